This design comes from an exercise in tuning for small area on the open sky130 flow, not from production work. Function was checked by simulation only, so behaviour that the tests miss may differ from the original. Order is by start time. A run may have started before the one above it ended, and the first run may already hold edits. Some runs may be left out. An edit can pass the tests and still lose a function that they never use. The flow treats the clock pin as an ideal source. Dropping or thinning the clock tree relies on that and would not hold on a real chip. Power and IR drop assume default switching activity.

$ cat design/flow/run.sh
#!/bin/bash
# synth_recipe.tcl (not shown) runs the flow's synth.tcl, then flattens the netlist and writes it again
# the make line also repeats each setting of config.mk as NAME=value (left out here)
make -C /OpenROAD-flow-scripts/flow DESIGN_CONFIG=/design/flow/config.mk WORK_HOME=/design/flow/orfs CLKGATE_MAP_FILE= SYNTH_SCRIPT=/design/flow/synth_recipe.tcl finish
$ cat design/flow/config.mk
export PLATFORM = sky130hd
export DESIGN_NAME = bte
export DESIGN_NICKNAME = bte
export VERILOG_FILES = /design/flow/design.v
export SDC_FILE = /design/flow/constraint.sdc
export NUM_CORES = 4
export LEC_CHECK = 0
export CAP_MARGIN = 20
export CORE_MARGIN = 2
export CORE_UTILIZATION = 40
export SLEW_MARGIN = 20
$ cat design/flow/constraint.sdc
create_clock -name core_clock -period 10.0 [get_ports {clk}]
set_input_delay 2.0000 -clock core_clock [delete_from_list [all_inputs] [get_ports {clk}]]
set_output_delay 2.0000 -clock core_clock [all_outputs]
set_load 0.01 [all_outputs]
$ cat design/flow/design.v
module bte (
    input             clk,
    input             rst,            
    input             cmd_we,
    input      [31:0] cmd,
    input             i2c_ch_valid,
    input             spi_ch_valid,
    input      [7:0]  i2c_budget,     
    input      [7:0]  spi_budget,     
    output reg        res_done,
    output reg [7:0]  res_status,
    output reg [15:0] res_data,
    output reg        res_busy,
    output reg [7:0]  res_retries,
    output reg        ch_req,
    output reg        ch_bus,         
    output reg [1:0]  ch_kind,        
    output reg [6:0]  ch_slave,
    output     [15:0] ch_buf,         
    output reg [3:0]  ch_size,
    output reg [7:0]  ch_opts,
    input             ch_ack,
    input      [7:0]  ch_st,
    input      [7:0]  ch_n,
    input      [15:0] ch_rdata,
    input             ch_busy
);
    localparam OP_I2C_WR = 2'd0;
    localparam OP_I2C_RD = 2'd1;
    localparam OP_SPI_WR = 2'd2;
    localparam OP_SPI_RD = 2'd3;
    localparam [7:0] ST_OK        = 8'd0;
    localparam [7:0] ST_NOTOPENED = 8'd3;
    localparam [7:0] ST_INVALID   = 8'd6;
    localparam [7:0] ST_OTHER     = 8'd18;
    localparam [1:0] K_WRITE  = 2'd0;
    localparam [1:0] K_READ   = 2'd1;
    localparam [1:0] K_ISBUSY = 2'd2;
    localparam [2:0] S_IDLE    = 3'd0;
    localparam [2:0] S_CHECK   = 3'd1;   
    localparam [2:0] S_PREP    = 3'd2;   
    localparam [2:0] S_CALL    = 3'd3;   
    localparam [2:0] S_RDONE   = 3'd4;   
    localparam [2:0] S_ILLEGAL = 3'd5;   
    reg [2:0]  state;
    reg [1:0]  arg_op;
    reg [6:0]  arg_dev;
    reg [10:0] arg_loc;
    reg [7:0]  arg_addr;
    reg [15:0] arg_data;
    reg        arg_chv;     
    reg [3:0]  phase;
    reg        polling;     
    reg [7:0]  retry;
    reg        busylast;
    reg [7:0]  fb0, fb1;
    assign ch_buf = {fb1, fb0};
    wire [6:0] slave = arg_dev | {3'b000, arg_loc[10:8], 1'b0};
    wire [7:0] regad = arg_loc[7:0];
    wire [1:0] c_op = cmd[31:30];
    reg        c_legal;
    always @(*) begin
        case (c_op)
            OP_I2C_WR: c_legal = (cmd[22:19] == 4'd0);
            OP_I2C_RD: c_legal = (cmd[22:19] == 4'd0) && (cmd[7:0] == 8'd0);
            OP_SPI_WR: c_legal = (cmd[29:24] == 6'd0);
            default:   c_legal = (cmd[29:24] == 6'd0) && (cmd[15:0] == 16'd0);
        endcase
    end
    function [7:0] norm_st;
        input [7:0] s;
        case (s)
            8'd0, 8'd2, 8'd3, 8'd4, 8'd5, 8'd6, 8'd18: norm_st = s;
            default: norm_st = ST_OTHER;
        endcase
    endfunction
    wire [7:0] st_n   = norm_st(ch_st);
    wire [7:0] eff    = (ch_kind == K_ISBUSY) ? st_n :
                        (st_n != ST_OK)        ? st_n :
                        (ch_n != {4'd0, ch_size}) ? ST_OTHER : ST_OK;
    wire       eff_ok = (eff == ST_OK);
    wire [7:0] retry_inc = retry + 8'd1;
    always @(posedge clk) begin
        if (rst) begin
            state    <= S_IDLE;
            res_done <= 1'b0;
            ch_req   <= 1'b0;
            phase    <= 4'd0;
            retry    <= 8'd0;
            busylast <= 1'b0;
            polling  <= 1'b0;
        end else begin
            case (state)
                S_IDLE: begin
                    if (cmd_we) begin
                        res_done <= 1'b0;
                        phase    <= 4'd0;
                        retry    <= 8'd0;
                        busylast <= 1'b0;
                        polling  <= 1'b0;
                        if (c_legal) begin
                            arg_op <= c_op;
                            if (c_op[1] == 1'b0) begin
                                arg_dev  <= cmd[29:23];
                                arg_loc  <= cmd[18:8];
                                arg_data <= {8'd0, cmd[7:0]};
                                arg_addr <= 8'd0;
                                arg_chv  <= i2c_ch_valid;
                            end else begin
                                arg_dev  <= 7'd0;
                                arg_loc  <= 11'd0;
                                arg_data <= cmd[15:0];
                                arg_addr <= cmd[23:16];
                                arg_chv  <= spi_ch_valid;
                            end
                            state <= S_CHECK;
                        end else begin
                            state <= S_ILLEGAL;
                        end
                    end
                end
                S_ILLEGAL: begin
                    res_status  <= ST_INVALID;
                    res_data    <= 16'd0;
                    res_busy    <= 1'b0;
                    res_retries <= 8'd0;
                    res_done    <= 1'b1;
                    state       <= S_IDLE;
                end
                S_CHECK: begin
                    if (!arg_chv) begin
                        res_status  <= ST_NOTOPENED;
                        res_data    <= 16'd0;
                        res_busy    <= 1'b0;
                        res_retries <= 8'd0;
                        res_done    <= 1'b1;
                        state       <= S_IDLE;
                    end else begin
                        phase <= 4'd1;
                        state <= S_PREP;
                    end
                end
                S_PREP: begin
                    fb0      <= 8'd0;
                    fb1      <= 8'd0;
                    ch_slave <= 7'd0;
                    ch_kind  <= K_WRITE;
                    ch_size  <= 4'd0;
                    ch_opts  <= 8'h00;
                    ch_bus   <= arg_op[1];
                    case (arg_op)
                        OP_I2C_WR: begin
                            ch_slave <= slave;
                            if (phase == 4'd1) begin
                                fb0 <= regad; fb1 <= arg_data[7:0];
                                ch_size <= 4'd2; ch_opts <= 8'h03;
                            end else begin
                                fb0 <= regad;
                                ch_size <= 4'd1; ch_opts <= 8'h05;
                            end
                        end
                        OP_I2C_RD: begin
                            ch_slave <= slave;
                            if (phase == 4'd1) begin
                                fb0 <= regad;
                                ch_size <= 4'd1; ch_opts <= 8'h01;
                            end else begin
                                ch_kind <= K_READ;
                                ch_size <= 4'd1; ch_opts <= 8'h09;
                            end
                        end
                        OP_SPI_WR: begin
                            case (phase)
                                4'd1: begin fb0 <= 8'h9F; ch_size <= 4'd9; ch_opts <= 8'h07; end
                                4'd2: begin fb0 <= 8'hA0 | {3'b000, arg_addr[7:3]}; ch_size <= 4'd1; ch_opts <= 8'h02; end
                                4'd3: begin fb0 <= {arg_addr[2:0], 5'd0}; ch_size <= 4'd3; ch_opts <= 8'h01; end
                                4'd4: begin fb0 <= arg_data[7:0]; fb1 <= arg_data[15:8]; ch_size <= 4'd2; ch_opts <= 8'h04; end
                                4'd5: begin
                                    if (polling) ch_kind <= K_ISBUSY;
                                    else         ch_opts <= 8'h02;
                                end
                                4'd6: begin ch_opts <= 8'h04; end
                                default: begin fb0 <= 8'h87; ch_size <= 4'd9; ch_opts <= 8'h07; end
                            endcase
                        end
                        default: begin  
                            case (phase)
                                4'd1: begin fb0 <= 8'hC0 | {3'b000, arg_addr[7:3]}; ch_size <= 4'd1; ch_opts <= 8'h02; end
                                4'd2: begin fb0 <= {arg_addr[2:0], 5'd0}; ch_size <= 4'd4; ch_opts <= 8'h01; end
                                default: begin ch_kind <= K_READ; ch_size <= 4'd2; ch_opts <= 8'h04; end
                            endcase
                        end
                    endcase
                    ch_req <= 1'b1;
                    state  <= S_CALL;
                end
                S_CALL: begin
                    if (ch_ack) begin
                        ch_req <= 1'b0;
                        state  <= S_PREP;
                        case (arg_op)
                            OP_I2C_WR: begin
                                if (phase == 4'd1) begin
                                    if (!eff_ok) begin
                                        res_status  <= eff;
                                        res_data    <= 16'd0;
                                        res_busy    <= 1'b0;
                                        res_retries <= 8'd0;
                                        res_done    <= 1'b1;
                                        state       <= S_IDLE;
                                    end else begin
                                        phase <= 4'd2;
                                        retry <= 8'd0;
                                    end
                                end else begin
                                    retry <= retry_inc;
                                    if (eff_ok || retry_inc == i2c_budget) begin
                                        res_status  <= eff;
                                        res_data    <= 16'd0;
                                        res_busy    <= 1'b0;
                                        res_retries <= retry_inc;
                                        res_done    <= 1'b1;
                                        state       <= S_IDLE;
                                    end
                                end
                            end
                            OP_I2C_RD: begin
                                if (!eff_ok) begin
                                    res_status  <= eff;
                                    res_data    <= 16'd0;
                                    res_busy    <= 1'b0;
                                    res_retries <= 8'd0;
                                    res_done    <= 1'b1;
                                    state       <= S_IDLE;
                                end else if (phase == 4'd1) begin
                                    phase <= 4'd2;
                                end else begin
                                    fb0   <= ch_rdata[7:0];
                                    fb1   <= 8'd0;
                                    state <= S_RDONE;
                                end
                            end
                            OP_SPI_WR: begin
                                if (phase == 4'd5 && polling) begin
                                    retry <= retry_inc;
                                    if (st_n != ST_OK) begin
                                        res_status  <= st_n;
                                        res_data    <= 16'd0;
                                        res_busy    <= busylast;
                                        res_retries <= retry_inc;
                                        res_done    <= 1'b1;
                                        state       <= S_IDLE;
                                    end else begin
                                        busylast <= ch_busy;
                                        if (!(ch_busy && retry_inc < spi_budget)) begin
                                            polling <= 1'b0;
                                            phase   <= 4'd6;
                                        end
                                    end
                                end else if (!eff_ok) begin
                                    res_status  <= eff;
                                    res_data    <= 16'd0;
                                    res_busy    <= busylast;
                                    res_retries <= retry;
                                    res_done    <= 1'b1;
                                    state       <= S_IDLE;
                                end else if (phase == 4'd5) begin
                                    polling <= 1'b1;
                                    retry   <= 8'd0;
                                end else if (phase == 4'd7) begin
                                    res_status  <= ST_OK;
                                    res_data    <= 16'd0;
                                    res_busy    <= busylast;
                                    res_retries <= retry;
                                    res_done    <= 1'b1;
                                    state       <= S_IDLE;
                                end else begin
                                    phase <= phase + 4'd1;
                                end
                            end
                            default: begin  
                                if (!eff_ok) begin
                                    res_status  <= eff;
                                    res_data    <= 16'd0;
                                    res_busy    <= 1'b0;
                                    res_retries <= 8'd0;
                                    res_done    <= 1'b1;
                                    state       <= S_IDLE;
                                end else if (phase == 4'd3) begin
                                    fb0   <= ch_rdata[7:0];
                                    fb1   <= ch_rdata[15:8];
                                    state <= S_RDONE;
                                end else begin
                                    phase <= phase + 4'd1;
                                end
                            end
                        endcase
                    end
                end
                S_RDONE: begin
                    res_status  <= ST_OK;
                    res_data    <= {fb1, fb0};
                    res_busy    <= 1'b0;
                    res_retries <= 8'd0;
                    res_done    <= 1'b1;
                    state       <= S_IDLE;
                end
                default: state <= S_IDLE;
            endcase
        end
    end
endmodule
==> qor.yml, run 1 <==
synthesis:
  synth_comb_area_leader: "simple AND/OR/NAND/NOR gates"
  yosys.area.top_type: "edfxtp_1"
  synth_common_cells: "edfxtp_1, nor2_1, a21oi_1, nand2_1, o21ai_0"
  ys_top_cells_by_area: "edfxtp_1, dfxtp_1, a21oi_1, nor2_1, o21ai_0"
  yosysSeqAreaShare_pct: 51.7
  synth_edf_count: 112
  synth_compound_area_share_pct: 18.9
  ys_async_sr_fraction_pct: 0
  yosysMostFrequentCell: "edfxtp_1"
  synth-xor-area-share_pct: 1.82
  synthCells: 724
  synth_area_per_cell_um2: 10.0
  muxShareOfSynthArea_pct: 0.311
  syn_area_um2: 7240
  ys_types: 75
  ys_seq_elements: 131
  synth_fa_ha_area_share_pct: 2.25
  ys_warn_count: 1
  synth_top_area_share_pct: 46.5
  synth-simple-area-share_pct: 20.1
  synth_ff_type: "edfxtp_1"
power:
  intPower_mw: 1.10
  leakage_nw: 3.35
  p_sw_uw: 319
  powerDensity_nw_per_um2: 149
  clockPowerShare_pct: 45.7
  share_seq_of_total_power_pct: 43.8
  power_frac_comb_pct: 10.5
  ir_worst_vdd_mv: 0.112
  p_sw_share_pct: 22.4
layout:
  n_antenna_cell: 0
  top_regs: "arg_data (16), res_data (16), arg_loc (11)"
  finish.net_count: 957
  drive_gt1_share_pct: 8.05
  area_growth_pct: 32.0
  fin_cells: 1099
clock_network:
  clock_path_buffers: 2
  cts_resized: 0
  cts.htree.levels: 4
  root_buffer: "clkbuf_16"
  clkTransAtPathRegs_ps: 60
  clkSinkCount: 131
  cts_buffers: 17
  postCtsSetupBuffers: 0
  clock_latency_ps: 420
  cts_hold_buf: 0
  cts_tree: "done"
drt:
  top_layer: "met4"
  drc: 0
  ant_nets: 0
  wl_met3_mm: 1.48
  vias: 6254
  routed_via_density: 5.69
  wl_met2_mm: 9.79
  wl_per_cell_um: 19.4
  met1Wirelength_mm: 9.55
  drt-pass1-iter-count: 6
  wl_mm: 21.4
  drtIter0Drc: 705
setup_path:
  critPathMaxFanout: 17
  path_cells: "clkdlybuf4s50_1, or4_4, nor4_2, a22o_2, o21a_2, and2_1, nand2_1, o31ai_1"
  r2r_end: "phase[1]"
  worst_setup_path_start_kind: "primary input"
  crit_path_end: "res_retries[2]"
  endpoint_kind: "flip-flop"
  startpoint: "ch_st[0]"
  critical_path_class: "primary input to flip-flop"
  critical_path_arrival_ps: 5020
  reg2reg_slack_ps: 6370
  r2r_cells: 11
  cpPeakStageDelay_ps: 620
  crit_slowest_cell: "and2_1"
  r2r_start: "retry[0]"
  crit_required_ps: 10250
timing:
  fmax_mhz: 209
  min_period_ps: 4780
  rsz0062_at_grt: "no"
  setup_viol: 0
  relSlewSlack_pct: 25.4
  slew_viol_final: 0
  worstMarginPinSlew_ps: 1120
  hold_viol: 0
  clock_skew_ps: 9.09
  fin_setup_tns_ps: 0
  finalCritPeriodShare_pct: 47.8
grt:
  first_global_vias: 5973
  grt_overflow: 0
  antenna_found_initial: 0
  grt_max_degree: 51
  grt_use_total_pct: 22.2
  grt_pass1_wl_mm: 33.5
die:
  design.core.area_um2: 17800
  io_pins: 160
  start_util_pct: 40.6
  die_area_um2: 19200
  rows: 49
  die_h_um: 139
  fp.dieW_um: 139
place:
  place.gp.congestion: 0.970
  dp_hpwl_mm: 15.8
  io_buffers: 155
  placedCellCount: 1067
job:
  cap_violations: 0
hold_path:
  hold_path.class: "flip-flop to flip-flop"
run_status:
  outcome: "complete, no violations"
-- critical path, delay by kind of cell --
| family | cells | cell delay, ps |
|---|---|---|
| and+or+nand+nor | 4 | 1610 |
| buffers and inverters | 1 | 540 |
| AOI/OAI and AO/OA | 3 | 870 |
-- per-layer routing --
metal	track usage (%)	vias to the layer above
li1	-	2953
met1	31.4	3001
met2	33.4	258
met3	5.13	42
met4	8.22	0
met5	0	-
-- final cells by class --
class / count / area, µm²
clock buffers: 19 / 433
clock inverters: 13 / 184
fillers: 1571 / 8290
inverters: 23 / 86.3
multi-input cells: 518 / 3180
flip-flops and latches: 131 / 3740
well taps: 229 / 287
repair buffers: 166 / 1630
-- placed cells by master, fill, tap and decap left out, types with 7 or more instances in the layout --
| cell type | instances |
|---|---|
| buf_4 | 11 |
| edfxtp_1 | 112 |
| nand2_1 | 52 |
| nand3_1 | 22 |
| clkbuf_16 | 17 |
| a22o_1 | 19 |
| nand2b_1 | 9 |
| a21oi_1 | 61 |
| a22oi_1 | 11 |
| xor2_1 | 7 |
| nor3_1 | 18 |
| o21ai_0 | 41 |
| a31oi_1 | 7 |
| nor2_1 | 71 |
| and2_1 | 22 |
| ha_1 | 13 |
| dfxtp_1 | 19 |
| nor2b_1 | 28 |
| clkdlybuf4s50_1 | 155 |
| xnor2_1 | 8 |
| inv_1 | 22 |
| and3_1 | 12 |
-- worst min path at each step --
stage | slack, ps | to | cells past startpoint | startpoint
floorplan | 430 | busylast | 2 | busylast
global placement | 450 | busylast | 2 | busylast
detailed placement | 470 | busylast | 2 | busylast
CTS | 480 | busylast | 2 | busylast
global route | 490 | busylast | 2 | busylast
finish | 490 | busylast | 2 | busylast
-- cell families after synthesis --
kind of cell	Yosys count
AND/OR/NAND/NOR	279
AO/OA/AOI/OAI	205
flip-flops	131
other	1
adder cells (fa/ha/maj)	13
XOR/XNOR	15
multiplexers	2
buffers and inverters	78
-- power by group through the flow --
stage / Combinational, mW / Sequential, mW / Clock, mW
6_report: 0.149 / 0.623 / 0.651
5_1_grt: 0.160 / 0.625 / 0.688
4_1_cts: 0.149 / 0.623 / 0.662
3_5_place_dp: 0.148 / 0.634 / 0
3_3_place_gp: 0.146 / 0.634 / 0
2_1_floorplan: 0.0640 / 0.635 / 0
-- through the flow --
step	util, %	setup slack (ps)	hold slack (ps)	total power, mW	instance area, µm²
final	53.5	5220	491	1.42	9550
after global routing	53.5	5050	490	1.47	9550
after CTS	53.5	4960	483	1.43	9550
after detailed placement	50.0	4520	474	0.782	8930
after global placement	50.0	4760	452	0.780	8930
after floorplan	-	3440	432	0.699	7250
==> inputs of run 2 (changes only) <==
==> design/flow/design.v (replaced) <==
module bte (
    input             clk,
    input             rst,            
    input             cmd_we,
    input      [31:0] cmd,
    input             i2c_ch_valid,
    input             spi_ch_valid,
    input      [7:0]  i2c_budget,     
    input      [7:0]  spi_budget,     
    output reg        res_done,
    output     [7:0]  res_status,
    output     [15:0] res_data,
    output            res_busy,
    output     [7:0]  res_retries,
    output            ch_req,
    output            ch_bus,         
    output     [1:0]  ch_kind,        
    output     [6:0]  ch_slave,
    output     [15:0] ch_buf,         
    output     [3:0]  ch_size,
    output     [7:0]  ch_opts,
    input             ch_ack,
    input      [7:0]  ch_st,
    input      [7:0]  ch_n,
    input      [15:0] ch_rdata,
    input             ch_busy
);
    localparam [3:0] W1  = 4'd0;    
    localparam [3:0] WP  = 4'd1;    
    localparam [3:0] R1  = 4'd2;    
    localparam [3:0] R2  = 4'd3;    
    localparam [3:0] SE  = 4'd4;    
    localparam [3:0] SO  = 4'd5;    
    localparam [3:0] SL  = 4'd6;    
    localparam [3:0] SD  = 4'd7;    
    localparam [3:0] SS  = 4'd8;    
    localparam [3:0] SB  = 4'd9;    
    localparam [3:0] SR  = 4'd10;   
    localparam [3:0] SX  = 4'd11;   
    localparam [3:0] QO  = 4'd12;   
    localparam [3:0] QL  = 4'd13;   
    localparam [3:0] QD  = 4'd14;   
    localparam [3:0] FIN = 4'd15;   
    reg        run;         
    reg [3:0]  st;
    reg [15:0] sd;          
    reg [7:0]  xa;          
    reg [7:0]  retry;
    reg        busylast;
    wire [4:0] hi5 = {xa[0], xa[6:4], xa[7]};
    wire [2:0] lo3 = xa[3:1];
    assign res_status  = {3'b000, xa[4:0]};
    assign res_data    = sd;
    assign res_busy    = busylast;
    assign res_retries = retry;
    assign ch_req   = run & (st != FIN);
    assign ch_bus   = st[3] | st[2];
    assign ch_slave = ch_bus ? 7'd0 : xa[6:0];
    reg [1:0] kind;
    reg [3:0] size;
    reg [3:0] opts;
    reg [7:0] b0, b1;
    always @(*) begin
        kind = 2'd0;
        size = 4'd0;
        opts = 4'h0;
        b0   = 8'h00;
        b1   = 8'h00;
        case (st)
            W1: begin size = 4'd2; opts = 4'h3; b0 = sd[15:8]; b1 = sd[7:0]; end
            WP: begin size = 4'd1; opts = 4'h5; b0 = sd[15:8]; end
            R1: begin size = 4'd1; opts = 4'h1; b0 = sd[15:8]; end
            R2: begin kind = 2'd1; size = 4'd1; opts = 4'h9; end
            SE: begin size = 4'd9; opts = 4'h7; b0 = 8'h9F; end
            SO: begin size = 4'd1; opts = 4'h2; b0 = {3'b101, hi5}; end
            SL: begin size = 4'd3; opts = 4'h1; b0 = {lo3, 5'd0}; end
            SD: begin size = 4'd2; opts = 4'h4; b0 = sd[7:0]; b1 = sd[15:8]; end
            SS: begin opts = 4'h2; end
            SB: begin kind = 2'd2; end
            SR: begin opts = 4'h4; end
            SX: begin size = 4'd9; opts = 4'h7; b0 = 8'h87; end
            QO: begin size = 4'd1; opts = 4'h2; b0 = {3'b110, hi5}; end
            QL: begin size = 4'd4; opts = 4'h1; b0 = {lo3, 5'd0}; end
            QD: begin kind = 2'd1; size = 4'd2; opts = 4'h4; end
            default: ;
        endcase
    end
    assign ch_kind = kind;
    assign ch_size = size;
    assign ch_opts = {4'h0, opts};
    assign ch_buf  = {b1, b0};
    wire [1:0] c_op = cmd[31:30];
    reg        c_legal;
    always @(*) begin
        case (c_op)
            2'd0:    c_legal = (cmd[22:19] == 4'd0);
            2'd1:    c_legal = (cmd[22:19] == 4'd0) && (cmd[7:0] == 8'd0);
            2'd2:    c_legal = (cmd[29:24] == 6'd0);
            default: c_legal = (cmd[29:24] == 6'd0) && (cmd[15:0] == 16'd0);
        endcase
    end
    wire c_chv = c_op[1] ? spi_ch_valid : i2c_ch_valid;
    wire c_ok  = c_legal & c_chv;
    reg [3:0] c_first;
    always @(*) begin
        case (c_op)
            2'd0:    c_first = W1;
            2'd1:    c_first = R1;
            2'd2:    c_first = SE;
            default: c_first = QO;
        endcase
    end
    wire st_zero  = (ch_st == 8'd0);
    wire st_known = (ch_st[7:5] == 3'd0) &&
                    ((ch_st[4:3] == 2'b00 && ch_st[2:0] != 3'd0 &&
                      ch_st[2:0] != 3'd1 && ch_st[2:0] != 3'd7) ||
                     ch_st[4:0] == 5'd18);
    wire n_ok   = (ch_n == {4'd0, size});
    wire eff_ok = st_zero & (n_ok | (st == SB));
    wire [4:0] eff = st_known ? ch_st[4:0] : (eff_ok ? 5'd0 : 5'd18);
    wire [7:0] retry_inc = retry + 8'd1;
    wire [7:0] budget    = (st == WP) ? i2c_budget : spi_budget;
    wire       at_budget = (retry_inc == budget);
    reg last;
    always @(*) begin
        case (st)
            WP:      last = eff_ok | at_budget;
            R2, SX, QD: last = 1'b1;
            default: last = ~eff_ok;
        endcase
    end
    reg [3:0] st_next;
    always @(*) begin
        case (st)
            W1, WP:  st_next = WP;
            R1:      st_next = R2;
            SS:      st_next = SB;
            SB:      st_next = (ch_busy & ~at_budget) ? SB : SR;
            QO:      st_next = QL;
            QL:      st_next = QD;
            default: st_next = st + 4'd1;   
        endcase
    end
    wire acc    = cmd_we & ~run;
    wire answer = ch_ack;                
    wire finish = run & ((st == FIN) | (answer & last));
    always @(posedge clk) begin
        if (rst) begin
            run      <= 1'b0;
            res_done <= 1'b0;
        end else if (acc) begin
            run      <= 1'b1;
            res_done <= 1'b0;
        end else if (finish) begin
            run      <= 1'b0;
            res_done <= 1'b1;
        end
    end
    always @(posedge clk) begin
        if (acc) begin
            st       <= c_ok ? c_first : FIN;
            sd       <= c_ok ? cmd[15:0] : 16'd0;
            xa[0]    <= cmd[23];
            xa[3:1]  <= cmd[26:24] | cmd[18:16];
            xa[6:4]  <= cmd[29:27] | cmd[22:20];
            xa[7]    <= cmd[19];
            if (!c_ok)
                xa[4:0] <= c_legal ? 5'd3 : 5'd6;
            retry    <= 8'd0;
            busylast <= 1'b0;
        end else if (answer) begin
            if (last) begin
                xa[4:0] <= eff;
                sd      <= (st == QD) ? ch_rdata :
                           (st == R2) ? {8'd0, ch_rdata[7:0]} : 16'd0;
            end else begin
                st <= st_next;
            end
            if (st == WP || st == SB)
                retry <= retry_inc;
            if (st == SB && st_zero)
                busylast <= ch_busy;
        end
    end
endmodule
==> qor.yml, run 2 <==
run_status:
  outcome: "complete, no violations"  # unchanged
clock_network:
  root_buffer: "clkbuf_8"  # was clkbuf_16
  clkTransAtPathRegs_ps: 80  # was 60 ps
  postCtsSetupBuffers: 0  # unchanged
  clkSinkCount: 39  # was 131
  cts.htree.levels: 2  # was 4
  clock_latency_ps: 290  # was 420 ps
  cts_hold_buf: 0  # unchanged
  cts_resized: 0  # unchanged
  cts_buffers: 5  # was 17
  clock_path_buffers: 2  # unchanged
  cts_tree: "done"  # unchanged
setup_path:
  crit_required_ps: 8000  # was 10250 ps
  r2r_cells: 11  # unchanged
  r2r_start: "st[1]"  # was retry[0]
  worst_setup_path_start_kind: "flip-flop"  # was primary input
  cpPeakStageDelay_ps: 680  # was 620 ps
  cpMostUsedCell: "nor2_1"
  critical_path_class: "flip-flop to output pin"  # was primary input to flip-flop
  endpoint_kind: "output pin"  # was flip-flop
  crit_slowest_cell: "edfxtp_1"  # was and2_1
  r2r_end: "sd[12]"  # was phase[1]
  critPathMaxFanout: 21  # was 17
  critical_path_arrival_ps: 3010  # was 5020 ps
  reg2reg_slack_ps: 6180  # was 6370 ps
  path_cells: "nor2_1, inv_1, nor2_1, a22oi_1, nand3_1, clkdlybuf4s50_1"  # was clkdlybuf4s50_1, or4_4, nor4_2, a22o_2, o21a_2, and2_1, nand2_1, o31ai_1
layout:
  area_growth_pct: 56.9  # was 32.0%
  n_antenna_cell: 0  # unchanged
  top_regs: "sd (16), retry (8), xa (8)"  # was arg_data (16), res_data (16), arg_loc (11)
  drive_gt1_share_pct: 3.59  # was 8.05%
  design_area_um2: 4540  # was 9550 µm²
  most-common-layout-cells: "clkdlybuf4s50_1, nor2_1, nand2_1, edfxtp_1, a22o_1"  # was clkdlybuf4s50_1, edfxtp_1, nor2_1, a21oi_1, nand2_1
  regMostFlops: "sd"
  fin_cells: 570  # was 1099
  layout_commonest_cell: "clkdlybuf4s50_1"  # unchanged
  largest_reg_flops: 16
  finish.net_count: 565  # was 957
  post-route-util_pct: 65.7  # was 53.5%
  n_fill_cell: 611  # was 1571
synthesis:
  synth_common_cells: "nor2_1, nand2_1, edfxtp_1, a22o_1, o21ai_0"  # was edfxtp_1, nor2_1, a21oi_1, nand2_1, o21ai_0
  ys_top_cells_by_area: "edfxtp_1, dfxtp_1, a22o_1, nor2_1, nand2_1"  # was edfxtp_1, dfxtp_1, a21oi_1, nor2_1, o21ai_0
  ys_types: 53  # was 75
  ys_warn_count: 1  # unchanged
  ys_async_sr_fraction_pct: 0  # unchanged
  synth_edf_count: 28  # was 112
  yosysMostFrequentCell: "nor2_1"  # was edfxtp_1
  yosysSeqAreaShare_pct: 36.7  # was 51.7%
  ys_seq_elements: 39  # was 131
  yosys.area.top_type: "edfxtp_1"  # unchanged
  synth_area_per_cell_um2: 8.74  # was 10.0 µm²
  synth_ff_type: "edfxtp_1"  # unchanged
  synthCells: 331  # was 724
  synth_top_area_share_pct: 29.1  # was 46.5%
  syn_area_um2: 2890  # was 7240 µm²
hold_path:
  hold_depth: 2  # unchanged
  holdPathEnd: "busylast"  # unchanged
  hold_path.class: "flip-flop to flip-flop"  # unchanged
  hp-start: "busylast"  # unchanged
timing:
  clock_skew_ps: 6.71  # was 9.09 ps
  min_period_ps: 5010  # was 4780 ps
  setup_viol: 0  # unchanged
  relSlewSlack_pct: 42.1  # was 25.4%
  worstMarginPinSlew_ps: 866  # was 1120 ps
  hold_viol: 0  # unchanged
  whs_ps: 504  # was 491 ps
  slew_viol_final: 0  # unchanged
  finalCritPeriodShare_pct: 50.1  # was 47.8%
  setup_ws_ps: 4990  # was 5220 ps
  fin_setup_tns_ps: 0  # unchanged
  fmax_mhz: 200  # was 209 MHz
  rsz0062_at_grt: "no"  # unchanged
grt:
  grt_overflow: 0  # unchanged
  antenna_found_initial: 0  # unchanged
  grt_max_degree: 22  # was 51
  first_global_vias: 2845  # was 5973
  grt_use_total_pct: 24.3  # was 22.2%
  grt_pass1_wl_mm: 14.7  # was 33.5 mm
power:
  power_frac_comb_pct: 32.8  # was 10.5%
  p_sw_uw: 146  # was 319 µW
  powerDensity_nw_per_um2: 109  # was 149 nW/µm²
  share_seq_of_total_power_pct: 40.9  # was 43.8%
  p_sw_share_pct: 29.3  # was 22.4%
  intPower_uw: 351  # was 1.10 mW
  ir_worst_vdd_mv: 0.0609  # was 0.112 mV
  leakage_nw: 1.67  # was 3.35 nW
  power_uw: 497  # was 1.42 mW
  clockPowerShare_pct: 26.3  # was 45.7%
job:
  cap_violations: 0  # unchanged
drt:
  drt-pass1-iter-count: 4  # was 6
  vias: 3141  # was 6254
  routed_via_density: 5.51  # was 5.69
  drc: 0  # unchanged
  wl_mm: 9.80  # was 21.4 mm
  drtIter0Drc: 223  # was 705
  wl_per_cell_um: 17.2  # was 19.4 µm
  ant_nets: 0  # unchanged
place:
  dp_hpwl_mm: 7.85  # was 15.8 mm
  placed_area_um2: 4420  # was 8930 µm²
  dp_slack_ps: 5070  # was 4520 ps
  io_buffers: 152  # was 155
  placedCellCount: 562  # was 1067
  place.gp.congestion: 0.869  # was 0.970
die:
  start_util_pct: 41.9  # was 40.6%
  die_h_um: 89.0  # was 139 µm
  design.core.area_um2: 6910  # was 17800 µm²
  io_pins: 160  # unchanged
  fp.dieW_um: 89.0  # was 139 µm
  rows: 30  # was 49
  die_area_um2: 7920  # was 19200 µm²
-- run 2: cell count changes in the layout (fill, tap and decap cells not counted), moves of 13 or more --
cell       previous run  this run
a21oi_1              61        13
and2_1               22         7
clkbuf_16            17         0
edfxtp_1            112        28
inv_1                22         9
nand2_1              52        32
nor2_1               71        35
nor2b_1              28         5
nor3_1               18         1
o21ai_0              41        20
-- run 2: cell type report --
cell class,instances,area [µm²],area share (%)
multi-input cells,263,1670,36.9
repair buffers,153,1530,33.7
flip-flops and latches,39,1060,23.4
well taps,96,120,2.65
clock buffers,5,68.8,1.52
clock inverters,3,43.8,0.965
inverters,11,41.3,0.910
-- run 2: cells by family (layout without fill, tap and decap cells) --
kind of cell | after synthesis | in the layout | share of synthesized area [%]
other | 1 | 7 | 0.130
buffers and inverters | 35 | 172 | 6.40
AND/OR/NAND/NOR | 125 | 125 | 20.9
multiplexers | 12 | 12 | 4.46
AO/OA/AOI/OAI | 92 | 92 | 22.5
flip-flops | 39 | 39 | 36.7
adder cells (fa/ha/maj) | 5 | 5 | 2.16
XOR/XNOR | 22 | 22 | 6.66
-- run 2: power groups by stage --
stage | Sequential (mW) | Combinational (mW) | Clock, mW
finish | 0.203 | 0.163 | 0.131
global route | 0.204 | 0.177 | 0.140
global placement | 0.206 | 0.161 | 0
floorplan | 0.201 | 0.0743 | 0
detailed placement | 0.206 | 0.162 | 0
CTS | 0.202 | 0.163 | 0.132
-- run 2: how the worst max path moves through the flow --
stage / from / end / slack (ps) / cells after the start
2_1_floorplan: ch_st[6] / sd[0] / 5970 / 7
3_3_place_gp: ch_st[6] / sd[10] / 5220 / 8
6_report: st[2] / ch_buf[7] / 4990 / 6
3_5_place_dp: ch_st[6] / sd[10] / 5070 / 8
5_1_grt: st[2] / ch_buf[5] / 4790 / 6
4_1_cts: st[2] / ch_buf[7] / 5060 / 6
-- run 2: layer usage --
metal	part of all wire (%)	routed length (µm)	track usage [%]	vias to the layer above
li1	-	-	-	1500
met1	47	4570	36.0	1495
met2	47	4590	38.2	140
met3	5.9	578	3.14	6
met4	0.60	59	5.29	0
met5	0	0	0	-
-- run 2: worst max-delay path: cells and delay by family, from the launching register on --
family | cells | cell delay (ps)
buffers and inverters | 2 | 730
AND/OR/NAND/NOR | 3 | 1110
flip-flops | 1 | 680
AO/OA/AOI/OAI | 1 | 200
==> inputs of run 3 (changes only) <==
==> design/flow/flow/run.sh (new file) <==
#!/bin/bash
set -euo pipefail
export BUFFER_PORTS_ARGS="-buffer_cell sky130_fd_sc_hd__buf_1"
bash standard.sh finish > flow_standard.log 2>&1
==> design/flow/standard.sh (new file) <==
#!/bin/bash
# synth_recipe.tcl (not shown) runs the flow's synth.tcl, then flattens the netlist and writes it again
# the make line also repeats each setting of config.mk as NAME=value (left out here)
make -C /OpenROAD-flow-scripts/flow DESIGN_CONFIG=/design/flow/config.mk WORK_HOME=/design/flow/orfs CLKGATE_MAP_FILE= SYNTH_SCRIPT=/design/flow/synth_recipe.tcl "${@:-finish}"
removed: design/flow/run.sh
==> qor.yml, run 3 <==
timing:
  setup_viol: 0  # unchanged
  fin_setup_tns_ps: 0  # unchanged
  min_period_ps: 4660  # was 5010 ps
  clock_skew_ps: 7.64  # was 6.71 ps
  worstMarginPinSlew_ps: 869  # was 866 ps
  finalCritPeriodShare_pct: 46.6  # was 50.1%
  fmax_mhz: 215  # was 200 MHz
  hold_viol: 0  # unchanged
  relSlewSlack_pct: 41.9  # was 42.1%
  rsz0062_at_grt: "no"  # unchanged
  slew_viol_final: 0  # unchanged
setup_path:
  crit_slowest_cell: "edfxtp_1"  # unchanged
  path_cells: "nor2_1, inv_1, nor2_1, a22oi_1, o21ai_0, buf_1"  # was nor2_1, inv_1, nor2_1, a22oi_1, nand3_1, clkdlybuf4s50_1
  crit_required_ps: 8000  # about the same
  worst_setup_path_start_kind: "flip-flop"  # unchanged
  endpoint_kind: "output pin"  # unchanged
  critical_path_class: "flip-flop to output pin"  # unchanged
  cpMostUsedCell: "nor2_1"  # unchanged
  reg2reg_slack_ps: 6170  # was 6180 ps
  cpPeakStageDelay_ps: 680  # about the same
  critPathMaxFanout: 21  # unchanged
  critical_path_arrival_ps: 2660  # was 3010 ps
layout:
  area_growth_pct: 24.8  # was 56.9%
  multi_input_area_um2: 1670  # unchanged
  seqCellArea_um2: 1060  # unchanged
  largest_reg_flops: 16  # unchanged
  top_regs: "sd (16), retry (8), xa (8)"  # unchanged
  n_antenna_cell: 0  # unchanged
  n_fill_cell: 687  # was 611
  finish.net_count: 565  # unchanged
  fin_cells: 570  # unchanged
  regMostFlops: "sd"  # unchanged
  drive_gt1_share_pct: 3.38  # was 3.59%
  layout_commonest_cell: "buf_1"  # was clkdlybuf4s50_1
  most-common-layout-cells: "buf_1, nor2_1, nand2_1, edfxtp_1, a22o_1"  # was clkdlybuf4s50_1, nor2_1, nand2_1, edfxtp_1, a22o_1
synthesis:
  synth_top_area_share_pct: 29.1  # unchanged
  ys_top_cells_by_area: "edfxtp_1, dfxtp_1, a22o_1, nor2_1, nand2_1"  # unchanged
  synth_area_per_cell_um2: 8.74  # unchanged
  yosys.area.top_type: "edfxtp_1"  # unchanged
  synth_ff_type: "edfxtp_1"  # unchanged
  synthCells: 331  # unchanged
  syn_area_um2: 2890  # unchanged
  ys_types: 53  # unchanged
  yosysSeqAreaShare_pct: 36.7  # unchanged
  synth_common_cells: "nor2_1, nand2_1, edfxtp_1, a22o_1, o21ai_0"  # unchanged
  ys_warn_count: 1  # unchanged
  yosysMostFrequentCell: "nor2_1"  # unchanged
  synth_edf_count: 28  # unchanged
  ys_async_sr_fraction_pct: 0  # unchanged
  ys_seq_elements: 39  # unchanged
place:
  placedCellCount: 562  # unchanged
  place.gp.congestion: 0.881  # was 0.869
  dp_hpwl_mm: 7.17  # was 7.85 mm
  io_buffers: 152  # unchanged
clock_network:
  cts_resized: 0  # unchanged
  clock_latency_ps: 290  # about the same
  clkTransAtPathRegs_ps: 70  # was 80 ps
  cts_hold_buf: 0  # unchanged
  cts_tree: "done"  # unchanged
  clock_path_buffers: 2  # unchanged
  postCtsSetupBuffers: 0  # unchanged
  cts.htree.levels: 2  # unchanged
  cts_buffers: 5  # unchanged
  clkSinkCount: 39  # unchanged
  root_buffer: "clkbuf_8"  # unchanged
drt:
  wl_per_cell_um: 15.9  # was 17.2 µm
  routed_via_density: 5.42  # was 5.51
  wl_mm: 9.09  # was 9.80 mm
  drt-pass1-iter-count: 4  # unchanged
  drtIter0Drc: 206  # was 223
  ant_nets: 0  # unchanged
  vias: 3092  # was 3141
  drc: 0  # unchanged
die:
  fp.dieW_um: 89.0  # unchanged
  die_area_um2: 7920  # unchanged
  start_util_pct: 41.9  # unchanged
  rows: 30  # unchanged
  design.core.area_um2: 6910  # unchanged
  io_pins: 160  # unchanged
  die_h_um: 89.0  # unchanged
grt:
  grt_use_total_pct: 22.3  # was 24.3%
  grt_overflow: 0  # unchanged
  first_global_vias: 2627  # was 2845
  grt_max_degree: 22  # unchanged
  antenna_found_initial: 0  # unchanged
  grt_pass1_wl_mm: 13.5  # was 14.7 mm
power:
  ir_worst_vdd_mv: 0.0578  # was 0.0609 mV
  power_uw: 471  # was 497 µW
  powerDensity_nw_per_um2: 131  # was 109 nW/µm²
  leakage_nw: 1.29  # was 1.67 nW
hold_path:
  hold_path.class: "flip-flop to flip-flop"  # unchanged
job:
  cap_violations: 0  # unchanged
run_status:
  outcome: "complete, no violations"  # unchanged
[run 3: cell count changes in the layout (fill, tap and decap cells not counted), sizes merged]
cell / change
bufinv: +1
clkdlybuf4s50: -152
clkbuf: +1
buf: +152
clkinv: -2
[run 3: layer usage]
metal  GRT usage (%)  part of all wire (%)  up-vias
met2            33.3                    45      151
met1            34.7                    48     1439
li1                -                     -     1498
met5               0                     0        -
met4            4.21                  0.51        0
met3            3.14                   6.8        4
[run 3: cell type report]
cell class / count / share of cell area, %
Clock buffer: 6 / 2.01
Clock inverter: 2 / 1.66
Inverter: 11 / 1.14
Multi-Input combinational cell: 263 / 46.4
Sequential cell: 39 / 29.4
Tap cell: 96 / 3.33
Timing Repair Buffer: 153 / 16.0
[run 3: worst paths after layout]
kind / start / endpoint / cells past startpoint
worst max-delay path: st[2] / ch_buf[4] / 6
worst min-delay path: busylast / busylast / 2
worst max register to register: st[1] / xa[0] / 11
worst min register to register: busylast / busylast / 2
[run 3: critical path: cells and delay by family, from the launching register on]
kind                   cells  cell delay [ps]
AOI/OAI and AO/OA          2              310
buffers and inverters      2              380
and+or+nand+nor            2             1010
DFF                        1              680
[run 3: logic make-up (layout without fill, tap and decap cells)]
logic type      count (synthesis)  in the layout  share of synthesized area [%]
other cells                     1              7                          0.130
xor+xnor                       22             22                           6.66
buf+inv                        35            172                           6.40
fa+ha+maj                       5              5                           2.16
flops                          39             39                           36.7
compound gates                 92             92                           22.5
simple gates                  125            125                           20.9
mux                            12             12                           4.46
[run 3: through the flow]
stage	area [µm²]	hold slack, ps	utilization [%]	setup WS, ps
6_report	3610	502	52.2	5340
3_5_place_dp	3470	489	50.2	5490
5_1_grt	3610	546	52.2	5000
4_1_cts	3600	508	52.1	5410
2_1_floorplan	2910	500	-	5970
3_3_place_gp	3470	480	50.2	5570
[run 3: power breakdown]
| part | switching, mW | internal (mW) | leakage (nW) |
|---|---|---|---|
| Sequential | 0.0153 | 0.187 | 0.375 |
| Combinational | 0.0729 | 0.0432 | 0.846 |
| Clock | 0.0530 | 0.0997 | 0.0654 |
==> inputs of run 4 (changes only) <==
==> design/flow/flow/run.sh (replaced) <==
#!/bin/bash
set -euo pipefail
export BUFFER_PORTS_ARGS="-buffer_cell sky130_fd_sc_hd__buf_1"
export CTS_ARGS="-sink_clustering_enable -repair_clock_nets -buf_list sky130_fd_sc_hd__clkbuf_4 -dont_use_dummy_load"
bash standard.sh finish > flow_standard.log 2>&1
==> qor.yml, run 4 <==
layout:
  fin_cells: 567  # was 570
  design_area_um2: 3510  # was 3610 µm²
  most-common-layout-cells: "buf_1, nor2_1, nand2_1, edfxtp_1, a22o_1"  # unchanged
  largest_reg_flops: 16  # unchanged
  top_regs: "sd (16), retry (8), xa (8)"  # unchanged
  regMostFlops: "sd"  # unchanged
  finish.net_count: 565  # unchanged
  drive_gt1_share_pct: 2.97  # was 3.38%
  layout_commonest_cell: "buf_1"  # unchanged
  area_growth_pct: 21.5  # was 24.8%
  n_antenna_cell: 0  # unchanged
  post-route-util_pct: 50.9  # was 52.2%
synthesis:
  ys_async_sr_fraction_pct: 0  # unchanged
  yosys.area.top_type: "edfxtp_1"  # unchanged
  synth_top_area_share_pct: 29.1  # unchanged
  synthCells: 331  # unchanged
  synth_edf_count: 28  # unchanged
  synth_common_cells: "nor2_1, nand2_1, edfxtp_1, a22o_1, o21ai_0"  # unchanged
  ys_top_cells_by_area: "edfxtp_1, dfxtp_1, a22o_1, nor2_1, nand2_1"  # unchanged
  syn_area_um2: 2890  # unchanged
  ys_warn_count: 1  # unchanged
  ys_types: 53  # unchanged
  synth_ff_type: "edfxtp_1"  # unchanged
  ys_seq_elements: 39  # unchanged
  synth_area_per_cell_um2: 8.74  # unchanged
  yosysMostFrequentCell: "nor2_1"  # unchanged
  yosysSeqAreaShare_pct: 36.7  # unchanged
timing:
  finalCritPeriodShare_pct: 47.0  # was 46.6%
  min_period_ps: 4700  # was 4660 ps
  rsz0062_at_grt: "no"  # unchanged
  slew_viol_final: 0  # unchanged
  worstMarginPinSlew_ps: 884  # was 869 ps
  fin_setup_tns_ps: 0  # unchanged
  fmax_mhz: 213  # was 215 MHz
  setup_ws_ps: 5300  # was 5340 ps
  hold_viol: 0  # unchanged
  whs_ps: 507  # was 502 ps
  setup_viol: 0  # unchanged
  relSlewSlack_pct: 40.9  # was 41.9%
  clock_skew_ps: 25.9  # was 7.64 ps
power:
  p_sw_share_pct: 34.5  # was 30.0%
  leakage_nw: 1.24  # was 1.29 nW
  clockPowerShare_pct: 17.7  # was 32.4%
  share_seq_of_total_power_pct: 52.2  # was 42.9%
  p_sw_uw: 134  # was 141 µW
  intPower_uw: 254  # was 330 µW
  power_uw: 387  # was 471 µW
  powerDensity_nw_per_um2: 110  # was 131 nW/µm²
  power_frac_comb_pct: 30.1  # was 24.7%
  ir_worst_vdd_mv: 0.0498  # was 0.0578 mV
run_status:
  outcome: "complete, no violations"  # unchanged
clock_network:
  cts_resized: 0  # unchanged
  root_buffer: "clkbuf_4"  # was clkbuf_8
  cts_hold_buf: 0  # unchanged
  clkSinkCount: 39  # unchanged
  clock_latency_ps: 330  # was 290 ps
  clock_path_buffers: 2  # unchanged
  clkTransAtPathRegs_ps: 90  # was 70 ps
  cts.htree.levels: 2  # unchanged
  postCtsSetupBuffers: 0  # unchanged
  cts_buffers: 5  # unchanged
  cts_tree: "done"  # unchanged
place:
  placedCellCount: 562  # unchanged
  io_buffers: 152  # unchanged
  place.gp.congestion: 0.881  # unchanged
  placed_area_um2: 3470  # unchanged
  dp_hpwl_mm: 7.17  # unchanged
  dp_slack_ps: 5490  # unchanged
drt:
  ant_nets: 0  # unchanged
  wl_mm: 9.12  # was 9.09 mm
  drc: 0  # unchanged
  vias: 3072  # was 3092
  routed_via_density: 5.42  # about the same
  drtIter0Drc: 165  # was 206
  wl_per_cell_um: 16.1  # was 15.9 µm
  drt-pass1-iter-count: 4  # unchanged
setup_path:
  endpoint_kind: "output pin"  # unchanged
  critPathMaxFanout: 21  # unchanged
  critical_path_arrival_ps: 2700  # was 2660 ps
  worst_setup_path_start_kind: "flip-flop"  # unchanged
  critical_path_class: "flip-flop to output pin"  # unchanged
  crit_required_ps: 8000  # about the same
die:
  start_util_pct: 41.9  # unchanged
  fp.dieW_um: 89.0  # unchanged
  die_h_um: 89.0  # unchanged
  rows: 30  # unchanged
  io_pins: 160  # unchanged
  design.core.area_um2: 6910  # unchanged
  die_area_um2: 7920  # unchanged
grt:
  grt_overflow: 0  # unchanged
  grt_use_total_pct: 22.4  # was 22.3%
  grt_pass1_wl_mm: 13.6  # was 13.5 mm
  antenna_found_initial: 0  # unchanged
  grt_max_degree: 22  # unchanged
  first_global_vias: 2648  # was 2627
job:
  cap_violations: 0  # unchanged
hold_path:
  hold_path.class: "flip-flop to flip-flop"  # unchanged
run 4: cell count changes in the layout (fill, tap and decap cells not counted):
cell / change
bufinv_16: -2
clkbuf_1: -1
clkbuf_4: +5
clkbuf_8: -5
run 4: kinds of logic (layout without fill, tap and decap cells):
kind of cell             after synthesis  after routing  share of synthesized area (%)
AND/OR/NAND/NOR                      125            125                           20.9
AO/OA/AOI/OAI                         92             92                           22.5
flip-flops                            39             39                           36.7
buffers and inverters                 35            169                           6.40
XOR/XNOR                              22             22                           6.66
multiplexers                          12             12                           4.46
adder cells (fa/ha/maj)                5              5                           2.16
other                                  1              7                          0.130
run 4: final timing paths:
check	startpoint	endpoint	slack [ps]	cells after the start
setup / recovery	st[2]	ch_buf[4]	5300	6
hold / removal	busylast	busylast	510	2
setup reg to reg	st[1]	xa[2]	6150	11
hold reg to reg	busylast	busylast	510	2
run 4: cell type report:
cell class	instances	area, µm²
Clock buffer	5	37.5
Fill cell	697	3390
Sequential cell	39	1060
Tap cell	96	120
Timing Repair Buffer	153	578
Multi-Input combinational cell	263	1670
Inverter	11	41.3
run 4: worst max-delay path, stage by stage (launching register included):
cell and delay [ps]:
edfxtp_1 690, nor2_1 500, inv_1 190, nor2_1 510, a22oi_1 190, o21ai_0 130
buf_1 190
run 4: power by group through the flow:
stage	combinational (mW)	clock, mW	sequential, mW
floorplan	0.0743	0	0.201
global placement	0.115	0	0.206
detailed placement	0.115	0	0.205
CTS	0.115	0.0702	0.201
global route	0.130	0.0756	0.203
finish	0.116	0.0685	0.202
run 4: metal layers:
layer | vias up | global-route usage (%) | routed length (µm)
li1 | 1492 | - | -
met1 | 1445 | 34.7 | 4340
met2 | 131 | 33.6 | 4150
met3 | 4 | 3.23 | 585
met4 | 0 | 4.21 | 44
met5 | - | 0 | 0
==> inputs of run 5 (changes only) <==
==> design/flow/flow/run.sh (replaced) <==
#!/bin/bash
set -euo pipefail
export BUFFER_PORTS_ARGS="-buffer_cell sky130_fd_sc_hd__buf_1"
export CTS_ARGS="-sink_clustering_enable -repair_clock_nets -root_buf sky130_fd_sc_hd__clkbuf_16 -buf_list sky130_fd_sc_hd__clkbuf_16 -sink_clustering_size 50 -sink_clustering_max_diameter 500 -dont_use_dummy_load"
bash standard.sh finish > flow_standard.log 2>&1
==> qor.yml, run 5 <==
grt:
  first_global_vias: 2649  # was 2648
  grt_pass1_wl_mm: 13.6  # about the same
  grt_overflow: 0  # unchanged
  antenna_found_initial: 0  # unchanged
  grt_max_degree: 22  # unchanged
  grt_use_total_pct: 22.3  # was 22.4%
clock_network:
  root_buffer: "clkbuf_16"  # was clkbuf_4
  cts_resized: 0  # unchanged
  cts_hold_buf: 0  # unchanged
  clock_latency_ps: 270  # was 330 ps
  clock_path_buffers: 2  # unchanged
  clkTransAtPathRegs_ps: 50  # was 90 ps
  clkSinkCount: 39  # unchanged
  postCtsSetupBuffers: 0  # unchanged
  cts_tree: "done"  # unchanged
  cts.htree.levels: 2  # unchanged
  cts_buffers: 5  # unchanged
die:
  fp.dieW_um: 89.0  # unchanged
  io_pins: 160  # unchanged
  die_h_um: 89.0  # unchanged
  die_area_um2: 7920  # unchanged
  rows: 30  # unchanged
  design.core.area_um2: 6910  # unchanged
  start_util_pct: 41.9  # unchanged
timing:
  whs_ps: 496  # was 507 ps
  slew_viol_final: 0  # unchanged
  worstMarginPinSlew_ps: 866  # was 884 ps
  rsz0062_at_grt: "no"  # unchanged
  relSlewSlack_pct: 42.1  # was 40.9%
  setup_ws_ps: 5400  # was 5300 ps
  hold_viol: 0  # unchanged
  clock_skew_ps: 7.79  # was 25.9 ps
  fin_setup_tns_ps: 0  # unchanged
  setup_viol: 0  # unchanged
  min_period_ps: 4600  # was 4700 ps
  fmax_mhz: 217  # was 213 MHz
  finalCritPeriodShare_pct: 46.0  # was 47.0%
synthesis:
  synth_top_area_share_pct: 29.1  # unchanged
  synth_ff_type: "edfxtp_1"  # unchanged
  ys_seq_elements: 39  # unchanged
  ys_async_sr_fraction_pct: 0  # unchanged
  synth_area_per_cell_um2: 8.74  # unchanged
  yosys.area.top_type: "edfxtp_1"  # unchanged
  syn_area_um2: 2890  # unchanged
  synthCells: 331  # unchanged
  synth_edf_count: 28  # unchanged
  synth_common_cells: "nor2_1, nand2_1, edfxtp_1, a22o_1, o21ai_0"  # unchanged
  ys_types: 53  # unchanged
  yosysSeqAreaShare_pct: 36.7  # unchanged
  ys_top_cells_by_area: "edfxtp_1, dfxtp_1, a22o_1, nor2_1, nand2_1"  # unchanged
  yosysMostFrequentCell: "nor2_1"  # unchanged
  ys_warn_count: 1  # unchanged
layout:
  n_fill_cell: 688  # was 697
  drive_gt1_share_pct: 2.97  # unchanged
  n_antenna_cell: 0  # unchanged
  most-common-layout-cells: "buf_1, nor2_1, nand2_1, edfxtp_1, a22o_1"  # unchanged
  regMostFlops: "sd"  # unchanged
  finish.net_count: 565  # unchanged
  top_regs: "sd (16), retry (8), xa (8)"  # unchanged
  largest_reg_flops: 16  # unchanged
  layout_commonest_cell: "buf_1"  # unchanged
  area_growth_pct: 24.5  # was 21.5%
  fin_cells: 567  # unchanged
place:
  io_buffers: 152  # unchanged
  placedCellCount: 562  # unchanged
  place.gp.congestion: 0.881  # unchanged
  dp_slack_ps: 5490  # unchanged
  dp_hpwl_mm: 7.17  # unchanged
run_status:
  outcome: "complete, no violations"  # unchanged
power:
  powerDensity_nw_per_um2: 127  # was 110 nW/µm²
  ir_worst_vdd_mv: 0.116  # was 0.0498 mV
  leakage_nw: 1.28  # was 1.24 nW
  power_uw: 457  # was 387 µW
drt:
  ant_nets: 0  # unchanged
  wl_per_cell_um: 15.9  # was 16.1 µm
  routed_via_density: 5.38  # was 5.42
  drt-pass1-iter-count: 4  # unchanged
  vias: 3048  # was 3072
  drtIter0Drc: 218  # was 165
  drc: 0  # unchanged
  wl_mm: 9.04  # was 9.12 mm
job:
  cap_violations: 0  # unchanged
setup_path:
  critPathMaxFanout: 21  # unchanged
  cpMostUsedCell: "nor2_1"  # unchanged
  crit_slowest_cell: "edfxtp_1"  # unchanged
  critical_path_arrival_ps: 2600  # was 2700 ps
  crit_required_ps: 8000  # about the same
  endpoint_kind: "output pin"  # unchanged
  cpPeakStageDelay_ps: 670  # was 690 ps
  worst_setup_path_start_kind: "flip-flop"  # unchanged
  critical_path_class: "flip-flop to output pin"  # unchanged
  critPathTopFamily: "simple AND/OR/NAND/NOR gates"  # unchanged
  cp.buffers_inverters: 2  # unchanged
  path_cells: "nor2_1, inv_1, nor2_1, a22oi_1, o21ai_0, buf_1"  # unchanged
hold_path:
  hold_path.class: "flip-flop to flip-flop"  # unchanged
run 5: path summary, 6_finish.rpt:
path	slack, ps	end	cells after the start	startpoint
worst min register to register	500	busylast	2	busylast
worst max register to register	6180	xa[2]	11	st[1]
worst min-delay path	500	busylast	2	busylast
worst max-delay path	5400	ch_buf[3]	6	st[2]
run 5: metrics by stage:
step	cell area, µm²	utilization, %
2_1_floorplan	2910	-
3_3_place_gp	3470	50.2
3_5_place_dp	3470	50.2
4_1_cts	3590	52.0
5_1_grt	3600	52.1
6_report	3600	52.1
run 5: cells by family after synthesis:
| kind of cell | Yosys count | synth area share, % |
|---|---|---|
| muxes | 12 | 4.46 |
| adders and majority gates | 5 | 2.16 |
| other | 1 | 0.130 |
| and+or+nand+nor | 125 | 20.9 |
| buffers and inverters | 35 | 6.40 |
| DFF | 39 | 36.7 |
| AOI/OAI and AO/OA | 92 | 22.5 |
| xor gates and xnor gates | 22 | 6.66 |
run 5: routing by layer:
metal	wire, µm	vias up	track usage, %
met5	0	-	0
met4	49	0	4.21
met3	594	6	2.68
met2	4110	122	33.6
met1	4290	1426	34.7
li1	-	1494	-
run 5: final cells by class:
| cell class | instances | area, µm² | share of cell area, % |
|---|---|---|---|
| multi-input combinational | 263 | 1670 | 46.5 |
| tap | 96 | 120 | 3.34 |
| timing repair buffer | 153 | 578 | 16.1 |
| clock buffer | 5 | 125 | 3.48 |
| inverter | 11 | 41.3 | 1.15 |
| sequential | 39 | 1060 | 29.5 |
run 5: report_power, final:
part | internal (mW) | switching [mW]
Sequential | 0.187 | 0.0151
Combinational | 0.0432 | 0.0727
Clock | 0.0878 | 0.0511
Total | 0.318 | 0.139
run 5: worst reg2reg max path: cells and delay by family (launching register included):
family | cells | cell delay (ps)
fa+ha+maj | 1 | 450
compound gates | 4 | 880
flops | 1 | 430
buf+inv | 2 | 350
simple gates | 3 | 1000
mux | 1 | 330
==> inputs of run 6 (changes only) <==
--- a/design/flow/design.v
+++ b/design/flow/design.v
@@ -45,14 +45,15 @@
     reg [3:0]  st;
     reg [15:0] sd;          
     reg [7:0]  xa;          
-    reg [7:0]  retry;
     reg        busylast;
     wire [4:0] hi5 = {xa[0], xa[6:4], xa[7]};
     wire [2:0] lo3 = xa[3:1];
     assign res_status  = {3'b000, xa[4:0]};
-    assign res_data    = sd;
+    wire   rd_end   = (st == R2) | (st == QD);
+    wire   poll_end = (st == WP) | (st == SB) | (st == SR) | (st == SX);
+    assign res_data    = rd_end ? sd : 16'd0;
     assign res_busy    = busylast;
-    assign res_retries = retry;
+    assign res_retries = poll_end ? sd[7:0] : 8'd0;
     assign ch_req   = run & (st != FIN);
     assign ch_bus   = st[3] | st[2];
     assign ch_slave = ch_bus ? 7'd0 : xa[6:0];
@@ -118,7 +119,7 @@
     wire n_ok   = (ch_n == {4'd0, size});
     wire eff_ok = st_zero & (n_ok | (st == SB));
     wire [4:0] eff = st_known ? ch_st[4:0] : (eff_ok ? 5'd0 : 5'd18);
-    wire [7:0] retry_inc = retry + 8'd1;
+    wire [7:0] retry_inc = sd[7:0] + 8'd1;
     wire [7:0] budget    = (st == WP) ? i2c_budget : spi_budget;
     wire       at_budget = (retry_inc == budget);
     reg last;
@@ -159,25 +160,27 @@
     always @(posedge clk) begin
         if (acc) begin
             st       <= c_ok ? c_first : FIN;
-            sd       <= c_ok ? cmd[15:0] : 16'd0;
+            sd       <= cmd[15:0];
             xa[0]    <= cmd[23];
             xa[3:1]  <= cmd[26:24] | cmd[18:16];
             xa[6:4]  <= cmd[29:27] | cmd[22:20];
             xa[7]    <= cmd[19];
             if (!c_ok)
                 xa[4:0] <= c_legal ? 5'd3 : 5'd6;
-            retry    <= 8'd0;
             busylast <= 1'b0;
         end else if (answer) begin
-            if (last) begin
+            if (last)
                 xa[4:0] <= eff;
-                sd      <= (st == QD) ? ch_rdata :
-                           (st == R2) ? {8'd0, ch_rdata[7:0]} : 16'd0;
-            end else begin
+            else
                 st <= st_next;
-            end
-            if (st == WP || st == SB)
-                retry <= retry_inc;
+            if (st == QD)
+                sd <= ch_rdata;
+            else if (st == R2)
+                sd <= {8'd0, ch_rdata[7:0]};
+            else if (st == WP || st == SB)
+                sd[7:0] <= retry_inc;
+            else if (st == W1 || st == SS)
+                sd[7:0] <= 8'd0;
             if (st == SB && st_zero)
                 busylast <= ch_busy;
         end
==> design/flow/flow/run.sh (replaced) <==
#!/bin/bash
set -euo pipefail
export BUFFER_PORTS_ARGS="-buffer_cell sky130_fd_sc_hd__buf_1"
export CTS_ARGS="-sink_clustering_enable -repair_clock_nets -root_buf sky130_fd_sc_hd__clkbuf_4 -buf_list sky130_fd_sc_hd__clkbuf_4 -dont_use_dummy_load"
bash standard.sh finish > flow_standard.log 2>&1
--- a/design/flow/config.mk
+++ b/design/flow/config.mk
@@ -7,5 +7,5 @@
 export LEC_CHECK = 0
 export CAP_MARGIN = 20
 export CORE_MARGIN = 2
-export CORE_UTILIZATION = 40
+export CORE_UTILIZATION = 70
 export SLEW_MARGIN = 20
==> qor.yml, run 6 <==
drt:
  wl_mm: 9.56  # was 9.04 mm
  vias: 3435  # was 3048
  met1Wirelength_mm: 3.32  # was 4.29 mm
  ant_nets: 0  # unchanged
  wl_per_cell_um: 18.1  # was 15.9 µm
  wl_met3_mm: 1.22  # was 594 µm
  wl_met2_mm: 4.62  # was 4.11 mm
  top_layer: "met4"  # unchanged
  drtIter0Drc: 412  # was 218
  drc: 0  # unchanged
  drt-pass1-iter-count: 5  # was 4
  routed_via_density: 6.52  # was 5.38
run_status:
  outcome: "complete, no violations"  # unchanged
clock_network:
  clkSinkCount: 31  # was 39
  cts_buffers: 5  # unchanged
  cts_hold_buf: 0  # unchanged
  root_buffer: "clkbuf_4"  # was clkbuf_16
  clkTransAtPathRegs_ps: 70  # was 50 ps
  cts.htree.levels: 2  # unchanged
  cts_tree: "done"  # unchanged
  clock_path_buffers: 2  # unchanged
  clock_latency_ps: 350  # was 270 ps
  postCtsSetupBuffers: 0  # unchanged
  cts_resized: 0  # unchanged
die:
  fp.dieW_um: 68.3  # was 89.0 µm
  design.core.area_um2: 4000  # was 6910 µm²
  rows: 23  # was 30
  io_pins: 160  # unchanged
  die_area_um2: 4660  # was 7920 µm²
  die_h_um: 68.3  # was 89.0 µm
  start_util_pct: 72.3  # was 41.9%
synthesis:
  synth_area_per_cell_um2: 8.38  # was 8.74 µm²
  ys_warn_count: 1  # unchanged
  yosysMostFrequentCell: "and2_1"  # was nor2_1
  synth_edf_count: 28  # unchanged
  ys_seq_elements: 31  # was 39
  ys_async_sr_fraction_pct: 0  # unchanged
  ys_types: 57  # was 53
  ys_top_cells_by_area: "edfxtp_1, and2_1, a22o_1, nor2_1, nand2_1"  # was edfxtp_1, dfxtp_1, a22o_1, nor2_1, nand2_1
  yosys.area.top_type: "edfxtp_1"  # unchanged
  syn_area_um2: 2890  # unchanged
  synth_top_area_share_pct: 29.1  # unchanged
  synthCells: 345  # was 331
  synth_common_cells: "and2_1, nor2_1, edfxtp_1, nand2_1, o21ai_0"  # was nor2_1, nand2_1, edfxtp_1, a22o_1, o21ai_0
  synth_ff_type: "edfxtp_1"  # unchanged
  yosysSeqAreaShare_pct: 31.2  # was 36.7%
power:
  ir_worst_vdd_mv: 0.0943  # was 0.116 mV
  powerDensity_nw_per_um2: 121  # was 127 nW/µm²
  leakage_nw: 1.23  # was 1.28 nW
layout:
  finish.net_count: 571  # was 565
  most-common-layout-cells: "buf_1, and2_1, nor2_1, edfxtp_1, nand2_1"  # was buf_1, nor2_1, nand2_1, edfxtp_1, a22o_1
  drive_gt1_share_pct: 3.14  # was 2.97%
  top_regs: "sd (16), xa (8), st (4)"  # was sd (16), retry (8), xa (8)
  post-route-util_pct: 85.9  # was 52.1%
  n_antenna_cell: 0  # unchanged
  area_growth_pct: 18.9  # was 24.5%
  largest_reg_flops: 16  # unchanged
  layout_commonest_cell: "buf_1"  # unchanged
  regMostFlops: "sd"  # unchanged
setup_path:
  cpMostUsedCell: "nor2_1"  # unchanged
  crit_required_ps: 8000  # about the same
  critical_path_class: "flip-flop to output pin"  # unchanged
  critical_path_arrival_ps: 3120  # was 2600 ps
  endpoint_kind: "output pin"  # unchanged
  critPathMaxFanout: 28  # was 21
  worst_setup_path_start_kind: "flip-flop"  # unchanged
  path_cells: "nor2_1, inv_1, nor2_1, a22oi_1, o21ai_0, buf_1"  # unchanged
  cpPeakStageDelay_ps: 760  # was 670 ps
  crit_slowest_cell: "edfxtp_1"  # unchanged
place:
  dp_hpwl_mm: 7.28  # was 7.17 mm
  io_buffers: 152  # unchanged
  place.gp.congestion: 0.970  # was 0.881
timing:
  fin_setup_tns_ps: 0  # unchanged
  fmax_mhz: 195  # was 217 MHz
  finalCritPeriodShare_pct: 51.2  # was 46.0%
  worstMarginPinSlew_ps: 1020  # was 866 ps
  relSlewSlack_pct: 32.1  # was 42.1%
  rsz0062_at_grt: "no"  # unchanged
  setup_viol: 0  # unchanged
  clock_skew_ps: 25.3  # was 7.79 ps
  hold_viol: 0  # unchanged
  min_period_ps: 5120  # was 4600 ps
  slew_viol_final: 0  # unchanged
hold_path:
  hold_path.class: "flip-flop to flip-flop"  # unchanged
grt:
  grt_max_degree: 33  # was 22
  grt_use_total_pct: 41.1  # was 22.3%
  grt_overflow: 0  # unchanged
  first_global_vias: 2924  # was 2649
  grt_pass1_wl_mm: 13.8  # was 13.6 mm
  antenna_found_initial: 0  # unchanged
job:
  cap_violations: 0  # unchanged
## run 6: cell count changes after synthesis, sizes merged, moves of 4 or more
cell | before | now
nor3 | 2 | 6
nor4 | 10 | 6
dfxtp | 11 | 3
nand2 | 32 | 27
a221oi | 4 | 9
clkbuf | 8 | 18
xnor2 | 9 | 5
a22o | 24 | 17
nand3 | 16 | 9
and2 | 7 | 35
## run 6: logic make-up (layout without fill, tap and decap cells)
| group | Yosys count | count (layout) | synth area share, % |
|---|---|---|---|
| compound gates | 95 | 95 | 24.1 |
| xor+xnor | 17 | 17 | 5.63 |
| fa+ha+maj | 5 | 5 | 2.16 |
| buf+inv | 41 | 167 | 6.79 |
| flops | 31 | 31 | 31.2 |
| mux | 9 | 9 | 3.12 |
| other cells | 1 | 7 | 0.130 |
| simple gates | 146 | 146 | 26.9 |
## run 6: metrics by stage
stage	power, mW	instance area, µm²	worst slack [ps]	hold slack (ps)	instances
6_report	0.415	3440	4880	475	527
5_1_grt	0.435	3440	4710	497	527
4_1_cts	0.406	3430	5060	477	527
3_5_place_dp	0.346	3390	5290	465	522
3_3_place_gp	0.339	3390	5460	443	522
2_1_floorplan	0.288	2910	5700	481	351
## run 6: path summary, 6_finish.rpt
path                                   to  slack [ps]  cells after the start      from
worst max-delay path            ch_buf[3]        4880                      6     st[2]
worst min-delay path             busylast         480                      2  busylast
worst max register to register      xa[1]        6300                      9     st[1]
worst min register to register   busylast         480                      2  busylast
## run 6: critical path: cells and delay by family (launching register included)
kind | cells | cell delay, ps
flip-flops | 1 | 760
AND/OR/NAND/NOR | 2 | 1210
AO/OA/AOI/OAI | 2 | 400
buffers and inverters | 2 | 430
## run 6: layout make-up
| type | instances | area (µm²) |
|---|---|---|
| repair buffers | 152 | 571 |
| inverters | 10 | 37.5 |
| well taps | 50 | 62.6 |
| fillers | 254 | 563 |
| multi-input cells | 279 | 1830 |
| clock buffers | 5 | 37.5 |
| flip-flops and latches | 31 | 901 |
## run 6: per-layer routing
metal / vias up / global-route usage (%)
met5: - / 0
met4: 0 / 18.3
met3: 58 / 8.72
met2: 334 / 67.7
met1: 1523 / 51.7
li1: 1520 / -
## run 6: where the power goes
group / total [mW] / switching [mW] / internal, mW
logic: 0.165 / 0.101 / 0.0644
clock network: 0.0657 / 0.0422 / 0.0234
registers: 0.185 / 0.0249 / 0.160
==> inputs of run 7 (changes only) <==
--- a/design/flow/design.v
+++ b/design/flow/design.v
@@ -45,14 +45,14 @@
     reg [3:0]  st;
     reg [15:0] sd;          
     reg [7:0]  xa;          
-    reg        busylast;
     wire [4:0] hi5 = {xa[0], xa[6:4], xa[7]};
     wire [2:0] lo3 = xa[3:1];
     assign res_status  = {3'b000, xa[4:0]};
     wire   rd_end   = (st == R2) | (st == QD);
-    wire   poll_end = (st == WP) | (st == SB) | (st == SR) | (st == SX);
+    wire   spi_poll = (st == SB) | (st == SR) | (st == SX);
+    wire   poll_end = (st == WP) | spi_poll;
     assign res_data    = rd_end ? sd : 16'd0;
-    assign res_busy    = busylast;
+    assign res_busy    = spi_poll & xa[7];
     assign res_retries = poll_end ? sd[7:0] : 8'd0;
     assign ch_req   = run & (st != FIN);
     assign ch_bus   = st[3] | st[2];
@@ -139,7 +139,8 @@
             SB:      st_next = (ch_busy & ~at_budget) ? SB : SR;
             QO:      st_next = QL;
             QL:      st_next = QD;
-            default: st_next = st + 4'd1;   
+            SE: st_next = SO; SO: st_next = SL; SL: st_next = SD; SD: st_next = SS; SR: st_next = SX;
+            default: st_next = FIN;
         endcase
     end
     wire acc    = cmd_we & ~run;
@@ -167,7 +168,6 @@
             xa[7]    <= cmd[19];
             if (!c_ok)
                 xa[4:0] <= c_legal ? 5'd3 : 5'd6;
-            busylast <= 1'b0;
         end else if (answer) begin
             if (last)
                 xa[4:0] <= eff;
@@ -181,8 +181,10 @@
                 sd[7:0] <= retry_inc;
             else if (st == W1 || st == SS)
                 sd[7:0] <= 8'd0;
-            if (st == SB && st_zero)
-                busylast <= ch_busy;
+            if (st == SS)
+                xa[7] <= 1'b0;
+            else if (st == SB && st_zero)
+                xa[7] <= ch_busy;
         end
     end
 endmodule
==> design/flow/flow/run.sh (replaced) <==
#!/bin/bash
# The standard layout (standard.sh, same make targets and settings) with
# three changes:
#  - synthesis maps the logic with an area-oriented ABC script (flow/area.abc)
#    instead of ORFS's delay-oriented one; everything else in the synthesis
#    script, and the flip-flop mapping, is the standard flow's own (synth_recipe.tcl);
#  - the port buffers are the smallest buffer cell (buf_1);
#  - the clock tree uses clkbuf_4 and no dummy loads, sized for a few dozen
#    flip-flops.
# Each tool's log stays under orfs/logs/; make's output goes to flow_make.log.
set -euo pipefail
here=$(pwd)
# synthesis script: synth_recipe.tcl with yosys's abc pass given our script
{
  head -n 1 synth_recipe.tcl
  cat <<'EOT'
proc abc {args} {
  set i [lsearch -exact $args -script]
  if { $i >= 0 } { lset args [expr { $i + 1 }] $::env(BTE_ABC_SCRIPT) }
  puts "abc pass given flow/area.abc: $args"
  yosys abc {*}$args
}
EOT
  tail -n +2 synth_recipe.tcl
} > synth_area.tcl
export BTE_ABC_SCRIPT="$here/flow/area.abc"
export BUFFER_PORTS_ARGS="-buffer_cell sky130_fd_sc_hd__buf_1"
export CTS_ARGS="-sink_clustering_enable -repair_clock_nets -root_buf sky130_fd_sc_hd__clkbuf_4 -buf_list sky130_fd_sc_hd__clkbuf_4 -dont_use_dummy_load"
sed "s#SYNTH_SCRIPT=[^ ]*#SYNTH_SCRIPT=$here/synth_area.tcl#" standard.sh > standard_area.sh
grep -q "SYNTH_SCRIPT=$here/synth_area.tcl" standard_area.sh
bash standard_area.sh finish > flow_make.log 2>&1
==> design/flow/flow/area.abc (new file) <==
strash; dc2; dch -f; amap -F 10 -A 40; topo
--- a/design/flow/config.mk
+++ b/design/flow/config.mk
@@ -7,5 +7,5 @@
 export LEC_CHECK = 0
 export CAP_MARGIN = 20
 export CORE_MARGIN = 2
-export CORE_UTILIZATION = 70
+export CORE_UTILIZATION = 45
 export SLEW_MARGIN = 20
==> qor.yml, run 7 <==
layout:
  drive_gt1_share_pct: 1.41  # was 3.14%
  layout_commonest_cell: "buf_1"  # unchanged
  top_regs: "sd (16), xa (8), st (4)"  # unchanged
  largest_reg_flops: 16  # unchanged
  finish.net_count: 586  # was 571
  most-common-layout-cells: "buf_1, nor2_1, clkinv_1, edfxtp_1"  # was buf_1, and2_1, nor2_1, edfxtp_1, nand2_1
  regMostFlops: "sd"  # unchanged
  area_growth_pct: 27.0  # was 18.9%
  n_antenna_cell: 0  # unchanged
timing:
  fmax_mhz: 202  # was 195 MHz
  slew_viol_final: 0  # unchanged
  rsz0062_at_grt: "no"  # unchanged
  whs_ps: 519  # was 475 ps
  fin_setup_tns_ps: 0  # unchanged
  hold_viol: 0  # unchanged
  clock_skew_ps: 17.6  # was 25.3 ps
  finalCritPeriodShare_pct: 49.6  # was 51.2%
  min_period_ps: 4960  # was 5120 ps
  setup_viol: 0  # unchanged
  relSlewSlack_pct: 45.8  # was 32.1%
  worstMarginPinSlew_ps: 812  # was 1020 ps
die:
  rows: 27  # was 23
  design.core.area_um2: 5410  # was 4000 µm²
  die_h_um: 78.2  # was 68.3 µm
  fp.dieW_um: 78.2  # was 68.3 µm
  die_area_um2: 6120  # was 4660 µm²
  io_pins: 160  # unchanged
  start_util_pct: 45.9  # was 72.3%
setup_path:
  crit_required_ps: 9960  # was 8000 ps
  critPathMaxFanout: 15  # was 28
  r2r_start: "st[1]"  # unchanged
  startpoint: "st[1]"  # was st[2]
  endpoint_kind: "flip-flop"  # was output pin
  critical_path_class: "flip-flop to flip-flop"  # was flip-flop to output pin
  worst_setup_path_start_kind: "flip-flop"  # unchanged
  critical_path_arrival_ps: 4920  # was 3120 ps
run_status:
  outcome: "complete, no violations"  # unchanged
synthesis:
  synth_edf_count: 28  # unchanged
  synthCells: 340  # was 345
  syn_area_um2: 2480  # was 2890 µm²
  yosysSeqAreaShare_pct: 35.5  # was 31.2%
  yosysMostFrequentCell: "nor2_1"  # was and2_1
  ys_top_cells_by_area: "edfxtp_1, nor2_1, clkinv_1, o22ai_1, a21oi_1"  # was edfxtp_1, and2_1, a22o_1, nor2_1, nand2_1
  ys_async_sr_fraction_pct: 0  # unchanged
  synth_ff_type: "edfxtp_1"  # unchanged
  synth_common_cells: "nor2_1, clkinv_1, edfxtp_1, a21oi_1, o22ai_1"  # was and2_1, nor2_1, edfxtp_1, nand2_1, o21ai_0
  synth_top_area_share_pct: 33.9  # was 29.1%
  ys_seq_elements: 30  # was 31
  yosys.area.top_type: "edfxtp_1"  # unchanged
  synth_area_per_cell_um2: 7.29  # was 8.38 µm²
  ys_types: 36  # was 57
  ys_warn_count: 1  # unchanged
grt:
  grt_use_total_pct: 30.1  # was 41.1%
  first_global_vias: 2775  # was 2924
  antenna_found_initial: 0  # unchanged
  grt_pass1_wl_mm: 14.1  # was 13.8 mm
  grt_max_degree: 30  # was 33
  grt_overflow: 0  # unchanged
clock_network:
  root_buffer: "clkbuf_4"  # unchanged
  cts.htree.levels: 2  # unchanged
  cts_hold_buf: 0  # unchanged
  clock_path_buffers: 2  # unchanged
  postCtsSetupBuffers: 0  # unchanged
  clkTransAtPathRegs_ps: 80  # was 70 ps
  clkSinkCount: 30  # was 31
  cts_buffers: 5  # unchanged
  cts_resized: 0  # unchanged
  clock_latency_ps: 330  # was 350 ps
  cts_tree: "done"  # unchanged
job:
  cap_violations: 0  # unchanged
drt:
  drc: 0  # unchanged
  wl_per_cell_um: 16.2  # was 18.1 µm
  wl_mm: 9.21  # was 9.56 mm
  vias: 3219  # was 3435
  drtIter0Drc: 374  # was 412
  drt-pass1-iter-count: 5  # unchanged
  ant_nets: 0  # unchanged
  routed_via_density: 5.67  # was 6.52
power:
  ir_worst_vdd_mv: 0.0984  # was 0.0943 mV
  leakage_nw: 1.02  # was 1.23 nW
  powerDensity_nw_per_um2: 103  # was 121 nW/µm²
hold_path:
  hold_path.class: "flip-flop to flip-flop"  # unchanged
  hp-start: "res_done"  # was busylast
place:
  place.gp.congestion: 1.04  # was 0.970
  dp_hpwl_mm: 7.48  # was 7.28 mm
  io_buffers: 152  # unchanged
-- run 7: cell type report --
type,instances,area [µm²]
fillers,561,2260
repair buffers,154,586
multi-input cells,250,1340
clock buffers,5,37.5
inverters,57,214
flip-flops and latches,30,881
well taps,72,90.1
-- run 7: critical path: stages (launching register included) --
cell and delay (ps):
edfxtp_1 450, clkinv_1 140, nor2_1 280, clkinv_1 240, nor2_1 360, clkinv_1 470
o211ai_1 340, xor2_1 120, or4_1 410, or4_1 410, o22ai_1 280, clkinv_1 170
o21ai_0 110, o2111ai_1 200, o21ai_0 580
-- run 7: cell families (layout without fill, tap and decap cells) --
kind of cell	count (synthesis)	count (layout)	synth area share (%)
compound gates	113	113	30.2
other cells	1	7	0.151
fa+ha+maj	1	1	0.505
simple gates	127	127	21.5
flops	30	30	35.5
buf+inv	66	216	11.4
xor+xnor	2	2	0.707
-- run 7: final timing paths --
check	endpoint	slack, ps	depth (start not counted)
worst max-delay path	st[0]	5040	14
worst min register to register	res_done	520	2
worst min-delay path	res_done	520	2
worst max register to register	st[0]	5040	14
-- run 7: metal layers --
metal  global-route usage, %  share of wire [%]  up-vias
met3                    3.91                8.8       18
met4                    9.30                1.9        0
li1                        -                  -     1555
met5                       0                  0        -
met2                    47.2                 45      191
met1                    43.2                 44     1455
-- run 7: through the flow --
step | util (%) | total power, mW | area, µm² | instances | worst slack, ps
2_1_floorplan | - | 0.221 | 2500 | 346 | 5870
3_3_place_gp | 57.5 | 0.262 | 3110 | 563 | 5260
3_5_place_dp | 57.5 | 0.263 | 3110 | 563 | 5190
4_1_cts | 58.2 | 0.324 | 3150 | 568 | 5170
5_1_grt | 58.2 | 0.343 | 3150 | 568 | 4800
6_report | 58.2 | 0.324 | 3150 | 568 | 5040
-- run 7: report_power, final --
group,leakage [nW],internal [mW],switching [mW],total [mW]
clock,0.0230,0.0234,0.0387,0.0621
combinational,0.708,0.0341,0.0682,0.102
sequential,0.286,0.151,0.00898,0.160
total,1.02,0.208,0.116,0.324
==> inputs of run 8 (changes only) <==
--- a/design/flow/flow/run.sh
+++ b/design/flow/flow/run.sh
@@ -1,12 +1,14 @@
 #!/bin/bash
 # The standard layout (standard.sh, same make targets and settings) with
-# three changes:
+# these changes:
 #  - synthesis maps the logic with an area-oriented ABC script (flow/area.abc)
 #    instead of ORFS's delay-oriented one; everything else in the synthesis
 #    script, and the flip-flop mapping, is the standard flow's own (synth_recipe.tcl);
 #  - the port buffers are the smallest buffer cell (buf_1);
 #  - the clock tree uses clkbuf_4 and no dummy loads, sized for a few dozen
-#    flip-flops.
+#    flip-flops;
+#  - the constant outputs share synthesis's single tie cell
+#    (SKIP_REPAIR_TIE_FANOUT) rather than one tie cell each.
 # Each tool's log stays under orfs/logs/; make's output goes to flow_make.log.
 set -euo pipefail
 here=$(pwd)
@@ -24,6 +26,7 @@
   tail -n +2 synth_recipe.tcl
 } > synth_area.tcl
 export BTE_ABC_SCRIPT="$here/flow/area.abc"
+export SKIP_REPAIR_TIE_FANOUT=1
 export BUFFER_PORTS_ARGS="-buffer_cell sky130_fd_sc_hd__buf_1"
 export CTS_ARGS="-sink_clustering_enable -repair_clock_nets -root_buf sky130_fd_sc_hd__clkbuf_4 -buf_list sky130_fd_sc_hd__clkbuf_4 -dont_use_dummy_load"
 sed "s#SYNTH_SCRIPT=[^ ]*#SYNTH_SCRIPT=$here/synth_area.tcl#" standard.sh > standard_area.sh
--- a/design/flow/config.mk
+++ b/design/flow/config.mk
@@ -7,5 +7,5 @@
 export LEC_CHECK = 0
 export CAP_MARGIN = 20
 export CORE_MARGIN = 2
-export CORE_UTILIZATION = 45
+export CORE_UTILIZATION = 55
 export SLEW_MARGIN = 20
==> qor.yml, run 8 <==
grt:
  grt_max_degree: 30  # unchanged
  grt_use_total_pct: 34.9  # was 30.1%
  grt_overflow: 0  # unchanged
  first_global_vias: 2904  # was 2775
  grt_pass1_wl_mm: 13.9  # was 14.1 mm
  antenna_found_initial: 0  # unchanged
setup_path:
  critical_path_class: "flip-flop to output pin"  # was flip-flop to flip-flop
  r2r_cells: 14  # unchanged
  crit_slowest_cell: "or4_1"  # was o21ai_0
  worst_setup_path_start_kind: "flip-flop"  # unchanged
  cp.buffers_inverters: 3  # was 4
  cpPeakStageDelay_ps: 620  # was 580 ps
  crit_required_ps: 8000  # was 9960 ps
  path_cells: "clkinv_1, nand2_1, nor2_1, nor2_1, clkinv_1, or4_1, buf_1"  # was clkinv_1, nor2_1, clkinv_1, nor2_1, clkinv_1, o211ai_1, xor2_1, or4_1, or4_1, o22ai_1, clkinv_1, o21ai_0, o2111ai_1, o21ai_0
  r2r_end: "st[2]"  # was st[0]
  endpoint_kind: "output pin"  # was flip-flop
  critPathMaxFanout: 10  # was 15
  critPathTopFamily: "simple AND/OR/NAND/NOR gates"  # was compound AO/OA/AOI/OAI gates
  r2r_start: "st[2]"  # was st[1]
  reg2reg_slack_ps: 5210  # was 5040 ps
  critical_path_arrival_ps: 2810  # was 4920 ps
die:
  start_util_pct: 56.9  # was 45.9%
  die_area_um2: 5060  # was 6120 µm²
  design.core.area_um2: 4350  # was 5410 µm²
  die_h_um: 71.1  # was 78.2 µm
  fp.dieW_um: 71.1  # was 78.2 µm
  io_pins: 160  # unchanged
  rows: 24  # was 27
clock_network:
  clock_latency_ps: 330  # about the same
  root_buffer: "clkbuf_4"  # unchanged
  cts_resized: 0  # unchanged
  cts_buffers: 5  # unchanged
  cts_hold_buf: 0  # unchanged
  clkSinkCount: 30  # unchanged
  cts.htree.levels: 2  # unchanged
  clkTransAtPathRegs_ps: 70  # was 80 ps
  postCtsSetupBuffers: 0  # unchanged
  clock_path_buffers: 2  # unchanged
  cts_tree: "done"  # unchanged
power:
  intPower_uw: 208  # about the same
  p_sw_share_pct: 35.4  # was 35.8%
  ir_worst_vdd_mv: 0.0816  # was 0.0984 mV
  power_uw: 322  # was 324 µW
  leakage_nw: 0.993  # was 1.02 nW
  power_frac_comb_pct: 31.5  # was 31.6%
  share_seq_of_total_power_pct: 49.7  # was 49.3%
  powerDensity_nw_per_um2: 104  # was 103 nW/µm²
  clockPowerShare_pct: 18.8  # was 19.2%
  p_sw_uw: 114  # was 116 µW
drt:
  ant_nets: 0  # unchanged
  drc: 0  # unchanged
  drtIter0Drc: 388  # was 374
  wl_per_cell_um: 16.4  # was 16.2 µm
  drt-pass1-iter-count: 6  # was 5
  routed_via_density: 6.06  # was 5.67
  vias: 3279  # was 3219
  wl_mm: 8.87  # was 9.21 mm
place:
  dp_hpwl_mm: 7.19  # was 7.48 mm
  dp_slack_ps: 5300  # was 5190 ps
  io_buffers: 152  # unchanged
  place.gp.congestion: 1.04  # about the same
  placedCellCount: 536  # was 563
timing:
  rsz0062_at_grt: "no"  # unchanged
  setup_ws_ps: 5190  # was 5040 ps
  fin_setup_tns_ps: 0  # unchanged
  fmax_mhz: 208  # was 202 MHz
  min_period_ps: 4810  # was 4960 ps
  clock_skew_ps: 21.9  # was 17.6 ps
  setup_viol: 0  # unchanged
  slew_viol_final: 0  # unchanged
  worstMarginPinSlew_ps: 837  # was 812 ps
  relSlewSlack_pct: 43.8  # was 45.8%
  hold_viol: 0  # unchanged
  finalCritPeriodShare_pct: 48.1  # was 49.6%
layout:
  drive_gt1_share_pct: 1.23  # was 1.41%
  finish.net_count: 579  # was 586
  regMostFlops: "sd"  # unchanged
  largest_reg_flops: 16  # unchanged
  most-common-layout-cells: "buf_1, nor2_1, clkinv_1, edfxtp_1"  # unchanged
  layout_commonest_cell: "buf_1"  # unchanged
  post-route-util_pct: 71.0  # was 58.2%
  fin_cells: 541  # was 568
  area_growth_pct: 24.7  # was 27.0%
  top_regs: "sd (16), xa (8), st (4)"  # unchanged
  n_antenna_cell: 0  # unchanged
hold_path:
  holdPathEnd: "res_done"  # unchanged
  hp-start: "res_done"  # unchanged
  hold_depth: 2  # unchanged
  hold_path.class: "flip-flop to flip-flop"  # unchanged
synthesis:
  ys_seq_elements: 30  # unchanged
  synth_ff_type: "edfxtp_1"  # unchanged
  ys_types: 36  # unchanged
  synth_edf_count: 28  # unchanged
  ys_async_sr_fraction_pct: 0  # unchanged
  synth_area_per_cell_um2: 7.29  # unchanged
  yosys.area.top_type: "edfxtp_1"  # unchanged
  yosysSeqAreaShare_pct: 35.5  # unchanged
  syn_area_um2: 2480  # unchanged
  ys_warn_count: 1  # unchanged
  ys_top_cells_by_area: "edfxtp_1, nor2_1, clkinv_1, o22ai_1, a21oi_1"  # unchanged
  yosysMostFrequentCell: "nor2_1"  # unchanged
  synthCells: 340  # unchanged
  synth_top_area_share_pct: 33.9  # unchanged
  synth_common_cells: "nor2_1, clkinv_1, edfxtp_1, a21oi_1, o22ai_1"  # unchanged
job:
  cap_violations: 0  # unchanged
run_status:
  outcome: "complete, no violations"  # unchanged
==> run 8: worst reg2reg max path: cells and delay by family, from the launching register on <==
kind,cells,cell delay [ps]
AOI/OAI and AO/OA,5,1410
DFF,1,430
and+or+nand+nor,4,1410
buffers and inverters,4,1090
xor gates and xnor gates,1,100
==> run 8: layout make-up <==
cell class	instances	area, µm²
multi-input combinational	244	1320
tap	52	65.1
fill	424	1260
clock buffer	5	37.5
inverter	57	214
timing repair buffer	153	578
sequential	30	881
==> run 8: cells by family after synthesis <==
| family | Yosys count | synth area share (%) |
|---|---|---|
| compound gates | 113 | 30.2 |
| xor+xnor | 2 | 0.707 |
| fa+ha+maj | 1 | 0.505 |
| buf+inv | 66 | 11.4 |
| flops | 30 | 35.5 |
| other cells | 1 | 0.151 |
| simple gates | 127 | 21.5 |
==> run 8: per-layer routing <==
metal	global-route usage, %	share of wire [%]
met5	0	0
met4	11.7	2.0
met3	5.56	11
met2	54.1	46
met1	50.2	41
==> run 8: how the worst max path moves through the flow <==
stage               startpoint          to  slack [ps]  cells past startpoint
detailed placement    ch_st[0]       st[3]        5300                      9
CTS                      st[2]  ch_size[0]        5310                      7
finish                   st[2]  ch_size[0]        5190                      7
floorplan              ch_n[1]       st[0]        5870                      8
global route             st[1]       st[0]        4900                     14
global placement      ch_st[0]       st[3]        5320                      9
==> run 8: stage by stage <==
stage | hold slack (ps) | instance area [µm²]
final | 523 | 3090
after global routing | 535 | 3090
after CTS | 522 | 3090
after detailed placement | 512 | 3050
after global placement | 509 | 3050
after floorplan | 517 | 2480
==> run 8: power groups by stage <==
stage	logic, mW	registers, mW	clock network [mW]
finish	0.101	0.160	0.0605
global route	0.113	0.160	0.0651
CTS	0.0994	0.159	0.0596
detailed placement	0.0989	0.162	0
global placement	0.0973	0.162	0
floorplan	0.0623	0.159	0
==> inputs of run 9 (changes only) <==
--- a/design/flow/design.v
+++ b/design/flow/design.v
@@ -43,7 +43,8 @@
     localparam [3:0] FIN = 4'd15;   
     reg        run;         
     reg [3:0]  st;
-    reg [15:0] sd;          
+    reg [15:0] sdn;         
+    wire [15:0] sd = ~sdn;  
     reg [7:0]  xa;          
     wire [4:0] hi5 = {xa[0], xa[6:4], xa[7]};
     wire [2:0] lo3 = xa[3:1];
@@ -161,7 +162,7 @@
     always @(posedge clk) begin
         if (acc) begin
             st       <= c_ok ? c_first : FIN;
-            sd       <= cmd[15:0];
+            sdn      <= ~cmd[15:0];
             xa[0]    <= cmd[23];
             xa[3:1]  <= cmd[26:24] | cmd[18:16];
             xa[6:4]  <= cmd[29:27] | cmd[22:20];
@@ -174,13 +175,13 @@
             else
                 st <= st_next;
             if (st == QD)
-                sd <= ch_rdata;
+                sdn <= ~ch_rdata;
             else if (st == R2)
-                sd <= {8'd0, ch_rdata[7:0]};
+                sdn <= ~{8'd0, ch_rdata[7:0]};
             else if (st == WP || st == SB)
-                sd[7:0] <= retry_inc;
+                sdn[7:0] <= ~retry_inc;
             else if (st == W1 || st == SS)
-                sd[7:0] <= 8'd0;
+                sdn[7:0] <= 8'hFF;
             if (st == SS)
                 xa[7] <= 1'b0;
             else if (st == SB && st_zero)
==> qor.yml, run 9 <==
place:
  dp_hpwl_mm: 6.88  # was 7.19 mm
  placedCellCount: 524  # was 536
  place.gp.congestion: 1.02  # was 1.04
  placed_area_um2: 3000  # was 3050 µm²
  dp_slack_ps: 4780  # was 5300 ps
  io_buffers: 152  # unchanged
layout:
  post-route-util_pct: 70.8  # was 71.0%
  drive_gt1_share_pct: 1.47  # was 1.23%
  fin_cells: 529  # was 541
  most-common-layout-cells: "buf_1, nor2_1, clkinv_1, edfxtp_1"  # unchanged
  top_regs: "sdn (16), xa (8), st (4)"  # was sd (16), xa (8), st (4)
  largest_reg_flops: 16  # unchanged
  n_fill_cell: 432  # was 424
  layout_commonest_cell: "buf_1"  # unchanged
  regMostFlops: "sdn"  # was sd
  finish.net_count: 567  # was 579
  n_antenna_cell: 0  # unchanged
  design_area_um2: 3040  # was 3090 µm²
  area_growth_pct: 25.7  # was 24.7%
setup_path:
  worst_setup_path_start_kind: "flip-flop"  # unchanged
  critical_path_class: "flip-flop to flip-flop"  # was flip-flop to output pin
  critical_path_arrival_ps: 5360  # was 2810 ps
  endpoint_kind: "flip-flop"  # was output pin
  crit_required_ps: 10010  # was 8000 ps
  r2r_cells: 16  # was 14
  critPathMaxFanout: 11  # was 10
die:
  design.core.area_um2: 4290  # was 4350 µm²
  start_util_pct: 56.3  # was 56.9%
  die_area_um2: 4940  # was 5060 µm²
  fp.dieW_um: 70.3  # was 71.1 µm
  die_h_um: 70.3  # was 71.1 µm
  io_pins: 160  # unchanged
  rows: 24  # unchanged
run_status:
  outcome: "complete, no violations"  # unchanged
synthesis:
  ys_seq_elements: 30  # unchanged
  synth_edf_count: 28  # unchanged
  ys_top_cells_by_area: "edfxtp_1, nor2_1, a21oi_1, clkinv_1, o22ai_1"  # was edfxtp_1, nor2_1, clkinv_1, o22ai_1, a21oi_1
  synth_area_per_cell_um2: 7.40  # was 7.29 µm²
  synth_common_cells: "nor2_1, clkinv_1, edfxtp_1, a21oi_1, nand2_1"  # was nor2_1, clkinv_1, edfxtp_1, a21oi_1, o22ai_1
  synth_top_area_share_pct: 34.8  # was 33.9%
  yosys.area.top_type: "edfxtp_1"  # unchanged
  ys_types: 36  # unchanged
  ys_warn_count: 1  # unchanged
  synth_ff_type: "edfxtp_1"  # unchanged
  syn_area_um2: 2420  # was 2480 µm²
  ys_async_sr_fraction_pct: 0  # unchanged
  synthCells: 327  # was 340
  yosysMostFrequentCell: "nor2_1"  # unchanged
  yosysSeqAreaShare_pct: 36.4  # was 35.5%
grt:
  grt_max_degree: 32  # was 30
  first_global_vias: 2855  # was 2904
  grt_overflow: 0  # unchanged
  grt_pass1_wl_mm: 13.3  # was 13.9 mm
  antenna_found_initial: 0  # unchanged
  grt_use_total_pct: 34.4  # was 34.9%
clock_network:
  postCtsSetupBuffers: 0  # unchanged
  clock_latency_ps: 340  # was 330 ps
  cts_hold_buf: 0  # unchanged
  clkSinkCount: 30  # unchanged
  root_buffer: "clkbuf_4"  # unchanged
  cts_buffers: 5  # unchanged
  cts_tree: "done"  # unchanged
  cts.htree.levels: 2  # unchanged
  clkTransAtPathRegs_ps: 100  # was 70 ps
  cts_resized: 0  # unchanged
  clock_path_buffers: 2  # unchanged
drt:
  wl_mm: 8.55  # was 8.87 mm
  drc: 0  # unchanged
  wl_per_cell_um: 16.2  # was 16.4 µm
  drt-pass1-iter-count: 5  # was 6
  ant_nets: 0  # unchanged
  routed_via_density: 6.01  # was 6.06
  vias: 3181  # was 3279
  drtIter0Drc: 404  # was 388
timing:
  rsz0062_at_grt: "no"  # unchanged
  setup_ws_ps: 4650  # was 5190 ps
  fmax_mhz: 187  # was 208 MHz
  whs_ps: 501  # was 523 ps
  setup_viol: 0  # unchanged
  clock_skew_ps: 26.6  # was 21.9 ps
  worstMarginPinSlew_ps: 851  # was 837 ps
  finalCritPeriodShare_pct: 53.5  # was 48.1%
  hold_viol: 0  # unchanged
  slew_viol_final: 0  # unchanged
  relSlewSlack_pct: 42.9  # was 43.8%
  min_period_ps: 5350  # was 4810 ps
  fin_setup_tns_ps: 0  # unchanged
job:
  cap_violations: 0  # unchanged
power:
  leakage_nw: 0.965  # was 0.993 nW
  powerDensity_nw_per_um2: 96.8  # was 104 nW/µm²
  ir_worst_vdd_mv: 0.0931  # was 0.0816 mV
  power_uw: 294  # was 322 µW
hold_path:
  hold_path.class: "flip-flop to flip-flop"  # unchanged
  hold_depth: 2  # unchanged
==> run 9: cell types whose count changed after synthesis, moves of 3 or more <==
cell / delta
a32o_1: -8
nor2b_1: +6
and3_1: -3
clkinv_1: -24
nor2_1: +8
a32oi_1: +8
o22ai_1: -5
nand2_1: +3
a31oi_1: -3
or3_1: +3
==> run 9: logic make-up (layout without fill, tap and decap cells) <==
kind of cell / count (synthesis) / count (layout) / share of synthesized area, %
DFF: 30 / 30 / 36.4
xor gates and xnor gates: 2 / 2 / 0.724
other: 1 / 1 / 0.155
AOI/OAI and AO/OA: 106 / 106 / 28.8
and+or+nand+nor: 145 / 145 / 25.5
buffers and inverters: 42 / 192 / 7.92
adders and majority gates: 1 / 1 / 0.517
==> run 9: report_power, final <==
| part | total (mW) | internal (mW) | switching [mW] |
|---|---|---|---|
| registers | 0.160 | 0.148 | 0.0113 |
| logic | 0.0725 | 0.0266 | 0.0459 |
| clock network | 0.0620 | 0.0234 | 0.0386 |
==> run 9: layout make-up <==
class	instances	area (µm²)	share of cell area, %
Multi-Input combinational cell	255	1350	44.3
Sequential cell	30	881	29.0
Timing Repair Buffer	154	586	19.3
Inverter	33	124	4.08
Tap cell	52	65.1	2.14
Clock buffer	5	37.5	1.24
==> run 9: critical path, stage by stage (launching register included) <==
cell and delay (ps):
edfxtp_1 450, clkinv_1 100, nand2_1 90, nor2_1 310
clkinv_1 220, nor2_1 620, clkinv_1 510, a22o_1 350
nor2_1 90, a21oi_1 50, a2111oi_0 440, o2111ai_1 170
a2111oi_0 630, nor2_1 120, o221ai_1 240, nor2b_1 300
or2_0 350
==> run 9: worst paths after layout <==
check           start  slack, ps       end
max             st[1]       4650     xa[0]
min          res_done        500  res_done
max reg2reg     st[1]       4650     xa[0]
min reg2reg  res_done        500  res_done
==> run 9: layer usage <==
metal	routed length [µm]	track usage (%)	up-vias	part of all wire [%]
met5	0	0	-	0
met4	138	11.1	0	1.6
li1	-	-	1508	-
met1	3240	44.1	1444	38
met2	4090	55.5	215	48
met3	1090	10.2	14	13
==> inputs of run 10 (changes only) <==
--- a/design/flow/design.v
+++ b/design/flow/design.v
@@ -159,10 +159,21 @@
             res_done <= 1'b1;
         end
     end
+    wire sd_rd  = (st == QD) | (st == R2);
+    wire sd_inc = (st == WP) | (st == SB);
+    wire sd_clr = (st == W1) | (st == SS);
+    always @(posedge clk) begin
+        if (acc | (answer & (sd_rd | sd_inc | sd_clr)))
+            sdn[7:0] <= ~(({8{acc}} & cmd[7:0]) |
+                          ({8{~acc & sd_rd}} & ch_rdata[7:0]) |
+                          ({8{~acc & sd_inc}} & retry_inc));
+        if (acc | (answer & sd_rd))
+            sdn[15:8] <= ~(({8{acc}} & cmd[15:8]) |
+                           ({8{~acc & (st == QD)}} & ch_rdata[15:8]));
+    end
     always @(posedge clk) begin
         if (acc) begin
             st       <= c_ok ? c_first : FIN;
-            sdn      <= ~cmd[15:0];
             xa[0]    <= cmd[23];
             xa[3:1]  <= cmd[26:24] | cmd[18:16];
             xa[6:4]  <= cmd[29:27] | cmd[22:20];
@@ -174,14 +185,6 @@
                 xa[4:0] <= eff;
             else
                 st <= st_next;
-            if (st == QD)
-                sdn <= ~ch_rdata;
-            else if (st == R2)
-                sdn <= ~{8'd0, ch_rdata[7:0]};
-            else if (st == WP || st == SB)
-                sdn[7:0] <= ~retry_inc;
-            else if (st == W1 || st == SS)
-                sdn[7:0] <= 8'hFF;
             if (st == SS)
                 xa[7] <= 1'b0;
             else if (st == SB && st_zero)
==> qor.yml, run 10 <==
layout:
  n_fill_cell: 422  # was 432
  n_antenna_cell: 0  # unchanged
  top_regs: "sdn (16), xa (8), st (4)"  # unchanged
  layout_commonest_cell: "buf_1"  # unchanged
  drive_gt1_share_pct: 1.07  # was 1.47%
  finish.net_count: 559  # was 567
  largest_reg_flops: 16  # unchanged
  regMostFlops: "sdn"  # unchanged
  area_growth_pct: 25.2  # was 25.7%
  most-common-layout-cells: "buf_1, nor2_1, clkinv_1, edfxtp_1, o22ai_1"  # was buf_1, nor2_1, clkinv_1, edfxtp_1
  fin_cells: 521  # was 529
setup_path:
  cpPeakStageDelay_ps: 700  # was 630 ps
  crit_required_ps: 10020  # was 10010 ps
  critical_path_class: "flip-flop to flip-flop"  # unchanged
  endpoint_kind: "flip-flop"  # unchanged
  cp.buffers_inverters: 2  # was 3
  critical_path_arrival_ps: 4990  # was 5360 ps
  worst_setup_path_start_kind: "flip-flop"  # unchanged
  crit_slowest_cell: "a2111oi_0"  # unchanged
  path_cells: "nor2_1, clkinv_1, nor2_1, clkinv_1, o22ai_1, nor2_1, a21oi_1, o211ai_1, a211oi_1, o2111ai_1, a2111oi_0, o21ai_0, o211ai_1, nor2b_1, or2_0"  # was clkinv_1, nand2_1, nor2_1, clkinv_1, nor2_1, clkinv_1, a22o_1, nor2_1, a21oi_1, a2111oi_0, o2111ai_1, a2111oi_0, nor2_1, o221ai_1, nor2b_1, or2_0
  cp_num_cells: 15  # was 16
  critPathTopFamily: "compound AO/OA/AOI/OAI gates"  # unchanged
  r2r_cells: 15  # was 16
  cpMostUsedCell: "nor2_1"  # unchanged
  critPathMaxFanout: 13  # was 11
timing:
  clock_skew_ps: 15.7  # was 26.6 ps
  setup_viol: 0  # unchanged
  hold_viol: 0  # unchanged
  min_period_ps: 4970  # was 5350 ps
  worstMarginPinSlew_ps: 922  # was 851 ps
  relSlewSlack_pct: 38.0  # was 42.9%
  slew_viol_final: 0  # unchanged
  finalCritPeriodShare_pct: 49.7  # was 53.5%
  fin_setup_tns_ps: 0  # unchanged
  whs_ps: 498  # was 501 ps
  fmax_mhz: 201  # was 187 MHz
  rsz0062_at_grt: "no"  # unchanged
run_status:
  outcome: "complete, no violations"  # unchanged
clock_network:
  cts_tree: "done"  # unchanged
  clock_latency_ps: 340  # about the same
  clkTransAtPathRegs_ps: 100  # about the same
  cts.htree.levels: 2  # unchanged
  cts_resized: 0  # unchanged
  clkSinkCount: 30  # unchanged
  cts_hold_buf: 0  # unchanged
  root_buffer: "clkbuf_4"  # unchanged
  postCtsSetupBuffers: 0  # unchanged
  clock_path_buffers: 2  # unchanged
  cts_buffers: 5  # unchanged
place:
  dp_hpwl_mm: 6.77  # was 6.88 mm
  placedCellCount: 516  # was 524
  io_buffers: 152  # unchanged
  place.gp.congestion: 0.909  # was 1.02
synthesis:
  synth_ff_type: "edfxtp_1"  # unchanged
  synth_top_area_share_pct: 35.0  # was 34.8%
  ys_seq_elements: 30  # unchanged
  yosys.area.top_type: "edfxtp_1"  # unchanged
  yosysSeqAreaShare_pct: 36.7  # was 36.4%
  ys_async_sr_fraction_pct: 0  # unchanged
  ys_warn_count: 1  # unchanged
  synth_common_cells: "nor2_1, clkinv_1, edfxtp_1, o22ai_1, a21oi_1"  # was nor2_1, clkinv_1, edfxtp_1, a21oi_1, nand2_1
  synth_edf_count: 28  # unchanged
  ys_types: 33  # was 36
  synth_area_per_cell_um2: 7.48  # was 7.40 µm²
  syn_area_um2: 2400  # was 2420 µm²
  ys_top_cells_by_area: "edfxtp_1, nor2_1, clkinv_1, o22ai_1, a222oi_1"  # was edfxtp_1, nor2_1, a21oi_1, clkinv_1, o22ai_1
  yosysMostFrequentCell: "nor2_1"  # unchanged
  synthCells: 321  # was 327
grt:
  antenna_found_initial: 0  # unchanged
  first_global_vias: 2876  # was 2855
  grt_use_total_pct: 34.2  # was 34.4%
  grt_overflow: 0  # unchanged
  grt_pass1_wl_mm: 13.2  # was 13.3 mm
  grt_max_degree: 33  # was 32
power:
  leakage_nw: 0.946  # was 0.965 nW
  ir_worst_vdd_mv: 0.0495  # was 0.0931 mV
  powerDensity_nw_per_um2: 99.2  # was 96.8 nW/µm²
hold_path:
  hold_path.class: "flip-flop to flip-flop"  # unchanged
  hold_depth: 2  # unchanged
die:
  start_util_pct: 56.3  # about the same
  fp.dieW_um: 70.1  # was 70.3 µm
  die_h_um: 70.1  # was 70.3 µm
  io_pins: 160  # unchanged
  design.core.area_um2: 4260  # was 4290 µm²
  die_area_um2: 4910  # was 4940 µm²
  rows: 24  # unchanged
drt:
  wl_per_cell_um: 16.0  # was 16.2 µm
  drtIter0Drc: 430  # was 404
  vias: 3123  # was 3181
  drc: 0  # unchanged
  wl_mm: 8.35  # was 8.55 mm
  drt-pass1-iter-count: 5  # unchanged
  ant_nets: 0  # unchanged
  routed_via_density: 5.99  # was 6.01
job:
  cap_violations: 0  # unchanged
-- run 10: cell types whose count changed in the layout (fill, tap and decap cells not counted), sizes merged, moves of 3 or more --
cell | previous run | this run
or2 | 3 | 7
a32oi | 9 | 1
nor2b | 6 | 2
clkinv | 33 | 45
nand2 | 25 | 15
a22oi | 6 | 12
a21oi | 25 | 17
a221oi | 3 | 0
a222oi | 0 | 9
nor3 | 8 | 13
o21ai | 21 | 13
-- run 10: logic make-up after synthesis --
| family | count (synthesis) | synth area share (%) |
|---|---|---|
| AND/OR/NAND/NOR | 139 | 25.0 |
| AO/OA/AOI/OAI | 96 | 27.7 |
| buffers and inverters | 54 | 9.85 |
| flip-flops | 30 | 36.7 |
| adder cells (fa/ha/maj) | 1 | 0.521 |
| other | 1 | 0.156 |
-- run 10: report_power, final --
group / total [mW] / internal [mW] / switching (mW)
logic: 0.0748 / 0.0269 / 0.0479
clock network: 0.0652 / 0.0235 / 0.0417
registers: 0.158 / 0.148 / 0.00974
-- run 10: per-stage QoR --
stage / util (%) / worst slack [ps] / cell area [µm²] / power [mW]
6_report: 70.5 / 5030 / 3010 / 0.298
5_1_grt: 70.5 / 4500 / 3010 / 0.311
4_1_cts: 70.5 / 5140 / 3010 / 0.295
3_5_place_dp: 69.6 / 5150 / 2970 / 0.234
3_3_place_gp: 69.6 / 5310 / 2970 / 0.233
2_1_floorplan: - / 5870 / 2400 / 0.203
-- run 10: path summary, 6_finish.rpt --
kind	startpoint	endpoint	slack, ps
setup / recovery	st[2]	xa[1]	5030
hold / removal	res_done	res_done	500
setup reg to reg	st[2]	xa[1]	5030
hold reg to reg	res_done	res_done	500
-- run 10: final cells by class --
class	count	area, µm²	share of cell area [%]
inverters	45	169	5.62
well taps	52	65.1	2.16
clock buffers	5	37.5	1.25
flip-flops and latches	30	881	29.3
multi-input cells	237	1280	42.7
repair buffers	152	571	19.0
-- run 10: worst reg2reg max path: stages, from the launching register on --
cell	delay, ps
edfxtp_1	510
nor2_1	230
clkinv_1	350
nor2_1	620
clkinv_1	430
o22ai_1	270
nor2_1	60
a21oi_1	110
o211ai_1	100
a211oi_1	190
o2111ai_1	140
a2111oi_0	700
o21ai_0	170
o211ai_1	170
nor2b_1	260
or2_0	330
-- run 10: layer usage --
layer | track usage (%) | wire, µm | vias to the layer above
met5 | 0 | 0 | -
met4 | 12.2 | 226 | 0
met3 | 5.19 | 848 | 29
met2 | 61.1 | 4190 | 217
met1 | 41.8 | 3090 | 1390
li1 | - | - | 1487
==> inputs of run 11 (changes only) <==
--- a/design/flow/design.v
+++ b/design/flow/design.v
@@ -45,7 +45,8 @@
     reg [3:0]  st;
     reg [15:0] sdn;         
     wire [15:0] sd = ~sdn;  
-    reg [7:0]  xa;          
+    reg [7:0]  xan;         
+    wire [7:0] xa = ~xan;   
     wire [4:0] hi5 = {xa[0], xa[6:4], xa[7]};
     wire [2:0] lo3 = xa[3:1];
     assign res_status  = {3'b000, xa[4:0]};
@@ -174,21 +175,21 @@
     always @(posedge clk) begin
         if (acc) begin
             st       <= c_ok ? c_first : FIN;
-            xa[0]    <= cmd[23];
-            xa[3:1]  <= cmd[26:24] | cmd[18:16];
-            xa[6:4]  <= cmd[29:27] | cmd[22:20];
-            xa[7]    <= cmd[19];
+            xan[0]   <= ~cmd[23];
+            xan[3:1] <= ~(cmd[26:24] | cmd[18:16]);
+            xan[6:4] <= ~(cmd[29:27] | cmd[22:20]);
+            xan[7]   <= ~cmd[19];
             if (!c_ok)
-                xa[4:0] <= c_legal ? 5'd3 : 5'd6;
+                xan[4:0] <= c_legal ? ~5'd3 : ~5'd6;
         end else if (answer) begin
             if (last)
-                xa[4:0] <= eff;
+                xan[4:0] <= ~eff;
             else
                 st <= st_next;
             if (st == SS)
-                xa[7] <= 1'b0;
+                xan[7] <= 1'b1;
             else if (st == SB && st_zero)
-                xa[7] <= ch_busy;
+                xan[7] <= ~ch_busy;
         end
     end
 endmodule
==> qor.yml, run 11 <==
layout:
  drive_gt1_share_pct: 1.08  # was 1.07%
  n_antenna_cell: 0  # unchanged
  fin_cells: 514  # was 521
  layout_commonest_cell: "buf_1"  # unchanged
  area_growth_pct: 26.3  # was 25.2%
  post-route-util_pct: 73.2  # was 70.5%
  finish.net_count: 554  # was 559
  regMostFlops: "sdn"  # unchanged
  most-common-layout-cells: "buf_1, nor2_1, clkinv_1, edfxtp_1, a21oi_1"  # was buf_1, nor2_1, clkinv_1, edfxtp_1, o22ai_1
  largest_reg_flops: 16  # unchanged
  top_regs: "sdn (16), xan (8), st (4)"  # was sdn (16), xa (8), st (4)
clock_network:
  cts_hold_buf: 0  # unchanged
  cts_buffers: 5  # unchanged
  clkSinkCount: 30  # unchanged
  clock_latency_ps: 340  # about the same
  cts_resized: 0  # unchanged
  cts_tree: "done"  # unchanged
  postCtsSetupBuffers: 0  # unchanged
  clkTransAtPathRegs_ps: 90  # was 100 ps
  cts.htree.levels: 2  # unchanged
  clock_path_buffers: 2  # unchanged
  root_buffer: "clkbuf_4"  # unchanged
timing:
  finalCritPeriodShare_pct: 52.3  # was 49.7%
  setup_ws_ps: 4770  # was 5030 ps
  hold_viol: 0  # unchanged
  relSlewSlack_pct: 43.1  # was 38.0%
  rsz0062_at_grt: "no"  # unchanged
  slew_viol_final: 0  # unchanged
  whs_ps: 507  # was 498 ps
  setup_viol: 0  # unchanged
  fmax_mhz: 191  # was 201 MHz
  fin_setup_tns_ps: 0  # unchanged
  min_period_ps: 5230  # was 4970 ps
  clock_skew_ps: 18.8  # was 15.7 ps
  worstMarginPinSlew_ps: 846  # was 922 ps
power:
  powerDensity_nw_per_um2: 99.9  # was 99.2 nW/µm²
  leakage_nw: 0.931  # was 0.946 nW
  ir_worst_vdd_mv: 0.0919  # was 0.0495 mV
grt:
  grt_use_total_pct: 34.8  # was 34.2%
  grt_pass1_wl_mm: 13.4  # was 13.2 mm
  first_global_vias: 2793  # was 2876
  grt_max_degree: 29  # was 33
  grt_overflow: 0  # unchanged
  antenna_found_initial: 0  # unchanged
die:
  design.core.area_um2: 4060  # was 4260 µm²
  die_area_um2: 4820  # was 4910 µm²
  start_util_pct: 58.0  # was 56.3%
  die_h_um: 69.4  # was 70.1 µm
  rows: 23  # was 24
  io_pins: 160  # unchanged
  fp.dieW_um: 69.4  # was 70.1 µm
drt:
  drc: 0  # unchanged
  drtIter0Drc: 474  # was 430
  wl_per_cell_um: 16.6  # was 16.0 µm
  ant_nets: 0  # unchanged
  drt-pass1-iter-count: 9  # was 5
  vias: 3128  # was 3123
  routed_via_density: 6.09  # was 5.99
  wl_mm: 8.56  # was 8.35 mm
setup_path:
  r2r_cells: 15  # unchanged
  endpoint_kind: "flip-flop"  # unchanged
  r2r_end: "xan[1]"  # was xa[1]
  reg2reg_slack_ps: 4770  # was 5030 ps
  critical_path_arrival_ps: 5220  # was 4990 ps
  crit_required_ps: 10000  # was 10020 ps
  r2r_start: "st[2]"  # unchanged
  worst_setup_path_start_kind: "flip-flop"  # unchanged
  critPathMaxFanout: 13  # unchanged
  critical_path_class: "flip-flop to flip-flop"  # unchanged
hold_path:
  hp-start: "res_done"  # unchanged
  holdPathEnd: "res_done"  # unchanged
  hold_depth: 2  # unchanged
  hold_path.class: "flip-flop to flip-flop"  # unchanged
synthesis:
  yosysSeqAreaShare_pct: 37.4  # was 36.7%
  syn_area_um2: 2350  # was 2400 µm²
  ys_seq_elements: 30  # unchanged
  synth_edf_count: 28  # unchanged
  synth_top_area_share_pct: 35.7  # was 35.0%
  yosysMostFrequentCell: "nor2_1"  # unchanged
  synth_area_per_cell_um2: 7.50  # was 7.48 µm²
  ys_warn_count: 1  # unchanged
  synthCells: 314  # was 321
  synth_ff_type: "edfxtp_1"  # unchanged
  ys_top_cells_by_area: "edfxtp_1, nor2_1, clkinv_1, o22ai_1, a21oi_1"  # was edfxtp_1, nor2_1, clkinv_1, o22ai_1, a222oi_1
  yosys.area.top_type: "edfxtp_1"  # unchanged
  ys_types: 32  # was 33
  ys_async_sr_fraction_pct: 0  # unchanged
  synth_common_cells: "nor2_1, clkinv_1, edfxtp_1, a21oi_1, o21ai_0"  # was nor2_1, clkinv_1, edfxtp_1, o22ai_1, a21oi_1
place:
  io_buffers: 152  # unchanged
  dp_slack_ps: 4710  # was 5150 ps
  place.gp.congestion: 0.983  # was 0.909
  placedCellCount: 509  # was 516
  dp_hpwl_mm: 6.83  # was 6.77 mm
run_status:
  outcome: "complete, no violations"  # unchanged
job:
  cap_violations: 0  # unchanged
==> run 11: cells by family (layout without fill, tap and decap cells) <==
kind of cell | Yosys count | count (layout) | share of synthesized area (%)
AOI/OAI and AO/OA | 98 | 98 | 28.3
xor gates and xnor gates | 1 | 1 | 0.372
adders and majority gates | 1 | 1 | 0.532
buffers and inverters | 47 | 197 | 8.61
DFF | 30 | 30 | 37.4
other | 1 | 1 | 0.159
and+or+nand+nor | 136 | 136 | 24.6
==> run 11: through the flow <==
| stage | total power [mW] | instance area, µm² |
|---|---|---|
| floorplan | 0.200 | 2350 |
| global placement | 0.231 | 2930 |
| detailed placement | 0.232 | 2930 |
| CTS | 0.293 | 2970 |
| global route | 0.309 | 2970 |
| finish | 0.297 | 2970 |
==> run 11: how the worst max path moves through the flow <==
stage / from / endpoint
CTS: st[2] / xan[1]
floorplan: ch_st[6] / xan[0]
global placement: ch_st[6] / st[0]
detailed placement: ch_st[6] / xan[1]
finish: st[2] / xan[1]
global route: st[2] / xan[1]
==> run 11: final cells by class <==
cell class                      instances  area [µm²]
Multi-Input combinational cell        237        1270
Fill cell                             335        1090
Inverter                               40         150
Timing Repair Buffer                  152         571
Tap cell                               50        62.6
Clock buffer                            5        37.5
Sequential cell                        30         881
==> run 11: critical path: stages, from the launching register on <==
cell and delay, ps:
edfxtp_1 480, nor2_1 210, clkinv_1 350, nor2_1 640
clkinv_1 460, a22o_1 320, nor2_1 90, a21oi_1 50
a211o_1 220, a2111oi_0 310, o211ai_1 150, a2111oi_0 680
o21ai_0 170, o211ai_1 160, nor2b_1 250, or2_0 360
==> run 11: routing by layer <==
metal	track usage (%)	part of all wire [%]	vias up
met2	57.2	47	257
met3	7.12	13	23
li1	-	-	1469
met4	10.2	2.1	0
met1	46.4	38	1379
met5	0	0	-
==> run 11: power breakdown <==
group / switching [mW] / internal, mW / total (mW)
Combinational: 0.0477 / 0.0263 / 0.0740
Sequential: 0.00958 / 0.148 / 0.158
Clock: 0.0415 / 0.0234 / 0.0649
==> inputs of run 12 (changes only) <==
--- a/design/flow/design.v
+++ b/design/flow/design.v
@@ -53,7 +53,7 @@
     wire   rd_end   = (st == R2) | (st == QD);
     wire   spi_poll = (st == SB) | (st == SR) | (st == SX);
     wire   poll_end = (st == WP) | spi_poll;
-    assign res_data    = rd_end ? sd : 16'd0;
+    assign res_data    = {(st == QD) ? sd[15:8] : 8'd0, rd_end ? sd[7:0] : 8'd0};
     assign res_busy    = spi_poll & xa[7];
     assign res_retries = poll_end ? sd[7:0] : 8'd0;
     assign ch_req   = run & (st != FIN);
@@ -146,7 +146,7 @@
         endcase
     end
     wire acc    = cmd_we & ~run;
-    wire answer = ch_ack;                
+    wire answer = ch_ack & ch_req;     
     wire finish = run & ((st == FIN) | (answer & last));
     always @(posedge clk) begin
         if (rst) begin
@@ -170,7 +170,7 @@
                           ({8{~acc & sd_inc}} & retry_inc));
         if (acc | (answer & sd_rd))
             sdn[15:8] <= ~(({8{acc}} & cmd[15:8]) |
-                           ({8{~acc & (st == QD)}} & ch_rdata[15:8]));
+                           ({8{~acc}} & ch_rdata[15:8]));
     end
     always @(posedge clk) begin
         if (acc) begin
==> qor.yml, run 12 <==
drt:
  wl_mm: 8.46  # was 8.56 mm
  vias: 3114  # was 3128
  drc: 0  # unchanged
  drt-pass1-iter-count: 6  # was 9
  wl_per_cell_um: 16.7  # was 16.6 µm
  routed_via_density: 6.13  # was 6.09
  ant_nets: 0  # unchanged
  drtIter0Drc: 348  # was 474
clock_network:
  postCtsSetupBuffers: 0  # unchanged
  cts_buffers: 5  # unchanged
  cts_resized: 0  # unchanged
  cts_hold_buf: 0  # unchanged
  clock_latency_ps: 340  # about the same
  clkSinkCount: 30  # unchanged
  root_buffer: "clkbuf_4"  # unchanged
  clock_path_buffers: 2  # unchanged
  cts.htree.levels: 2  # unchanged
  cts_tree: "done"  # unchanged
  clkTransAtPathRegs_ps: 80  # was 90 ps
layout:
  largest_reg_flops: 16  # unchanged
  fin_cells: 508  # was 514
  multi_input_area_um2: 1260  # was 1270 µm²
  n_antenna_cell: 0  # unchanged
  finish.net_count: 548  # was 554
  n_fill_cell: 369  # was 335
  area_growth_pct: 26.6  # was 26.3%
  drive_gt1_share_pct: 1.09  # was 1.08%
  seqCellArea_um2: 881  # unchanged
  top_regs: "sdn (16), xan (8), st (4)"  # unchanged
  layout_commonest_cell: "buf_1"  # unchanged
  most-common-layout-cells: "buf_1, nor2_1, clkinv_1, edfxtp_1, o22ai_1"  # was buf_1, nor2_1, clkinv_1, edfxtp_1, a21oi_1
  regMostFlops: "sdn"  # unchanged
power:
  powerDensity_nw_per_um2: 101  # was 99.9 nW/µm²
  power_uw: 298  # was 297 µW
  ir_worst_vdd_mv: 0.0710  # was 0.0919 mV
  leakage_nw: 0.932  # was 0.931 nW
synthesis:
  ys_warn_count: 1  # unchanged
  synth_area_per_cell_um2: 7.56  # was 7.50 µm²
  synth_ff_type: "edfxtp_1"  # unchanged
  ys_types: 35  # was 32
  syn_area_um2: 2330  # was 2350 µm²
  synth_common_cells: "nor2_1, clkinv_1, edfxtp_1, o22ai_1, o21ai_0"  # was nor2_1, clkinv_1, edfxtp_1, a21oi_1, o21ai_0
  yosysSeqAreaShare_pct: 37.8  # was 37.4%
  yosysMostFrequentCell: "nor2_1"  # unchanged
  ys_seq_elements: 30  # unchanged
  synth_edf_count: 28  # unchanged
  synth_top_area_share_pct: 36.1  # was 35.7%
  ys_async_sr_fraction_pct: 0  # unchanged
  synthCells: 308  # was 314
  yosys.area.top_type: "edfxtp_1"  # unchanged
  ys_top_cells_by_area: "edfxtp_1, nor2_1, o22ai_1, clkinv_1, o21ai_0"  # was edfxtp_1, nor2_1, clkinv_1, o22ai_1, a21oi_1
die:
  rows: 23  # unchanged
  io_pins: 160  # unchanged
  design.core.area_um2: 4030  # was 4060 µm²
  start_util_pct: 57.8  # was 58.0%
  die_h_um: 69.1  # was 69.4 µm
  fp.dieW_um: 69.1  # was 69.4 µm
  die_area_um2: 4770  # was 4820 µm²
place:
  place.gp.congestion: 1.01  # was 0.983
  io_buffers: 152  # unchanged
  dp_slack_ps: 5020  # was 4710 ps
  dp_hpwl_mm: 6.85  # was 6.83 mm
  placedCellCount: 503  # was 509
setup_path:
  reg2reg_slack_ps: 5290  # was 4770 ps
  critical_path_class: "flip-flop to output pin"  # was flip-flop to flip-flop
  crit_path_end: "ch_buf[7]"  # was xan[1]
  crit_required_ps: 8000  # was 10000 ps
  critPathMaxFanout: 12  # was 13
  r2r_cells: 14  # was 15
  endpoint_kind: "output pin"  # was flip-flop
  r2r_start: "st[2]"  # unchanged
  critical_path_arrival_ps: 2850  # was 5220 ps
  startpoint: "st[0]"  # was st[2]
  r2r_end: "xan[0]"  # was xan[1]
  worst_setup_path_start_kind: "flip-flop"  # unchanged
timing:
  hold_viol: 0  # unchanged
  fmax_mhz: 206  # was 191 MHz
  setup_viol: 0  # unchanged
  setup_ws_ps: 5150  # was 4770 ps
  fin_setup_tns_ps: 0  # unchanged
  rsz0062_at_grt: "no"  # unchanged
  worstMarginPinSlew_ps: 860  # was 846 ps
  relSlewSlack_pct: 42.2  # was 43.1%
  finalCritPeriodShare_pct: 48.5  # was 52.3%
  min_period_ps: 4850  # was 5230 ps
  clock_skew_ps: 27.5  # was 18.8 ps
  whs_ps: 514  # was 507 ps
  slew_viol_final: 0  # unchanged
run_status:
  outcome: "complete, no violations"  # unchanged
grt:
  antenna_found_initial: 0  # unchanged
  first_global_vias: 2868  # was 2793
  grt_use_total_pct: 35.5  # was 34.8%
  grt_max_degree: 27  # was 29
  grt_pass1_wl_mm: 13.6  # was 13.4 mm
  grt_overflow: 0  # unchanged
job:
  cap_violations: 0  # unchanged
hold_path:
  hold_path.class: "flip-flop to flip-flop"  # unchanged
## run 12: cell types whose count changed in the layout (fill, tap and decap cells not counted), moves of 2 or more
cell      before  now
o221ai_1      10    7
a22oi_1       10    3
clkinv_1      40   35
a21oi_1       18   15
a211oi_1       0    3
nor4_1         8    6
nor3_1        12   14
o22ai_1       15   24
## run 12: critical path, cell delays in order, from the launching register on
cell and delay (ps):
edfxtp_1 410, clkinv_1 170, nor2_1 190, clkinv_1 240
nor2_1 430, clkinv_1 450, o22ai_1 280, nor2_1 60
o21ai_0 100, buf_1 180
## run 12: cell type report
cell class / instances / share of cell area, %
Clock buffer: 5 / 1.27
Sequential cell: 30 / 29.9
Tap cell: 50 / 2.12
Inverter: 35 / 4.46
Multi-Input combinational cell: 236 / 42.9
Timing Repair Buffer: 152 / 19.4
## run 12: stage by stage
step	instance area (µm²)	utilization (%)
after global placement	2910	72.2
final	2950	73.1
after floorplan	2330	-
after detailed placement	2910	72.2
after global routing	2950	73.1
after CTS	2950	73.1
## run 12: how the worst min path moves through the flow
stage	start	end	depth (start not counted)	slack [ps]
after global placement	res_done	res_done	2	490
after CTS	res_done	res_done	2	510
after detailed placement	res_done	res_done	2	490
after global routing	res_done	res_done	2	540
after floorplan	res_done	res_done	2	520
final	res_done	res_done	2	510
## run 12: report_power, final
part / total [mW] / internal (mW) / switching, mW
Clock: 0.0596 / 0.0234 / 0.0363
Sequential: 0.161 / 0.149 / 0.0113
Combinational: 0.0775 / 0.0277 / 0.0498
## run 12: cell families (layout without fill, tap and decap cells)
family                     count (synthesis)  in the layout  share of synthesized area [%]
other                                      1              1                          0.161
buffers and inverters                     42            192                           7.90
AOI/OAI and AO/OA                         98             98                           28.3
and+or+nand+nor                          134            134                           24.5
adders and majority gates                  1              1                          0.538
DFF                                       30             30                           37.8
xor gates and xnor gates                   2              2                          0.753
## run 12: layer usage
layer,vias up,part of all wire [%],GRT usage [%]
met3,30,16,8.92
met1,1362,36,46.7
met5,-,0,0
met4,0,2.8,14.8
met2,265,46,55.8
li1,1457,-,-
==> inputs of run 13 (changes only) <==
--- a/design/flow/flow/run.sh
+++ b/design/flow/flow/run.sh
@@ -8,7 +8,9 @@
 #  - the clock tree uses clkbuf_4 and no dummy loads, sized for a few dozen
 #    flip-flops;
 #  - the constant outputs share synthesis's single tie cell
-#    (SKIP_REPAIR_TIE_FANOUT) rather than one tie cell each.
+#    (SKIP_REPAIR_TIE_FANOUT) rather than one tie cell each;
+#  - after CTS, the tree's root buffer is dropped and the clock port feeds
+#    the four leaf buffers directly (flow/cts_post.tcl).
 # Each tool's log stays under orfs/logs/; make's output goes to flow_make.log.
 set -euo pipefail
 here=$(pwd)
@@ -27,6 +29,7 @@
 } > synth_area.tcl
 export BTE_ABC_SCRIPT="$here/flow/area.abc"
 export SKIP_REPAIR_TIE_FANOUT=1
+export POST_CTS_TCL="$here/flow/cts_post.tcl"
 export BUFFER_PORTS_ARGS="-buffer_cell sky130_fd_sc_hd__buf_1"
 export CTS_ARGS="-sink_clustering_enable -repair_clock_nets -root_buf sky130_fd_sc_hd__clkbuf_4 -buf_list sky130_fd_sc_hd__clkbuf_4 -dont_use_dummy_load"
 sed "s#SYNTH_SCRIPT=[^ ]*#SYNTH_SCRIPT=$here/synth_area.tcl#" standard.sh > standard_area.sh
==> design/flow/flow/cts_post.tcl (new file) <==
set block [ord::get_db_block]
set root [$block findInst clkbuf_0_clk]
if { $root != "NULL" } {
  set in_net [[$root findITerm A] getNet]
  set out_net [[$root findITerm X] getNet]
  set sinks {}
  foreach it [$out_net getITerms] {
    if { [[$it getInst] getName] != [$root getName] } { lappend sinks $it }
  }
  if { [llength $sinks] <= 4 && [llength [$out_net getBTerms]] == 0 } {
    foreach it $sinks {
      $it disconnect
      $it connect $in_net
    }
    odb::dbInst_destroy $root
    odb::dbNet_destroy $out_net
    puts "cts_post: removed root buffer; clock port feeds [llength $sinks] leaf buffers"
  } else {
    puts "cts_post: root buffer kept ([llength $sinks] sinks)"
  }
}
==> qor.yml, run 13 <==
clock_network:
  clkSinkCount: 30  # unchanged
  clock_latency_ps: 160  # was 340 ps
  clkTransAtPathRegs_ps: 80  # about the same
timing:
  fmax_mhz: 206  # about the same
  fin_setup_tns_ps: 0  # unchanged
  rsz0062_at_grt: "no"  # unchanged
  worstMarginPinSlew_ps: 873  # was 860 ps
  setup_viol: 0  # unchanged
  relSlewSlack_pct: 41.4  # was 42.2%
  hold_viol: 0  # unchanged
  min_period_ps: 4850  # about the same
  clock_skew_ps: 25.6  # was 27.5 ps
  finalCritPeriodShare_pct: 48.5  # about the same
  slew_viol_final: 0  # unchanged
  whs_ps: 513  # was 514 ps
layout:
  finish.net_count: 547  # was 548
  n_fill_cell: 371  # was 369
  drive_gt1_share_pct: 0.875  # was 1.09%
  seqCellArea_um2: 881  # unchanged
  most-common-layout-cells: "buf_1, nor2_1, clkinv_1, edfxtp_1, o22ai_1"  # unchanged
  n_antenna_cell: 0  # unchanged
  design_area_um2: 2940  # was 2950 µm²
  area_growth_pct: 26.2  # was 26.6%
  top_regs: "sdn (16), xan (8), st (4)"  # unchanged
  layout_commonest_cell: "buf_1"  # unchanged
  multi_input_area_um2: 1260  # unchanged
  post-route-util_pct: 72.9  # was 73.1%
  largest_reg_flops: 16  # unchanged
  regMostFlops: "sdn"  # unchanged
setup_path:
  critical_path_arrival_ps: 4680  # was 2850 ps
  critical_path_class: "primary input to flip-flop"  # was flip-flop to output pin
  reg2reg_slack_ps: 5310  # was 5290 ps
  critPathMaxFanout: 5  # was 12
  endpoint_kind: "flip-flop"  # was output pin
  crit_required_ps: 9830  # was 8000 ps
  r2r_cells: 14  # unchanged
  r2r_start: "st[2]"  # unchanged
  r2r_end: "xan[0]"  # unchanged
  worst_setup_path_start_kind: "primary input"  # was flip-flop
drt:
  ant_nets: 0  # unchanged
  wl_mm: 8.42  # was 8.46 mm
  drtIter0Drc: 320  # was 348
  routed_via_density: 6.16  # was 6.13
  drc: 0  # unchanged
  wl_per_cell_um: 16.6  # was 16.7 µm
  drt-pass1-iter-count: 6  # unchanged
  vias: 3121  # was 3114
grt:
  grt_overflow: 0  # unchanged
  first_global_vias: 2869  # was 2868
  antenna_found_initial: 0  # unchanged
  grt_use_total_pct: 35.0  # was 35.5%
  grt_pass1_wl_mm: 13.5  # was 13.6 mm
  grt_max_degree: 27  # unchanged
synthesis:
  synth_common_cells: "nor2_1, clkinv_1, edfxtp_1, o22ai_1, o21ai_0"  # unchanged
  yosysMostFrequentCell: "nor2_1"  # unchanged
  yosysSeqAreaShare_pct: 37.8  # unchanged
  ys_types: 35  # unchanged
  synth_edf_count: 28  # unchanged
  synth_top_area_share_pct: 36.1  # unchanged
  synth_ff_type: "edfxtp_1"  # unchanged
  ys_warn_count: 1  # unchanged
  ys_top_cells_by_area: "edfxtp_1, nor2_1, o22ai_1, clkinv_1, o21ai_0"  # unchanged
  syn_area_um2: 2330  # unchanged
  yosys.area.top_type: "edfxtp_1"  # unchanged
  ys_async_sr_fraction_pct: 0  # unchanged
  synth_area_per_cell_um2: 7.56  # unchanged
  ys_seq_elements: 30  # unchanged
  synthCells: 308  # unchanged
power:
  ir_worst_vdd_mv: 0.0727  # was 0.0710 mV
  power_uw: 287  # was 298 µW
  leakage_nw: 0.928  # was 0.932 nW
  powerDensity_nw_per_um2: 97.7  # was 101 nW/µm²
run_status:
  outcome: "complete, no violations"  # unchanged
hold_path:
  holdPathEnd: "res_done"  # unchanged
  hold_path.class: "flip-flop to flip-flop"  # unchanged
  hp-start: "res_done"  # unchanged
  hold_depth: 2  # unchanged
die:
  fp.dieW_um: 69.1  # unchanged
  rows: 23  # unchanged
  design.core.area_um2: 4030  # unchanged
  die_area_um2: 4770  # unchanged
  io_pins: 160  # unchanged
  start_util_pct: 57.8  # unchanged
  die_h_um: 69.1  # unchanged
place:
  place.gp.congestion: 1.01  # unchanged
  dp_hpwl_mm: 6.85  # unchanged
  placed_area_um2: 2910  # unchanged
  io_buffers: 152  # unchanged
job:
  cap_violations: 0  # unchanged
run 13: changes by cell type in the layout (fill, tap and decap cells not counted), sizes merged:
cell    change
clkbuf      -1
run 13: routing by layer:
metal | up-vias | track usage [%] | share of wire (%)
li1 | 1461 | - | -
met4 | 0 | 11.5 | 2.2
met2 | 239 | 55.6 | 47
met5 | - | 0 | 0
met3 | 23 | 10.2 | 14
met1 | 1398 | 45.9 | 37
run 13: per-stage QoR:
| step | worst slack (ps) | std cells |
|---|---|---|
| 2_1_floorplan | 5730 | 308 |
| 3_3_place_gp | 5020 | 503 |
| 3_5_place_dp | 5020 | 503 |
| 5_1_grt | 4660 | 507 |
| 6_report | 5150 | 507 |
run 13: logic make-up after synthesis:
kind of cell             synth area share (%)
buffers and inverters                    7.90
other                                   0.161
AO/OA/AOI/OAI                            28.3
adder cells (fa/ha/maj)                 0.538
XOR/XNOR                                0.753
AND/OR/NAND/NOR                          24.5
flip-flops                               37.8
run 13: layout make-up:
class                      count  area share [%]
timing repair buffer         152            19.4
sequential                    30            30.0
inverter                      35            4.47
clock buffer                   4            1.02
multi-input combinational    236            43.0
tap                           50            2.13
run 13: worst max-delay path by stage:
stage	from	endpoint	slack, ps
2_1_floorplan	ch_st[6]	xan[0]	5730
3_3_place_gp	ch_st[6]	xan[0]	5020
3_5_place_dp	ch_st[6]	xan[3]	5020
5_1_grt	st[2]	xan[0]	4660
6_report	ch_st[6]	xan[0]	5150
run 13: where the power goes:
part	total (mW)	internal (mW)	switching (mW)
combinational	0.0774	0.0277	0.0497
sequential	0.161	0.149	0.0114
clock	0.0489	0.0191	0.0298
run 13: critical path, cell delays in order:
cell and delay [ps]:
buf_1 60, or3_1 370, nor3_1 140, nand3_1 190
nor4_1 300, o21ai_0 120, a211oi_1 440, nor2_1 170
o211ai_1 270, nor2b_1 290, or2_0 320
==> inputs of run 14 (changes only) <==
==> design/flow/flow/area.abc (replaced) <==
strash; &get -n; &deepsyn -J 20; &put; dc2; dch -f; amap -F 10 -A 40; topo
==> qor.yml, run 14 <==
drt:
  drtIter0Drc: 398  # was 320
  ant_nets: 0  # unchanged
  vias: 3058  # was 3121
  drt-pass1-iter-count: 6  # unchanged
  wl_mm: 8.41  # was 8.42 mm
  wl_per_cell_um: 16.8  # was 16.6 µm
  routed_via_density: 6.09  # was 6.16
  drc: 0  # unchanged
grt:
  grt_pass1_wl_mm: 12.2  # was 13.5 mm
  grt_overflow: 0  # unchanged
  grt_max_degree: 25  # was 27
  grt_use_total_pct: 35.5  # was 35.0%
  antenna_found_initial: 0  # unchanged
  first_global_vias: 2550  # was 2869
timing:
  slew_viol_final: 0  # unchanged
  setup_viol: 0  # unchanged
  clock_skew_ps: 28.7  # was 25.6 ps
  relSlewSlack_pct: 47.0  # was 41.4%
  worstMarginPinSlew_ps: 789  # was 873 ps
  hold_viol: 0  # unchanged
  setup_ws_ps: 5050  # was 5150 ps
  min_period_ps: 4950  # was 4850 ps
  finalCritPeriodShare_pct: 49.5  # was 48.5%
  rsz0062_at_grt: "no"  # unchanged
  fmax_mhz: 202  # was 206 MHz
  whs_ps: 461  # was 513 ps
  fin_setup_tns_ps: 0  # unchanged
layout:
  largest_reg_flops: 16  # unchanged
  n_fill_cell: 360  # was 371
  drive_gt1_share_pct: 0.885  # was 0.875%
  layout_commonest_cell: "buf_1"  # unchanged
  design_area_um2: 2910  # was 2940 µm²
  fin_cells: 502  # was 507
  most-common-layout-cells: "buf_1, nor2_1, clkinv_1, o22ai_1, edfxtp_1"  # was buf_1, nor2_1, clkinv_1, edfxtp_1, o22ai_1
  top_regs: "sdn (16), xan (8), st (4)"  # unchanged
  post-route-util_pct: 72.7  # was 72.9%
  n_antenna_cell: 0  # unchanged
  regMostFlops: "sdn"  # unchanged
  area_growth_pct: 26.6  # was 26.2%
  finish.net_count: 542  # was 547
setup_path:
  r2r_start: "st[2]"  # unchanged
  crit_required_ps: 9790  # was 9830 ps
  critPathMaxFanout: 13  # was 5
  critPathTopFamily: "compound AO/OA/AOI/OAI gates"  # was simple AND/OR/NAND/NOR gates
  cpMostUsedCell: "nor2_1"
  r2r_cells: 14  # unchanged
  endpoint_kind: "flip-flop"  # unchanged
  r2r_end: "xan[2]"  # was xan[0]
  cpPeakStageDelay_ps: 630  # was 440 ps
  path_cells: "nor2_1, clkinv_1, nor2_1, clkinv_1, o22a_1, nor2_1, a21oi_1, a2111oi_0, o211ai_1, a2111oi_0, nor3_1, a21oi_1, nor3_1, o21ai_0"  # was buf_1, or3_1, nor3_1, nand3_1, nor4_1, o21ai_0, a211oi_1, nor2_1, o211ai_1, nor2b_1, or2_0
  cp.buffers_inverters: 2  # was 1
  critical_path_class: "flip-flop to flip-flop"  # was primary input to flip-flop
  crit_slowest_cell: "nor2_1"  # was a211oi_1
  worst_setup_path_start_kind: "flip-flop"  # was primary input
  critical_path_arrival_ps: 4740  # was 4680 ps
  reg2reg_slack_ps: 5050  # was 5310 ps
synthesis:
  ys_warn_count: 1  # unchanged
  synth_top_area_share_pct: 36.6  # was 36.1%
  synth_ff_type: "edfxtp_1"  # unchanged
  syn_area_um2: 2300  # was 2330 µm²
  ys_types: 31  # was 35
  ys_async_sr_fraction_pct: 0  # unchanged
  synth_area_per_cell_um2: 7.58  # was 7.56 µm²
  yosys.area.top_type: "edfxtp_1"  # unchanged
  yosysMostFrequentCell: "nor2_1"  # unchanged
  yosysSeqAreaShare_pct: 38.4  # was 37.8%
  synthCells: 303  # was 308
  synth_common_cells: "nor2_1, clkinv_1, edfxtp_1, o22ai_1, o21ai_0"  # unchanged
  ys_top_cells_by_area: "edfxtp_1, nor2_1, o22ai_1, clkinv_1, o21ai_0"  # unchanged
  ys_seq_elements: 30  # unchanged
  synth_edf_count: 28  # unchanged
clock_network:
  clock_latency_ps: 170  # was 160 ps
  clkTransAtPathRegs_ps: 80  # about the same
  clkSinkCount: 30  # unchanged
die:
  design.core.area_um2: 4000  # was 4030 µm²
  io_pins: 160  # unchanged
  start_util_pct: 57.4  # was 57.8%
  die_h_um: 68.6  # was 69.1 µm
  rows: 23  # unchanged
  die_area_um2: 4710  # was 4770 µm²
  fp.dieW_um: 68.6  # was 69.1 µm
power:
  leakage_nw: 0.918  # was 0.928 nW
  powerDensity_nw_per_um2: 98.4  # was 97.7 nW/µm²
  ir_worst_vdd_mv: 0.0921  # was 0.0727 mV
  power_uw: 286  # was 287 µW
place:
  dp_hpwl_mm: 6.70  # was 6.85 mm
  placedCellCount: 498  # was 503
  placed_area_um2: 2880  # was 2910 µm²
  place.gp.congestion: 0.935  # was 1.01
  dp_slack_ps: 5230  # was 5020 ps
  io_buffers: 152  # unchanged
hold_path:
  holdPathEnd: "res_done"  # unchanged
  hold_path.class: "flip-flop to flip-flop"  # unchanged
  hp-start: "res_done"  # unchanged
  hold_depth: 2  # unchanged
run_status:
  outcome: "complete, no violations"  # unchanged
job:
  cap_violations: 0  # unchanged
run 14: cell count changes after synthesis, sizes merged, moves of 3 or more:
cell / delta
nor2: -9
or4: +3
o221ai: -4
nand2: +9
o22ai: +4
o22a: +3
or2: -4
run 14: power breakdown:
part / switching (mW) / internal, mW / leakage (nW) / total (mW)
combinational: 0.0483 / 0.0269 / 0.632 / 0.0752
sequential: 0.0101 / 0.149 / 0.268 / 0.159
clock: 0.0328 / 0.0191 / 0.0184 / 0.0519
total: 0.0911 / 0.195 / 0.918 / 0.286
run 14: worst max path at each step:
stage                  startpoint      to  slack (ps)  depth (start not counted)
finish                      st[2]  xan[2]        5050                         14
global route                st[2]  xan[3]        4430                         13
detailed placement          st[3]  xan[2]        5230                         14
floorplan           spi_budget[0]  xan[0]        5750                         10
global placement    spi_budget[0]  xan[1]        5370                         11
run 14: final cells by class:
class | count | area, µm² | share of cell area [%]
multi-input combinational | 230 | 1230 | 42.2
sequential | 30 | 881 | 30.3
timing repair buffer | 152 | 571 | 19.6
inverter | 36 | 135 | 4.65
tap | 50 | 62.6 | 2.15
clock buffer | 4 | 30.0 | 1.03
run 14: per-layer routing:
layer	track usage (%)	vias up	routed length (µm)
met4	9.50	0	132
met2	56.1	234	4030
li1	-	1440	-
met5	0	-	0
met3	6.66	21	1070
met1	49.9	1363	3180
run 14: logic make-up (layout without fill, tap and decap cells):
| group | after synthesis | after routing | synth area share (%) |
|---|---|---|---|
| other | 1 | 1 | 0.163 |
| and+or+nand+nor | 128 | 128 | 23.5 |
| DFF | 30 | 30 | 38.4 |
| xor gates and xnor gates | 1 | 1 | 0.382 |
| AOI/OAI and AO/OA | 99 | 99 | 28.9 |
| adders and majority gates | 1 | 1 | 0.545 |
| buffers and inverters | 43 | 192 | 8.17 |
run 14: worst min-delay path: cells and delay by family (launching register included):
kind,cells,cell delay [ps]
AOI/OAI and AO/OA,1,50
buffers and inverters,1,40
DFF,1,320

## what the ideal ports hide
The flow's constraints put no driver on any port. The routed layouts listed below were extracted and timed again, unchanged, in two steps.
Step 1: set_driving_cell puts a clkbuf_16 on clk and a buf_2 on each other input, an assumption about the parent block.
Step 2, shift: input delay + t, output delay - t, t = (earliest + latest rising clock arrival at the registers) / 2. This alone moves slack from input paths to output paths.
Three values: ideal, step 1, step 2; two values: the first two.
| run | t (ns) | setup slack, ns | worst register clock-pin slew, ns |
|---|---|---|---|
| run 1 | 0.458 | 5.225 / 5.229 / 4.772 | 0.06 / 0.06 |
| run 2 | 0.316 | 4.993 / 4.963 / 5.065 | 0.08 / 0.08 |
| run 3 | 0.309 | 5.340 / 5.312 / 5.454 | 0.08 / 0.08 |
| run 4 | 0.345 | 5.296 / 5.271 / 5.450 | 0.12 / 0.12 |
| run 5 | 0.299 | 5.400 / 5.367 / 5.466 | 0.05 / 0.05 |
| run 6 | 0.362 | 4.883 / 4.857 / 5.219 | 0.10 / 0.10 |
| run 7 | 0.350 | 5.039 / 5.039 / 5.039 | 0.09 / 0.09 |
| run 8 | 0.341 | 5.187 / 5.163 / 5.161 | 0.10 / 0.10 |
| run 9 | 0.357 | 4.654 / 4.654 / 4.654 | 0.10 / 0.10 |
| run 10 | 0.357 | 5.033 / 5.033 / 5.033 | 0.10 / 0.10 |
| run 11 | 0.358 | 4.772 / 4.772 / 4.579 | 0.11 / 0.11 |
| run 12 | 0.348 | 5.151 / 5.126 / 4.949 | 0.09 / 0.09 |
| run 13 | 0.189 | 5.146 / 5.166 / 4.977 | 0.10 / 0.10 |
| run 14 | 0.198 | 5.053 / 5.053 / 5.053 | 0.11 / 0.11 |
After both steps every run listed still meets setup and hold. The setup slack of run 1, which loses most, moves by +0.004 ns with the drivers and by -0.453 ns with both steps.
